Context: an optimization exercise on an open-source flow, tuned for small area, a short achievable clock period and few clock cycles per item. The choices shown serve that exercise and are no tape-out recipe. RTL that was checked went through simulation tests only; none was proved equivalent to the original. The runs stand in the order in which they began. Some may have run side by side, so a run need not build on the results above it, and the first need not be the original design. Not every run is shown, and edits may drop behaviour that the tests do not exercise. The RTL of run 1 was laid out without a check of its function.

===== flow/run.sh =====
#!/bin/bash
# synth_recipe.tcl (not shown) runs the flow's synth.tcl, then flattens the netlist and writes it again
# the make line also repeats each setting of config.mk as NAME=value (left out here)
make -C /OpenROAD-flow-scripts/flow DESIGN_CONFIG=/design/flow/config.mk WORK_HOME=/design/flow/orfs CLKGATE_MAP_FILE= SYNTH_SCRIPT=/design/flow/synth_recipe.tcl finish

===== flow/constraint.sdc =====
create_clock -name core_clock -period 10.0 [get_ports {clk}]
set_input_delay 2.0000 -clock core_clock [delete_from_list [all_inputs] [get_ports {clk}]]
set_output_delay 2.0000 -clock core_clock [all_outputs]
set_load 0.01 [all_outputs]

===== flow/config.mk =====
export PLATFORM = sky130hd
export DESIGN_NAME = sha512_core
export DESIGN_NICKNAME = sha512_core
export VERILOG_FILES = /design/flow/design.v
export SDC_FILE = /design/flow/constraint.sdc
export NUM_CORES = 4
export LEC_CHECK = 0
export CAP_MARGIN = 20
export CORE_MARGIN = 2
export CORE_UTILIZATION = 40
export PLACE_DENSITY = 0.6
export SETUP_SLACK_MARGIN = 4
export SLEW_MARGIN = 20
export SYNTH_MEMORY_MAX_BITS = 16384

===== flow/design.v =====
module sha512_core (
    input  wire         clk,
    input  wire         rst,
    input  wire         in_valid,
    output wire         in_ready,
    input  wire [63:0]  in_data,
    input  wire         in_first,
    input  wire         in_last,
    output wire         out_valid,
    output wire [511:0] out_digest
);
    localparam [63:0] IV0 = 64'h6a09e667f3bcc908;
    localparam [63:0] IV1 = 64'hbb67ae8584caa73b;
    localparam [63:0] IV2 = 64'h3c6ef372fe94f82b;
    localparam [63:0] IV3 = 64'ha54ff53a5f1d36f1;
    localparam [63:0] IV4 = 64'h510e527fade682d1;
    localparam [63:0] IV5 = 64'h9b05688c2b3e6c1f;
    localparam [63:0] IV6 = 64'h1f83d9abfb41bd6b;
    localparam [63:0] IV7 = 64'h5be0cd19137e2179;
    reg        busy;           
    reg [6:0]  j;              
    reg [3:0]  nw;             
    reg [3:0]  ph;             
    reg        nf, nl;         
    reg        cf, cl;         
    reg        out_valid_q;
    reg [63:0] w [0:15];                        
    reg [63:0] a, b, c, d, e, f, g, h;          
    reg [63:0] hkw;                             
    reg [63:0] r0, r1, r2, r3, r4, r5, r6, r7;  
    function [63:0] rotr(input [63:0] x, input integer n);
        rotr = (x >> n) | (x << (64 - n));
    endfunction
    function [63:0] bsig0(input [63:0] x);
        bsig0 = rotr(x, 28) ^ rotr(x, 34) ^ rotr(x, 39);
    endfunction
    function [63:0] bsig1(input [63:0] x);
        bsig1 = rotr(x, 14) ^ rotr(x, 18) ^ rotr(x, 41);
    endfunction
    function [63:0] ssig0(input [63:0] x);
        ssig0 = rotr(x, 1) ^ rotr(x, 8) ^ (x >> 7);
    endfunction
    function [63:0] ssig1(input [63:0] x);
        ssig1 = rotr(x, 19) ^ rotr(x, 61) ^ (x >> 6);
    endfunction
    function [63:0] csa_s(input [63:0] x, input [63:0] y, input [63:0] z);
        csa_s = x ^ y ^ z;
    endfunction
    function [63:0] csa_c(input [63:0] x, input [63:0] y, input [63:0] z);
        csa_c = {(x[62:0] & y[62:0]) | (x[62:0] & z[62:0]) | (y[62:0] & z[62:0]), 1'b0};
    endfunction
    reg [63:0] kt;
    always @(*) begin
        case (j)
            7'd0: kt = 64'h7137449123ef65cd;
            7'd1: kt = 64'hb5c0fbcfec4d3b2f;
            7'd2: kt = 64'he9b5dba58189dbbc;
            7'd3: kt = 64'h3956c25bf348b538;
            7'd4: kt = 64'h59f111f1b605d019;
            7'd5: kt = 64'h923f82a4af194f9b;
            7'd6: kt = 64'hab1c5ed5da6d8118;
            7'd7: kt = 64'hd807aa98a3030242;
            7'd8: kt = 64'h12835b0145706fbe;
            7'd9: kt = 64'h243185be4ee4b28c;
            7'd10: kt = 64'h550c7dc3d5ffb4e2;
            7'd11: kt = 64'h72be5d74f27b896f;
            7'd12: kt = 64'h80deb1fe3b1696b1;
            7'd13: kt = 64'h9bdc06a725c71235;
            7'd14: kt = 64'hc19bf174cf692694;
            7'd15: kt = 64'he49b69c19ef14ad2;
            7'd16: kt = 64'hefbe4786384f25e3;
            7'd17: kt = 64'h0fc19dc68b8cd5b5;
            7'd18: kt = 64'h240ca1cc77ac9c65;
            7'd19: kt = 64'h2de92c6f592b0275;
            7'd20: kt = 64'h4a7484aa6ea6e483;
            7'd21: kt = 64'h5cb0a9dcbd41fbd4;
            7'd22: kt = 64'h76f988da831153b5;
            7'd23: kt = 64'h983e5152ee66dfab;
            7'd24: kt = 64'ha831c66d2db43210;
            7'd25: kt = 64'hb00327c898fb213f;
            7'd26: kt = 64'hbf597fc7beef0ee4;
            7'd27: kt = 64'hc6e00bf33da88fc2;
            7'd28: kt = 64'hd5a79147930aa725;
            7'd29: kt = 64'h06ca6351e003826f;
            7'd30: kt = 64'h142929670a0e6e70;
            7'd31: kt = 64'h27b70a8546d22ffc;
            7'd32: kt = 64'h2e1b21385c26c926;
            7'd33: kt = 64'h4d2c6dfc5ac42aed;
            7'd34: kt = 64'h53380d139d95b3df;
            7'd35: kt = 64'h650a73548baf63de;
            7'd36: kt = 64'h766a0abb3c77b2a8;
            7'd37: kt = 64'h81c2c92e47edaee6;
            7'd38: kt = 64'h92722c851482353b;
            7'd39: kt = 64'ha2bfe8a14cf10364;
            7'd40: kt = 64'ha81a664bbc423001;
            7'd41: kt = 64'hc24b8b70d0f89791;
            7'd42: kt = 64'hc76c51a30654be30;
            7'd43: kt = 64'hd192e819d6ef5218;
            7'd44: kt = 64'hd69906245565a910;
            7'd45: kt = 64'hf40e35855771202a;
            7'd46: kt = 64'h106aa07032bbd1b8;
            7'd47: kt = 64'h19a4c116b8d2d0c8;
            7'd48: kt = 64'h1e376c085141ab53;
            7'd49: kt = 64'h2748774cdf8eeb99;
            7'd50: kt = 64'h34b0bcb5e19b48a8;
            7'd51: kt = 64'h391c0cb3c5c95a63;
            7'd52: kt = 64'h4ed8aa4ae3418acb;
            7'd53: kt = 64'h5b9cca4f7763e373;
            7'd54: kt = 64'h682e6ff3d6b2b8a3;
            7'd55: kt = 64'h748f82ee5defb2fc;
            7'd56: kt = 64'h78a5636f43172f60;
            7'd57: kt = 64'h84c87814a1f0ab72;
            7'd58: kt = 64'h8cc702081a6439ec;
            7'd59: kt = 64'h90befffa23631e28;
            7'd60: kt = 64'ha4506cebde82bde9;
            7'd61: kt = 64'hbef9a3f7b2c67915;
            7'd62: kt = 64'hc67178f2e372532b;
            7'd63: kt = 64'hca273eceea26619c;
            7'd64: kt = 64'hd186b8c721c0c207;
            7'd65: kt = 64'heada7dd6cde0eb1e;
            7'd66: kt = 64'hf57d4f7fee6ed178;
            7'd67: kt = 64'h06f067aa72176fba;
            7'd68: kt = 64'h0a637dc5a2c898a6;
            7'd69: kt = 64'h113f9804bef90dae;
            7'd70: kt = 64'h1b710b35131c471b;
            7'd71: kt = 64'h28db77f523047d84;
            7'd72: kt = 64'h32caab7b40c72493;
            7'd73: kt = 64'h3c9ebe0a15c9bebc;
            7'd74: kt = 64'h431d67c49c100d4c;
            7'd75: kt = 64'h4cc5d4becb3e42b6;
            7'd76: kt = 64'h597f299cfc657e2a;
            7'd77: kt = 64'h5fcb6fab3ad6faec;
            7'd78: kt = 64'h6c44198c4a475817;
            7'd79: kt = 64'h428a2f98d728ae22;
            default: kt = 64'h0;
        endcase
    end
    wire j77 = (j == 7'd77);
    wire j78 = (j == 7'd78);
    wire j79 = (j == 7'd79);
    wire win = ~busy | (j >= 7'd64);          
    assign in_ready = win & ((nw == 4'd0) | (ph == 4'd0));
    wire acc   = in_valid & in_ready;
    wire last_word = (nw == 4'd15);
    wire pre   = last_word & in_ready;        
    wire start = acc & last_word;
    wire [63:0] s1e = bsig1(e);
    wire [63:0] s0a = bsig0(a);
    wire [63:0] ch  = (e & f) ^ (~e & g);
    wire [63:0] maj = (a & b) ^ (a & c) ^ (b & c);
    wire [63:0] fa  = j79 ? r0 : 64'd0;
    wire [63:0] fe  = j79 ? r4 : 64'd0;
    wire [63:0] x1s = csa_s(hkw, s1e, ch);
    wire [63:0] x1c = csa_c(hkw, s1e, ch);
    wire [63:0] x2s = csa_s(s0a, maj, fa);
    wire [63:0] x2c = csa_c(s0a, maj, fa);
    wire [63:0] x3s = csa_s(x1s, x1c, x2s);
    wire [63:0] x3c = csa_c(x1s, x1c, x2s);
    wire [63:0] x4s = csa_s(x3s, x3c, x2c);
    wire [63:0] x4c = csa_c(x3s, x3c, x2c);
    wire [63:0] na  = x4s + x4c;
    wire [63:0] y3s = csa_s(x1s, x1c, d);
    wire [63:0] y3c = csa_c(x1s, x1c, d);
    wire [63:0] y4s = csa_s(y3s, y3c, fe);
    wire [63:0] y4c = csa_c(y3s, y3c, fe);
    wire [63:0] ne  = y4s + y4c;
    wire [63:0] hn  = last_word ? (nf ? IV7 : r7) : g;
    wire [63:0] p1s = csa_s(hn, kt, w[1]);
    wire [63:0] p1c = csa_c(hn, kt, w[1]);
    wire [63:0] hkw_next = p1s + p1c;
    wire [63:0] q1s = csa_s(ssig1(w[14]), w[9], ssig0(w[1]));
    wire [63:0] q1c = csa_c(ssig1(w[14]), w[9], ssig0(w[1]));
    wire [63:0] q2s = csa_s(q1s, q1c, w[0]);
    wire [63:0] q2c = csa_c(q1s, q1c, w[0]);
    wire [63:0] w_next = q2s + q2c;
    wire [63:0] ra  = (j77 ? r3 : j78 ? r2 : r1) + a;
    wire [63:0] re  = (j77 ? r7 : j78 ? r6 : r5) + e;
    assign out_valid  = out_valid_q;
    assign out_digest = {r0, r1, r2, r3, r4, r5, r6, r7};
    integer i;
    always @(posedge clk) begin
        for (i = 0; i < 15; i = i + 1) w[i] <= w[i + 1];
        if (busy && !j[6])
            w[15] <= w_next;
        else if (acc)
            w[15] <= in_data;
        else
            w[15] <= w[0];
        hkw <= hkw_next;
        if (pre) begin
            if (nf)
                {a, b, c, d, e, f, g, h} <= {IV0, IV1, IV2, IV3, IV4, IV5, IV6, IV7};
            else if (busy)
                {a, b, c, d, e, f, g, h} <= {na, ra, r2, r3, ne, re, r6, r7};
            else
                {a, b, c, d, e, f, g, h} <= {r0, r1, r2, r3, r4, r5, r6, r7};
        end else begin
            {b, c, d} <= {a, b, c};
            {f, g, h} <= {e, f, g};
            a <= na;
            e <= ne;
        end
        if (busy) begin
            if (j77) begin r3 <= ra; r7 <= re; end
            if (j78) begin r2 <= ra; r6 <= re; end
            if (j79) begin r1 <= ra; r5 <= re; r0 <= na; r4 <= ne; end
            if (j == 7'd0 && cf)
                {r0, r1, r2, r3, r4, r5, r6, r7} <= {IV0, IV1, IV2, IV3, IV4, IV5, IV6, IV7};
        end
        if (acc && nw == 4'd0) begin
            nf <= in_first;
            nl <= in_last;
        end
        if (start) begin
            cf <= nf;
            cl <= nl;
        end
        if (rst) begin
            busy        <= 1'b0;
            j           <= 7'd79;
            nw          <= 4'd0;
            ph          <= 4'd0;
            out_valid_q <= 1'b0;
        end else begin
            out_valid_q <= busy & j79 & cl;
            ph <= acc ? 4'd0 : ph + 4'd1;
            if (acc) nw <= nw + 4'd1;
            if (start) begin
                busy <= 1'b1;
                j    <= 7'd0;
            end else if (busy) begin
                if (j79) busy <= 1'b0;
                else     j <= j + 7'd1;
            end
        end
    end
endmodule

==> summary.txt, run 1 <==
Run status
  – Status: no timing/DRC/antenna violations

Placed design
  – Post-placement cell count: 14,600
  – DP Wirelength: 393 mm
  – Routability Congestion: 1.04
  – Port Buffers: 582
  – Placement Setup Slack: 2020 ps

GRT
  – Global Route Usage Sum: 36.3%
  – First-pass GRT wire length: 691 mm
  – Antenna violations before repair: 31
  – Vias in the first global route: 85,300
  – GRT overflow: 0
  – Largest net degree at the start of global routing: 175

Die
  – Rows: 189
  – Core area: 266,000 sq um
  – Starting Density: 40.3%
  – Die ar.: 272,000 sq um
  – Die Y: 521 microns
  – DIE WIDTH: 521 microns
  – IO Count: 583

Drt
  – Remaining antenna violation count: 0
  – Met1 Wirelength: 212 mm
  – Detail Route met3 WL: 53.1 mm
  – 1st-pass router iterations: 6
  – Vias: 89,700
  – Drt via density: 5.89
  – Max Used Layer: met5
  – Met2 Routed Length: 216 mm
  – # DRC: 0
  – Starting DRT DRC Count: 11,000
  – Post-DR wirelength/cell: 33.5 microns
  – Routed WL: 510 mm

Synth
  – Count leader, synth: dfxtp_1
  – Synth top area cells: dfxtp_1 (29%), edfxtp_1 (14%), fa_1 (11%)
  – Mapped Cells: 11,000
  – Syn avg cell area: 9.75 sq um
  – Top cells by count, synth: dfxtp_1 (1,553), nand2_1 (1,419), o21ai_0 (795)
  – Ys flop type: dfxtp_1
  – Post-synth ARST share: 0%
  – Synthesized area: 107,000 sq um
  – #FFs+latches synth: 2,069
  – Area leader, netlist: dfxtp_1
  – Post-synth EDFFs: 516
  – Synthesized Nets: 12,000
  – Synth top area share: 29.1%
  – Register area share after synthesis: 43.5%
  – Netlist cell types: 104
  – Yosys warns: 2

Clocking
  – Root buffer cell: clkbuf_16
  – CTS tree: built
  – Reg clk slew, reported paths: 70 ps
  – Maximum clock path buffer count: 4
  – Later-pin clock latency in the skew report: 940 ps
  – Depth of the CTS H-tree: 4
  – Sink Count: 2,069
  – CTS buffer count: 225

Timing
  – Slew @ Worst Pin: 1250 ps
  – # setup viols final: 0
  – Min Tclk post-route: 6430 ps
  – Slew HR: 15.6%
  – Peak Freq: 0.155 GHz
  – Final Hold Viols: 0
  – Worst setup margin: 3570 ps
  – Final period util: 64.3%
  – Post-Route Hold Slack: 296 ps
  – Fin Clk Skew: 140 ps
  – RSZ-0062 raised after global routing: true
  – Setup TNS: 0 ps
  – Slew Limit Fails: 0

Worst hold path
  – Hold_sp: w[12][3]$_DFF_P_
  – Hold Crit Class: reg -> reg

Setup path
  – Crit-path max FO: 25
  – Crit path required time: 10,840 ps
  – Startpoint types: flop
  – Worst Setup Path Type: reg -> reg
  – Critical path capture point type: flop
  – Worst Setup SP: j[0]$_SDFFE_PP1P_
  – RR Startpoint: j[0]$_SDFFE_PP1P_
  – Reg2reg setup slack: 3570 ps
  – Worst EP arrival: 7270 ps

Layout
  – Layout area overhead: 21.0%
  – Fraction of layout cells with a size suffix above 1: 12.1%
  – Non-filler cells, final: 15,200
  – # nets final: 12,600

Job
  – MaxCap Viol Count: 0
==> stage by stage <==
step / instance area [sq um] / utilization, %
2_1_floorplan: 107000 / -
4_1_cts: 127000 / 47.7
3_3_place_gp: 117000 / 43.9
5_1_grt: 129000 / 48.8
3_5_place_dp: 117000 / 43.9
6_report: 130000 / 48.8
==> path summary, 6_finish.rpt <==
check,endpoint,depth (start not counted)
worst max-delay path,hkw[61]$_DFF_P_,21
worst min-delay path,w[11][3]$_DFF_P_,0
worst max register to register,hkw[61]$_DFF_P_,21
worst min register to register,w[11][3]$_DFF_P_,0
==> logic make-up after synthesis <==
group | count (synthesis) | share of synthesized area, %
mux | 210 | 2.05
compound gates | 2648 | 15.1
simple gates | 2863 | 12.0
buf+inv | 1306 | 4.60
xor+xnor | 883 | 7.24
flops | 2069 | 43.5
fa+ha+maj | 991 | 15.5
==> flip-flops by register name (all words and copies together), names as in the netlist, 4 cells and up <==
signal / flops
hkw: 64
c: 64
r7: 64
r2: 64
b: 64
ph: 4
r4: 64
r3: 64
r1: 64
nw: 4
r0: 64
f: 64
a: 64
j: 7
w: 1024
r6: 64
g: 64
d: 64
r5: 64
e: 64
==> worst max-delay path, stage by stage (launching register included) <==
cell and delay (ps):
dfxtp_4 460, buf_4 490, nand2_1 480, o21ai_0 1120, o21ai_0 220, a21oi_1 190
o22a_1 240, fa_1 450, inv_1 70, ha_1 290, a21o_1 200, a21o_1 170
a21o_1 200, a32o_2 310, nor2_4 210, o31ai_2 120, o41ai_2 300, buf_4 190
o21a_1 210, o21bai_1 80, a21oi_1 180, xnor2_1 150
==> final cells by class <==
class | count | area (sq um)
Timing Repair Buffer | 989 | 9820
Tap cell | 3533 | 4420
Sequential cell | 2069 | 46700
Multi-Input combinational cell | 7596 | 58500
Clock inverter | 116 | 1270
Inverter | 629 | 2390
Fill cell | 24600 | 136000
Antenna cell | 14 | 35.0
Clock buffer | 296 | 6290
==> metal layers <==
metal  track usage, %  up-vias
met4             17.1       14
met1             50.2    44900
met2             53.5     5203
met3             8.46     1072
met5                0        -
li1                 -    38600
==> what timing repair did <==
item	CTS	global route
setup buffers	77	123
hold buffers	0	0
endpoints found under the setup margin	579	229
pin swaps	105	140
resized for setup	438	369
gates cloned	4	7
endpoints found under the hold margin	0	0
==> cells in the final DEF, fill, tap and decap left out, types with 42 or more instances in the layout <==
cell type        instances
dfxtp_1               1482
nand2_1               1385
o21ai_0                739
a21oi_1                690
inv_1                  618
xnor2_1                615
nor2_1                 603
clkdlybuf4s50_1        582
fa_1                   548
edfxtp_1               516
ha_1                   342
buf_4                  320
a21o_1                 302
clkbuf_16              240
xor2_1                 203
mux2i_1                147
and2_1                 105
nand3_1                105
nand3b_1                89
a31oi_1                 89
nand4_1                 88
o21ai_1                 83
nor3_1                  77
o211ai_1                75
nand2b_1                67
nor2b_1                 63
o21bai_1                63
mux2_2                  56
xnor2_2                 53
o22ai_1                 43
o21a_1                  43
dfxtp_2                 42
Power of run 1 is left out: the tool's default activity adds up to more than one toggle a clock period on the data nets, which glitch-free logic cannot reach.
==> inputs of run 2 (changes only) <==
==> flow/design.v (replaced) <==
module sha512_core (
    input  wire         clk,
    input  wire         rst,
    input  wire         in_valid,
    output wire         in_ready,
    input  wire [63:0]  in_data,
    input  wire         in_first,
    input  wire         in_last,
    output wire         out_valid,
    output wire [511:0] out_digest
);
    localparam [63:0] IV0 = 64'h6a09e667f3bcc908;
    localparam [63:0] IV1 = 64'hbb67ae8584caa73b;
    localparam [63:0] IV2 = 64'h3c6ef372fe94f82b;
    localparam [63:0] IV3 = 64'ha54ff53a5f1d36f1;
    localparam [63:0] IV4 = 64'h510e527fade682d1;
    localparam [63:0] IV5 = 64'h9b05688c2b3e6c1f;
    localparam [63:0] IV6 = 64'h1f83d9abfb41bd6b;
    localparam [63:0] IV7 = 64'h5be0cd19137e2179;
    reg        busy;           
    reg [6:0]  j;              
    reg [3:0]  nw;             
    reg [3:0]  ph;             
    reg        nf, nl;         
    reg        cf, cl;         
    reg        out_valid_q;
    reg [63:0] w [0:15];                        
    reg [63:0] a, b, c, d, e, f, g, h;          
    reg [63:0] hkw;                             
    reg [63:0] kq;                              
    reg        f79;                             
    reg [63:0] p0, p1, p2, p3, q0, q1, q2, q3;
    reg [1:0]  rp;             
    reg        fresh;          
    function [63:0] rotr(input [63:0] x, input integer n);
        rotr = (x >> n) | (x << (64 - n));
    endfunction
    function [63:0] bsig0(input [63:0] x);
        bsig0 = rotr(x, 28) ^ rotr(x, 34) ^ rotr(x, 39);
    endfunction
    function [63:0] bsig1(input [63:0] x);
        bsig1 = rotr(x, 14) ^ rotr(x, 18) ^ rotr(x, 41);
    endfunction
    function [63:0] ssig0(input [63:0] x);
        ssig0 = rotr(x, 1) ^ rotr(x, 8) ^ (x >> 7);
    endfunction
    function [63:0] ssig1(input [63:0] x);
        ssig1 = rotr(x, 19) ^ rotr(x, 61) ^ (x >> 6);
    endfunction
    function [63:0] csa_s(input [63:0] x, input [63:0] y, input [63:0] z);
        csa_s = x ^ y ^ z;
    endfunction
    function [63:0] csa_c(input [63:0] x, input [63:0] y, input [63:0] z);
        csa_c = {(x[62:0] & y[62:0]) | (x[62:0] & z[62:0]) | (y[62:0] & z[62:0]), 1'b0};
    endfunction
    function [63:0] add64(input [63:0] x, input [63:0] y);
        reg [63:0] g, p, gn, pn;
        integer l, i, k;
        begin
            g = x & y;
            p = x ^ y;
            for (l = 0; l < 6; l = l + 1) begin
                gn = g;
                pn = p;
                for (i = 0; i < 64; i = i + 1)
                    if ((i >> l) & 1) begin
                        k = ((i >> l) << l) - 1;
                        gn[i] = g[i] | (p[i] & g[k]);
                        pn[i] = p[i] & p[k];
                    end
                g = gn;
                p = pn;
            end
            add64 = x ^ y ^ {g[62:0], 1'b0};
        end
    endfunction
    reg [63:0] kt;
    always @(*) begin
        case (j)
            7'd0: kt = 64'hb5c0fbcfec4d3b2f;
            7'd1: kt = 64'he9b5dba58189dbbc;
            7'd2: kt = 64'h3956c25bf348b538;
            7'd3: kt = 64'h59f111f1b605d019;
            7'd4: kt = 64'h923f82a4af194f9b;
            7'd5: kt = 64'hab1c5ed5da6d8118;
            7'd6: kt = 64'hd807aa98a3030242;
            7'd7: kt = 64'h12835b0145706fbe;
            7'd8: kt = 64'h243185be4ee4b28c;
            7'd9: kt = 64'h550c7dc3d5ffb4e2;
            7'd10: kt = 64'h72be5d74f27b896f;
            7'd11: kt = 64'h80deb1fe3b1696b1;
            7'd12: kt = 64'h9bdc06a725c71235;
            7'd13: kt = 64'hc19bf174cf692694;
            7'd14: kt = 64'he49b69c19ef14ad2;
            7'd15: kt = 64'hefbe4786384f25e3;
            7'd16: kt = 64'h0fc19dc68b8cd5b5;
            7'd17: kt = 64'h240ca1cc77ac9c65;
            7'd18: kt = 64'h2de92c6f592b0275;
            7'd19: kt = 64'h4a7484aa6ea6e483;
            7'd20: kt = 64'h5cb0a9dcbd41fbd4;
            7'd21: kt = 64'h76f988da831153b5;
            7'd22: kt = 64'h983e5152ee66dfab;
            7'd23: kt = 64'ha831c66d2db43210;
            7'd24: kt = 64'hb00327c898fb213f;
            7'd25: kt = 64'hbf597fc7beef0ee4;
            7'd26: kt = 64'hc6e00bf33da88fc2;
            7'd27: kt = 64'hd5a79147930aa725;
            7'd28: kt = 64'h06ca6351e003826f;
            7'd29: kt = 64'h142929670a0e6e70;
            7'd30: kt = 64'h27b70a8546d22ffc;
            7'd31: kt = 64'h2e1b21385c26c926;
            7'd32: kt = 64'h4d2c6dfc5ac42aed;
            7'd33: kt = 64'h53380d139d95b3df;
            7'd34: kt = 64'h650a73548baf63de;
            7'd35: kt = 64'h766a0abb3c77b2a8;
            7'd36: kt = 64'h81c2c92e47edaee6;
            7'd37: kt = 64'h92722c851482353b;
            7'd38: kt = 64'ha2bfe8a14cf10364;
            7'd39: kt = 64'ha81a664bbc423001;
            7'd40: kt = 64'hc24b8b70d0f89791;
            7'd41: kt = 64'hc76c51a30654be30;
            7'd42: kt = 64'hd192e819d6ef5218;
            7'd43: kt = 64'hd69906245565a910;
            7'd44: kt = 64'hf40e35855771202a;
            7'd45: kt = 64'h106aa07032bbd1b8;
            7'd46: kt = 64'h19a4c116b8d2d0c8;
            7'd47: kt = 64'h1e376c085141ab53;
            7'd48: kt = 64'h2748774cdf8eeb99;
            7'd49: kt = 64'h34b0bcb5e19b48a8;
            7'd50: kt = 64'h391c0cb3c5c95a63;
            7'd51: kt = 64'h4ed8aa4ae3418acb;
            7'd52: kt = 64'h5b9cca4f7763e373;
            7'd53: kt = 64'h682e6ff3d6b2b8a3;
            7'd54: kt = 64'h748f82ee5defb2fc;
            7'd55: kt = 64'h78a5636f43172f60;
            7'd56: kt = 64'h84c87814a1f0ab72;
            7'd57: kt = 64'h8cc702081a6439ec;
            7'd58: kt = 64'h90befffa23631e28;
            7'd59: kt = 64'ha4506cebde82bde9;
            7'd60: kt = 64'hbef9a3f7b2c67915;
            7'd61: kt = 64'hc67178f2e372532b;
            7'd62: kt = 64'hca273eceea26619c;
            7'd63: kt = 64'hd186b8c721c0c207;
            7'd64: kt = 64'heada7dd6cde0eb1e;
            7'd65: kt = 64'hf57d4f7fee6ed178;
            7'd66: kt = 64'h06f067aa72176fba;
            7'd67: kt = 64'h0a637dc5a2c898a6;
            7'd68: kt = 64'h113f9804bef90dae;
            7'd69: kt = 64'h1b710b35131c471b;
            7'd70: kt = 64'h28db77f523047d84;
            7'd71: kt = 64'h32caab7b40c72493;
            7'd72: kt = 64'h3c9ebe0a15c9bebc;
            7'd73: kt = 64'h431d67c49c100d4c;
            7'd74: kt = 64'h4cc5d4becb3e42b6;
            7'd75: kt = 64'h597f299cfc657e2a;
            7'd76: kt = 64'h5fcb6fab3ad6faec;
            7'd77: kt = 64'h6c44198c4a475817;
            7'd78: kt = 64'h428a2f98d728ae22;
            7'd79: kt = 64'h7137449123ef65cd;
            default: kt = 64'h0;
        endcase
    end
    wire j77 = (j == 7'd77);
    wire j78 = (j == 7'd78);
    wire j79 = f79;
    wire win = ~busy | (j >= 7'd64);          
    assign in_ready = win & ((nw == 4'd0) ? (rp == 2'd0) : (ph == 4'd0));
    wire acc   = in_valid & in_ready;
    wire last_word = (nw == 4'd15);
    wire pre   = last_word & in_ready;        
    wire start = acc & last_word;
    wire [63:0] s1e = bsig1(e);
    wire [63:0] s0a = bsig0(a);
    wire [63:0] ch  = (e & f) ^ (~e & g);
    wire [63:0] maj = (a & b) ^ (a & c) ^ (b & c);
    wire [63:0] h0a = cf ? IV0 : p2;
    wire [63:0] h0b = cf ? IV0 : p3;
    wire [63:0] h4b = cf ? IV4 : q3;
    wire [63:0] fe  = j79 ? h4b : 64'd0;
    wire [63:0] fn  = j79 ? ~h0b : 64'd0;
    wire [63:0] x1s = csa_s(hkw, s1e, ch);
    wire [63:0] x1c = csa_c(hkw, s1e, ch);
    wire [63:0] x3s = csa_s(x1s, x1c, s0a);
    wire [63:0] x3c = csa_c(x1s, x1c, s0a);
    wire [63:0] x4s = csa_s(x3s, x3c, maj);
    wire [63:0] x4c = csa_c(x3s, x3c, maj);
    wire [63:0] na  = x4s + x4c;
    wire [63:0] y1s = csa_s(d, fe, fn);
    wire [63:0] y1c = csa_c(d, fe, fn) | {63'd0, j79};
    wire [63:0] y3s = csa_s(x1s, x1c, y1s);
    wire [63:0] y3c = csa_c(x1s, x1c, y1s);
    wire [63:0] y4s = csa_s(y3s, y3c, y1c);
    wire [63:0] y4c = csa_c(y3s, y3c, y1c);
    wire [63:0] ne  = y4s + y4c;
    wire [63:0] hn  = last_word ? (nf ? IV7 : q2) : g;
    wire [63:0] f0  = (busy & j78) ? h0a : 64'd0;
    wire [63:0] p1s = csa_s(hn, kq, w[1]);
    wire [63:0] p1c = csa_c(hn, kq, w[1]);
    wire [63:0] p2s = csa_s(p1s, p1c, f0);
    wire [63:0] p2c = csa_c(p1s, p1c, f0);
    wire [63:0] hkw_next = add64(p2s, p2c);
    wire [63:0] q1s = csa_s(ssig1(w[14]), w[9], ssig0(w[1]));
    wire [63:0] q1c = csa_c(ssig1(w[14]), w[9], ssig0(w[1]));
    wire [63:0] q2s = csa_s(q1s, q1c, w[0]);
    wire [63:0] q2c = csa_c(q1s, q1c, w[0]);
    wire [63:0] w_next = add64(q2s, q2c);
    wire [63:0] ha  = cf ? (j77 ? IV3 : j78 ? IV2 : IV1) : p0;
    wire [63:0] he  = cf ? (j77 ? IV7 : j78 ? IV6 : IV5) : q0;
    wire [63:0] ra  = add64(ha, a);
    wire [63:0] re  = add64(he, e);
    assign out_valid  = out_valid_q;
    assign out_digest = {p0, p1, p2, p3, q0, q1, q2, q3};
    integer i;
    always @(posedge clk) begin
        for (i = 0; i < 15; i = i + 1) w[i] <= w[i + 1];
        if (busy && !j[6])
            w[15] <= w_next;
        else if (acc)
            w[15] <= in_data;
        else
            w[15] <= w[0];
        hkw <= hkw_next;
        if (busy && !j79) kq <= kt;
        else              kq <= start ? 64'h7137449123ef65cd : 64'h428a2f98d728ae22;
        if (pre) begin
            if (nf)
                {a, b, c, d, e, f, g, h} <= {IV0, IV1, IV2, IV3, IV4, IV5, IV6, IV7};
            else if (busy)
                {a, b, c, d, e, f, g, h} <= {na, ra, p1, p2, ne, re, q1, q2};
            else     
                {a, b, c, d, e, f, g, h} <= {p3, p0, p1, p2, q3, q0, q1, q2};
        end else begin
            {b, c, d} <= {a, b, c};
            {f, g, h} <= {e, f, g};
            a <= na;
            e <= ne;
        end
        {p2, p3, q2, q3} <= {p1, p2, q1, q2};
        if (busy && (j77 || j78 || j79)) begin
            p1 <= ra;
            q1 <= re;
        end else begin
            p1 <= p0;
            q1 <= q0;
        end
        if (busy && j79) begin
            p0 <= na;
            q0 <= ne;
        end else begin
            p0 <= p3;
            q0 <= q3;
        end
        if (acc && nw == 4'd0) begin
            nf <= in_first;
            nl <= in_last;
        end
        if (start) begin
            cf <= nf;
            cl <= nl;
        end
        if (rst) begin
            busy        <= 1'b0;
            j           <= 7'd79;
            f79         <= 1'b1;
            nw          <= 4'd0;
            ph          <= 4'd0;
            rp          <= 2'd0;
            fresh       <= 1'b1;
            out_valid_q <= 1'b0;
        end else begin
            out_valid_q <= busy & j79 & cl;
            ph <= acc ? 4'd0 : ph + 4'd1;
            if (acc) fresh <= 1'b0;
            rp <= (fresh & ~acc) ? 2'd0 : rp + 2'd1;
            if (acc) nw <= nw + 4'd1;
            if (start) begin
                busy <= 1'b1;
                j    <= 7'd0;
                f79  <= 1'b0;
            end else if (busy) begin
                if (j79) busy <= 1'b0;
                else     j <= j + 7'd1;
                if (j78) f79 <= 1'b1;
            end
        end
    end
endmodule
--- a/flow/config.mk
+++ b/flow/config.mk
@@ -8,7 +8,7 @@
 export CAP_MARGIN = 20
 export CORE_MARGIN = 2
-export CORE_UTILIZATION = 40
-export PLACE_DENSITY = 0.6
-export SETUP_SLACK_MARGIN = 4
+export CORE_UTILIZATION = 65
+export PLACE_DENSITY = 0.8
+export SETUP_SLACK_MARGIN = 5
 export SLEW_MARGIN = 20
 export SYNTH_MEMORY_MAX_BITS = 16384
==> run 2 against run 1 <==
  * The run now fails in global routing (5_1_grt)
  * Synthesized cell count shrank 2.5%
  * Synthesized area is 3.5% lower
==> summary.txt, run 2 <==
Synth
  – Top cells by count, synth: dfxtp_1 (2,133), nand2_1 (901), inv_1 (865)
  – Count leader, synth: dfxtp_1
  – #FFs+latches synth: 2,137
  – Synth top area cells: dfxtp_1 (41%), fa_1 (13%), ha_1 (4.9%)
  – Synthesized area: 103,000 sq um
  – Syn avg cell area: 9.65 sq um
  – Netlist cell types: 98
  – Mapped Cells: 10,700
  – Synthesized Nets: 11,800
  – Ys flop type: dfxtp_1
  – Synth top area share: 41.4%
  – Area leader, netlist: dfxtp_1
  – Post-synth ARST share: 0%
  – Yosys warns: 2
  – Post-synth EDFFs: 4
  – Register area share after synthesis: 41.5%

Placed design
  – Port Buffers: 582
  – DP Wirelength: 344 mm
  – Routability Congestion: 1.15

Clocking
  – Sink Count: 2,137
  – Root buffer cell: clkbuf_16
  – CTS buffer count: 204
  – Depth of the CTS H-tree: 4
  – Maximum clock path buffer count: 3

Die
  – DIE WIDTH: 402 microns
  – IO Count: 583
  – Rows: 146
  – Starting Density: 65.3%
  – Die Y: 402 microns

GRT
  – Largest net degree at the start of global routing: 141
  – GRT overflow: 86
  – Global Route Usage Sum: 73.4%

Run status
  – Status: aborted with a tool error
  – Stop stage: global routing (5_1_grt)
  – Tool Error: [ERROR GRT-0232] Routing congestion too high. Check the congestion heatmap in the GUI.
[run 2: changes by cell type after synthesis, sizes merged, moves of 38 or more]
cell | before | now
a21o | 303 | 170
and2 | 111 | 42
clkbuf | 615 | 562
dfxtp | 1553 | 2133
edfxtp | 516 | 4
fa | 566 | 649
inv | 628 | 865
maj3 | 19 | 57
mux2 | 57 | 125
nand2 | 1419 | 902
nor2 | 642 | 738
o21ai | 855 | 696
xnor2 | 672 | 571
xor2 | 211 | 268
[run 2: logic make-up after synthesis]
group                      Yosys count  share of synthesized area (%)
and+or+nand+nor                   2449                           10.8
xor gates and xnor gates           839                           7.12
AOI/OAI and AO/OA                 2396                           14.3
muxes                              260                           2.70
adders and majority gates         1114                           18.1
DFF                               2137                           41.5
buffers and inverters             1499                           5.46
[run 2: routing by layer]
metal  global-route usage (%)  overflow
met5                     27.7         0
met4                     70.7        26
met3                     57.4         7
met2                     89.7        47
met1                     74.9         6
[run 2: worst min-delay path by stage]
stage | start | to | slack [ps]
2_1_floorplan | w[11][0]$_DFF_P_ | w[10][0]$_DFF_P_ | 310
4_1_cts | w[11][32]$_DFF_P_ | w[10][32]$_DFF_P_ | 260
3_3_place_gp | w[8][36]$_DFF_P_ | w[7][36]$_DFF_P_ | 310
3_5_place_dp | w[7][17]$_DFF_P_ | w[6][17]$_DFF_P_ | 310
[run 2: metrics by stage]
stage / std cells / cell area [sq um] / setup WS, ps / hold slack (ps)
after CTS: 13400 / 124000 / 4510 / 263
after detailed placement: 12900 / 111000 / 3020 / 312
after global placement: 12900 / 111000 / 3320 / 310
after floorplan: 10700 / 104000 / 4710 / 310
[run 2: repair_timing]
action | CTS
setup endpoints to repair | 522
gates resized for setup | 936
setup buffers | 184
pin swaps | 277
gates cloned | 24
hold buffers | 0
Testbench counts for the RTL of run 2, summed over its fixed seeds: cycles 52,360, items 653.
==> inputs of run 3 (changes only) <==
==> flow/flow/run.sh (new file) <==
#!/bin/bash
# Standard layout, except that the port buffers are the smallest buffer cell
# instead of clkdlybuf4s50_1.  Every port still gets its own buffer.
set -euo pipefail
cd "$(dirname "$0")/.."
export BUFFER_PORTS_ARGS="-buffer_cell sky130_fd_sc_hd__buf_1"
bash standard.sh > standard_flow.log 2>&1
==> flow/standard.sh (new file) <==
#!/bin/bash
# synth_recipe.tcl (not shown) runs the flow's synth.tcl, then flattens the netlist and writes it again
# the make line also repeats each setting of config.mk as NAME=value (left out here)
make -C /OpenROAD-flow-scripts/flow DESIGN_CONFIG=/design/flow/config.mk WORK_HOME=/design/flow/orfs CLKGATE_MAP_FILE= SYNTH_SCRIPT=/design/flow/synth_recipe.tcl "${@:-finish}"
--- a/flow/config.mk
+++ b/flow/config.mk
@@ -8,6 +8,6 @@
 export CAP_MARGIN = 20
 export CORE_MARGIN = 2
-export CORE_UTILIZATION = 65
-export PLACE_DENSITY = 0.8
+export CORE_UTILIZATION = 45
+export PLACE_DENSITY = 0.65
 export SETUP_SLACK_MARGIN = 5
 export SLEW_MARGIN = 20
removed: flow/run.sh
==> run 3 against run 2 <==
  * The run now finishes clean
  * Synthesized area did not move
  * Synthesized cell count unchanged
==> summary.txt, run 3 <==
Run status
  – Status: no timing/DRC/antenna violations

Setup path
  – CP cell instances: nor2b_4 -> buf_6 -> clkbuf_16 -> nand2_1 -> fa_1 -> fa_1 -> inv_1 -> fa_1 -> ha_4 -> buf_4 -> buf_4 -> a21oi_2 -> o21ai_2 -> o21ai_1 -> a31oi_2 -> or2_4 -> o31ai_4 -> o21ai_4 -> a31oi_4 -> mux2i_2 -> nand2_1 -> o22ai_1
  – Crit-path max FO: 7
  – CP delay by family, top: adder cells
  – Crit path required time: 10,800 ps
  – Critical path's largest stage delay: 560 ps
  – R2R depth: 22
  – Reg2reg setup slack: 4330 ps
  – Cell mode on critical path: fa_1
  – Critical path capture point type: flop
  – Worst Setup Path Type: reg -> reg
  – Slowest CP cell: fa_1
  – Startpoint types: flop
  – Worst EP arrival: 6470 ps
  – WP buf/inv: 5
  – Worst reg2reg path endpoint: e[53]$_DFF_P_
  – RR Startpoint: cf$_DFFE_PP_

Synth
  – Mapped Cells: 10,700
  – Yosys warns: 2
  – Ys flop type: dfxtp_1
  – Count leader, synth: dfxtp_1
  – Post-synth EDFFs: 4
  – #FFs+latches synth: 2,137
  – Top cells by count, synth: dfxtp_1 (2,133), nand2_1 (901), inv_1 (865)
  – Area leader, netlist: dfxtp_1
  – Synth top area cells: dfxtp_1 (41%), fa_1 (13%), ha_1 (4.9%)
  – Synthesized Nets: 11,800
  – Synthesized area: 103,000 sq um
  – Syn avg cell area: 9.65 sq um
  – Synth top area share: 41.4%
  – Register area share after synthesis: 41.5%
  – Netlist cell types: 98
  – Post-synth ARST share: 0%

GRT
  – Vias in the first global route: 83,800
  – Largest net degree at the start of global routing: 156
  – Antenna violations before repair: 45
  – Global Route Usage Sum: 43.2%
  – First-pass GRT wire length: 694 mm
  – GRT overflow: 0

Timing
  – Peak Freq: 0.176 GHz
  – Slew Limit Fails: 0
  – Final period util: 56.7%
  – # setup viols final: 0
  – Fin Clk Skew: 138 ps
  – Min Tclk post-route: 5670 ps
  – RSZ-0062 raised after global routing: true
  – Setup TNS: 0 ps
  – Slew @ Worst Pin: 1300 ps
  – Final Hold Viols: 0
  – Slew HR: 12.6%

Worst hold path
  – Hold Crit Class: reg -> reg
  – Hold Path Cell Cnt: 0
  – WHS Endpoint: w[3][26]$_DFF_P_
  – Hold_sp: w[4][26]$_DFF_P_

Layout
  – Fraction of layout cells with a size suffix above 1: 17.0%
  – Most common cell after layout, fill and taps aside: dfxtp_1
  – Final core occ: 55.3%
  – # nets final: 12,500
  – Layout area overhead: 22.0%
  – Max reg flops: 1,024
  – Leading cell types in the layout, fill and taps excluded: dfxtp_1 (2,013), nand2_1 (868), inv_1 (841)
  – Most flops, register: w
  – Number of fill cells in the layout: 20,100

Die
  – Die ar.: 233,000 sq um
  – Rows: 175
  – Starting Density: 45.3%
  – DIE WIDTH: 483 microns
  – Die Y: 483 microns
  – Core area: 228,000 sq um
  – IO Count: 583

Clocking
  – CTS buffer count: 217
  – Later-pin clock latency in the skew report: 980 ps
  – Depth of the CTS H-tree: 4
  – Maximum clock path buffer count: 3
  – CTS tree: built
  – Reg clk slew, reported paths: 70 ps
  – Root buffer cell: clkbuf_16
  – Sink Count: 2,137

Placed design
  – Routability Congestion: 1.05
  – Port Buffers: 582
  – DP Wirelength: 388 mm

Drt
  – Drt via density: 5.96
  – Post-DR wirelength/cell: 35.4 microns
  – Remaining antenna violation count: 0
  – 1st-pass router iterations: 7
  – # DRC: 0
  – Starting DRT DRC Count: 10,600
  – Vias: 87,200
  – Routed WL: 518 mm

Job
  – MaxCap Viol Count: 0
==> run 3: how the worst max path moves through the flow <==
stage / from / to / slack (ps) / depth (start not counted)
after global routing: cf$_DFFE_PP_ / e[48]$_DFF_P_ / 4260 / 22
final: cf$_DFFE_PP_ / e[53]$_DFF_P_ / 4330 / 22
after global placement: e[42]$_DFF_P_ / p0[48]$_DFF_P_ / 2990 / 18
after CTS: cf$_DFFE_PP_ / q0[62]$_DFF_P_ / 4470 / 21
after detailed placement: e[42]$_DFF_P_ / p0[48]$_DFF_P_ / 3030 / 18
after floorplan: cf$_DFFE_PP_ / q0[62]$_DFF_P_ / 4710 / 21
==> run 3: layout make-up <==
class | instances | area (sq um) | area share [%]
clock buffer | 283 | 6060 | 4.81
timing repair buffer | 1126 | 7680 | 6.10
tap | 3009 | 3760 | 2.99
inverter | 868 | 3280 | 2.60
sequential | 2137 | 43100 | 34.2
clock inverter | 124 | 1850 | 1.47
antenna | 27 | 67.6 | 0.0537
multi-input combinational | 7062 | 60100 | 47.8
timing repair inverter | 1 | 5.00 | 0.00398
==> run 3: metrics by stage <==
step                      instances  setup WS [ps]  cell area [sq um]  hold WS [ps]
after global placement        13800           2990             109000           310
after floorplan               10700           4710             104000           310
final                         14600           4330             126000           252
after CTS                     14500           4470             123000           244
after detailed placement      13800           3030             109000           312
after global routing          14600           4260             126000           270
==> run 3: cell families (layout without fill, tap and decap cells) <==
group	Yosys count	count (layout)	synth area share (%)
adder cells (fa/ha/maj)	1114	1114	18.1
AND/OR/NAND/NOR	2449	2453	10.8
AO/OA/AOI/OAI	2396	2396	14.3
XOR/XNOR	839	839	7.12
flip-flops	2137	2137	41.5
buffers and inverters	1499	2402	5.46
multiplexers	260	260	2.70
other	0	27	0
==> run 3: metal layers <==
metal | global-route usage [%] | wire (microns) | vias up
li1 | - | - | 37200
met5 | 0 | 69 | -
met3 | 9.61 | 49400 | 1393
met1 | 54.4 | 197000 | 43100
met2 | 64.1 | 221000 | 5463
met4 | 34.3 | 50200 | 10
==> run 3: repair_timing <==
item,CTS,global route
gates cloned,22,5
resized for setup,927,385
setup buffers,232,104
hold buffers,0,0
endpoints found under the setup margin,516,313
pin swaps,272,227
==> run 3: worst register-to-register path, stage by stage, from the launching register on <==
cell	delay [ps]
edfxtp_1	480
nor2b_4	260
buf_6	170
clkbuf_16	160
nand2_1	80
fa_1	500
fa_1	540
inv_1	50
fa_1	560
ha_4	220
buf_4	140
buf_4	140
a21oi_2	160
o21ai_2	90
o21ai_1	200
a31oi_2	160
or2_4	280
o31ai_4	330
o21ai_4	150
a31oi_4	280
mux2i_2	320
nand2_1	130
o22ai_1	170
Power of run 3 is left out for the same reason.
==> inputs of run 4 (changes only) <==
==> flow/run.sh (new file) <==
#!/bin/bash
# synth_recipe.tcl (not shown) runs the flow's synth.tcl, then flattens the netlist and writes it again
# the make line also repeats each setting of config.mk as NAME=value (left out here)
make -C /OpenROAD-flow-scripts/flow DESIGN_CONFIG=/design/flow/config.mk WORK_HOME=/design/flow/orfs CLKGATE_MAP_FILE= SYNTH_SCRIPT=/design/flow/synth_recipe.tcl finish
removed: flow/flow/run.sh
removed: flow/standard.sh
==> run 4 against run 3 <==
  * Clock skew fell by 13 ps
  * Register-to-register slack got worse by 70 ps
  * Critical path type unchanged
  * First-iteration DRC count is 2.5% lower
  * Fmax down 1.3%
  * Utilization increased by 1.2 points
  * Sequential share of layout area fell by 0.72 points
  * Non-clock buffer count fell by 44
  * Cell area up 2.2%
  * Global-route usage fell by 0.11 points
==> summary.txt, run 4 <==
Run status
  – Status: no timing/DRC/antenna violations

Die
  – Core area: 228,000 sq um
  – Starting Density: 45.3%
  – DIE WIDTH: 483 microns
  – IO Count: 583
  – Die Y: 483 microns
  – Rows: 175
  – Die ar.: 233,000 sq um

Clocking
  – Root buffer cell: clkbuf_16
  – CTS tree: built
  – CTS buffer count: 216
  – Maximum clock path buffer count: 3
  – Sink Count: 2,137
  – Depth of the CTS H-tree: 4
  – Later-pin clock latency in the skew report: 950 ps
  – Reg clk slew, reported paths: 60 ps

Layout
  – Most flops, register: w
  – Max reg flops: 1,024
  – Most common cell after layout, fill and taps aside: dfxtp_1
  – Leading cell types in the layout, fill and taps excluded: dfxtp_1 (2,015), nand2_1 (877), inv_1 (845)
  – Layout area overhead: 24.6%
  – # nets final: 12,500
  – Final core occ: 56.5%
  – Fraction of layout cells with a size suffix above 1: 16.1%

Synth
  – Count leader, synth: dfxtp_1
  – Complex-gate fraction of the synthesized area: 14.3%
  – Mapped Cells: 10,700
  – Simple-Gate Fraction of Synth Area: 10.8%
  – Synth top area cells: dfxtp_1 (41%), fa_1 (13%), ha_1 (4.9%)
  – Post-synth ARST share: 0%
  – Post-synthesis mux area share: 2.70%
  – Post-synthesis adder-cell area fraction: 18.1%
  – Syn avg cell area: 9.65 sq um
  – #FFs+latches synth: 2,137
  – Ys flop type: dfxtp_1
  – Post-synth EDFFs: 4
  – Synthesized Nets: 11,800
  – Xor and xnor fraction of the mapped netlist area: 7.12%
  – Top cells by count, synth: dfxtp_1 (2,133), nand2_1 (901), inv_1 (865)
  – Netlist cell types: 98
  – Register area share after synthesis: 41.5%
  – Yosys warns: 2
  – Synth top area share: 41.4%
  – Largest family of logic cells by synthesized area: adder cells
  – Area leader, netlist: dfxtp_1
  – Synthesized area: 103,000 sq um

Timing
  – Setup TNS: 0 ps
  – Worst setup margin: 4260 ps
  – Slew HR: 12.8%
  – RSZ-0062 raised after global routing: true
  – Peak Freq: 0.174 GHz
  – Slew Limit Fails: 0
  – Slew @ Worst Pin: 1300 ps
  – # setup viols final: 0
  – Fin Clk Skew: 125 ps
  – Final Hold Viols: 0
  – Final period util: 57.4%
  – Min Tclk post-route: 5740 ps

GRT
  – GRT overflow: 0
  – Antenna violations before repair: 46
  – Vias in the first global route: 84,200
  – Largest net degree at the start of global routing: 148
  – Global Route Usage Sum: 43.1%
  – First-pass GRT wire length: 694 mm

Placed design
  – Placement Setup Slack: 2880 ps
  – Routability Congestion: 1.05
  – DP Wirelength: 389 mm
  – Port Buffers: 582

Setup path
  – Worst EP arrival: 6440 ps
  – Worst Setup Path Type: reg -> reg
  – Worst setup path endpoint: q0[60]$_DFF_P_
  – RR Startpoint: cf$_DFFE_PP_
  – Critical path capture point type: flop
  – Reg2reg setup slack: 4260 ps
  – Worst reg2reg path endpoint: q0[60]$_DFF_P_
  – Crit-path max FO: 11
  – Worst Setup SP: cf$_DFFE_PP_
  – Crit path required time: 10,700 ps
  – Startpoint types: flop
  – R2R depth: 22

Drt
  – 1st-pass router iterations: 6
  – Remaining antenna violation count: 0
  – Post-DR wirelength/cell: 35.5 microns
  – Vias: 86,900
  – Drt via density: 5.96
  – Starting DRT DRC Count: 10,300
  – # DRC: 0
  – Routed WL: 517 mm

Worst hold path
  – Hold Crit Class: reg -> reg

Job
  – MaxCap Viol Count: 0
run 4: cell counts after synthesis:
Identical to the previous run, type by type.
run 4: critical path, stage by stage, from the launching register on:
cell	delay [ps]
edfxtp_1	430
buf_12	180
buf_4	190
buf_16	190
o21ai_2	220
fa_1	480
fa_1	560
inv_1	50
fa_1	450
ha_2	460
nand2_1	170
o21ai_2	240
a221oi_2	80
buf_4	160
a211oi_2	300
nor2_4	100
a211oi_4	280
a31oi_1	150
nor3_2	180
buf_4	160
a31oi_1	110
xor2_1	250
o21ai_1	120
run 4: kinds of logic after synthesis:
family / after synthesis
AOI/OAI and AO/OA: 2396
xor gates and xnor gates: 839
adders and majority gates: 1114
buffers and inverters: 1499
DFF: 2137
muxes: 260
and+or+nand+nor: 2449
run 4: per-layer routing:
layer / part of all wire, % / vias to the layer above / GRT usage (%)
li1: - / 37100 / -
met1: 38 / 42900 / 54.5
met2: 42 / 5330 / 63.4
met3: 9.4 / 1528 / 9.67
met4: 10 / 20 / 34.4
met5: 0.029 / - / 0
run 4: layout make-up:
cell class              instances  area (sq um)
clock buffers                 290          6130
repair inverters                1          5.00
inverters                     868          3270
well taps                    3009          3760
multi-input cells            7061         59600
clock inverters               116          1810
diodes                         12          30.0
repair buffers               1082         11000
fillers                     19700         99100
flip-flops and latches       2137         43100
run 4: stage by stage:
stage / std cells / cell area [sq um] / hold slack, ps
2_1_floorplan: 10700 / 104000 / 310
3_3_place_gp: 13800 / 112000 / 310
3_5_place_dp: 13800 / 112000 / 312
4_1_cts: 14500 / 126000 / 259
5_1_grt: 14600 / 129000 / 272
6_report: 14600 / 129000 / 265
run 4: repair_timing:
action                     4_1_cts  5_1_grt
hold buffers                     0        0
pin swaps                      232      199
setup endpoints to repair      531      307
gates cloned                    17        6
setup buffers                  189      104
resized for setup              823      387
run 4: worst min path at each step:
stage | start | end | slack (ps) | cells after the start
after floorplan | w[11][0]$_DFF_P_ | w[10][0]$_DFF_P_ | 310 | 0
after global placement | w[3][21]$_DFF_P_ | w[2][21]$_DFF_P_ | 310 | 0
after detailed placement | w[11][17]$_DFF_P_ | w[10][17]$_DFF_P_ | 310 | 0
after CTS | w[6][33]$_DFF_P_ | w[5][33]$_DFF_P_ | 260 | 0
after global routing | w[6][33]$_DFF_P_ | w[5][33]$_DFF_P_ | 270 | 0
final | w[6][33]$_DFF_P_ | w[5][33]$_DFF_P_ | 260 | 0
Power of run 4 is left out for the same reason.
==> inputs of run 5 (changes only) <==
--- a/flow/design.v
+++ b/flow/design.v
@@ -209,4 +209,7 @@
     wire [63:0] ra  = add64(ha, a);
     wire [63:0] re  = add64(he, e);
+    wire        radd = busy & (j77 | j78 | j79);
+    wire [63:0] p1n  = radd ? ra : p0;
+    wire [63:0] q1n  = radd ? re : q0;
     assign out_valid  = out_valid_q;
     assign out_digest = {p0, p1, p2, p3, q0, q1, q2, q3};
@@ -226,8 +229,9 @@
             if (nf)
                 {a, b, c, d, e, f, g, h} <= {IV0, IV1, IV2, IV3, IV4, IV5, IV6, IV7};
-            else if (busy)
-                {a, b, c, d, e, f, g, h} <= {na, ra, p1, p2, ne, re, q1, q2};
-            else     
-                {a, b, c, d, e, f, g, h} <= {p3, p0, p1, p2, q3, q0, q1, q2};
+            else begin
+                {b, c, d, f, g, h} <= {p1n, p1, p2, q1n, q1, q2};
+                a <= busy ? na : p3;
+                e <= busy ? ne : q3;
+            end
         end else begin
             {b, c, d} <= {a, b, c};
@@ -237,11 +241,6 @@
         end
         {p2, p3, q2, q3} <= {p1, p2, q1, q2};
-        if (busy && (j77 || j78 || j79)) begin
-            p1 <= ra;
-            q1 <= re;
-        end else begin
-            p1 <= p0;
-            q1 <= q0;
-        end
+        p1 <= p1n;
+        q1 <= q1n;
         if (busy && j79) begin
             p0 <= na;
==> flow/flow/run.sh (new file) <==
#!/bin/bash
# Standard layout, except that the port buffers are the smallest buffer cell
# instead of clkdlybuf4s50_1.  Every port still gets its own buffer.
set -euo pipefail
cd "$(dirname "$0")/.."
export BUFFER_PORTS_ARGS="-buffer_cell sky130_fd_sc_hd__buf_1"
bash standard.sh > standard_flow.log 2>&1
==> flow/standard.sh (new file) <==
#!/bin/bash
# synth_recipe.tcl (not shown) runs the flow's synth.tcl, then flattens the netlist and writes it again
# the make line also repeats each setting of config.mk as NAME=value (left out here)
make -C /OpenROAD-flow-scripts/flow DESIGN_CONFIG=/design/flow/config.mk WORK_HOME=/design/flow/orfs CLKGATE_MAP_FILE= SYNTH_SCRIPT=/design/flow/synth_recipe.tcl "${@:-finish}"
--- a/flow/config.mk
+++ b/flow/config.mk
@@ -9,4 +9,6 @@
 export CORE_MARGIN = 2
 export CORE_UTILIZATION = 45
+export CTS_CLUSTER_DIAMETER = 60
+export CTS_CLUSTER_SIZE = 30
 export PLACE_DENSITY = 0.65
 export SETUP_SLACK_MARGIN = 5
removed: flow/run.sh
==> run 5 against run 4 <==
  * Still clean on timing, DRC and antenna
  * Register-to-register slack worse by 130 ps
  * Count of clock-buffer cells in the layout decreased by 126
  * Wire length is 7.8% lower
  * Sequential share of layout area is 2.0 points higher
  * Flip-flop and latch count unchanged
  * Utilization down 1.9 points
==> summary.txt, run 5 <==
Run status
  – Status: no timing/DRC/antenna violations

Worst hold path
  – Hold Crit Class: reg -> reg

Synth
  – Synth top area cells: dfxtp_1 (42%), fa_1 (13%), ha_1 (5.1%)
  – Area leader, netlist: dfxtp_1
  – Synthesized Nets: 11,400
  – Register area share after synthesis: 42.4%
  – Post-synth ARST share: 0%
  – Synthesized area: 101,000 sq um
  – Yosys warns: 2
  – Top cells by count, synth: dfxtp_1 (2,133), nand2_1 (875), inv_1 (857)
  – Post-synth EDFFs: 4
  – #FFs+latches synth: 2,137
  – Synth top area share: 42.3%
  – Mapped Cells: 10,300
  – Ys flop type: dfxtp_1
  – Syn avg cell area: 9.80 sq um
  – Netlist cell types: 111
  – Count leader, synth: dfxtp_1

Layout
  – Most flops, register: w
  – # nets final: 12,100
  – Final core occ: 54.6%
  – Non-filler cells, final: 14,100
  – Most common cell after layout, fill and taps aside: dfxtp_1
  – Layout area overhead: 20.3%
  – Leading cell types in the layout, fill and taps excluded: dfxtp_1 (2,010), nand2_1 (844), inv_1 (832)
  – Number of fill cells in the layout: 19,600
  – Max reg flops: 1,024
  – Fraction of layout cells with a size suffix above 1: 16.1%

Die
  – IO Count: 583
  – Die ar.: 228,000 sq um
  – Rows: 173
  – Die Y: 478 microns
  – Core area: 223,000 sq um
  – Starting Density: 45.4%
  – DIE WIDTH: 478 microns

Clocking
  – CTS buffer count: 152
  – Root buffer cell: clkbuf_16
  – Reg clk slew, reported paths: 100 ps
  – CTS tree: built
  – Sink Count: 2,137
  – Maximum clock path buffer count: 3
  – Depth of the CTS H-tree: 4
  – Later-pin clock latency in the skew report: 870 ps

GRT
  – Met2 Use GR: 60.2%
  – First-pass GRT wire length: 643 mm
  – Gr busiest metal: met2
  – Largest net degree at the start of global routing: 175
  – Antenna violations before repair: 40
  – GRT overflow: 0
  – Global Route Usage Sum: 40.4%
  – Vias in the first global route: 79,500
  – Met1 usage: 50.9%
  – Grt met3 use: 9.75%

Placed design
  – DP Wirelength: 359 mm
  – Routability Congestion: 1.07
  – Port Buffers: 582
  – Post-placement cell count: 13,400

Drt
  – # DRC: 0
  – Vias: 82,800
  – 1st-pass router iterations: 6
  – Starting DRT DRC Count: 9,483
  – Post-DR wirelength/cell: 33.8 microns
  – Remaining antenna violation count: 0
  – Drt via density: 5.87
  – Routed WL: 476 mm

Setup path
  – Critical path capture point type: flop
  – Crit-path max FO: 4
  – Crit path required time: 10,740 ps
  – Startpoint types: flop
  – Worst EP arrival: 6610 ps
  – Worst Setup Path Type: reg -> reg

Timing
  – Peak Freq: 0.170 GHz
  – Final Hold Viols: 0
  – Slew Limit Fails: 0
  – Slew @ Worst Pin: 1310 ps
  – Slew HR: 12.2%
  – Min Tclk post-route: 5870 ps
  – Setup TNS: 0 ps
  – Fin Clk Skew: 55.9 ps
  – RSZ-0062 raised after global routing: true
  – # setup viols final: 0
  – Final period util: 58.7%

Job
  – MaxCap Viol Count: 0
-- run 5: cell types whose count changed after synthesis, moves of 17 or more --
cell	previous run	this run
a22o_1	3	72
o21a_1	71	94
nor2_1	738	644
a21o_1	170	190
nor3_1	113	94
buf_1	62	44
o211ai_1	96	73
mux2_2	125	53
clkbuf_1	562	545
a21oi_1	707	601
o31ai_1	47	22
mux2i_1	133	58
nand2_1	901	875
o22a_1	12	70
-- run 5: timing repair --
action	4_1_cts	5_1_grt
hold buffers	0	0
pin swaps	285	298
cloned	19	4
endpoints found under the setup margin	514	311
setup buffers	205	157
gates resized for setup	901	526
-- run 5: critical path, stage by stage (launching register included) --
cell and delay (ps):
edfxtp_1 420, buf_6 140, buf_12 140, nor2b_4 150, buf_6 120, buf_12 110, buf_16 120, buf_12 110
buf_4 120, nand2b_4 50, fa_1 520, fa_1 460, fa_1 510, inv_2 50, ha_4 240, a21o_1 190
a21oi_4 160, o211ai_1 120, buf_4 190, buf_4 140, o21ai_4 200, a311o_2 310, o211a_4 240, nor2_4 50
a2111oi_4 330, buf_4 220, xnor2_4 80, mux2_2 270
-- run 5: routing by layer --
metal / up-vias / wire (microns)
met1: 41000 / 183000
li1: 35700 / -
met2: 4897 / 205000
met3: 1227 / 46300
met5: - / 131
met4: 20 / 42400
-- run 5: worst paths after layout --
kind | slack (ps) | start | endpoint | depth (start not counted)
max | 4130 | cf$_DFFE_PP_ | q0[52]$_DFF_P_ | 27
min | 310 | w[12][34]$_DFF_P_ | w[11][34]$_DFF_P_ | 0
max reg2reg | 4130 | cf$_DFFE_PP_ | q0[52]$_DFF_P_ | 27
min reg2reg | 310 | w[12][34]$_DFF_P_ | w[11][34]$_DFF_P_ | 0
-- run 5: layout make-up --
| class | count | area, sq um | area share (%) |
|---|---|---|---|
| inverters | 860 | 3250 | 2.67 |
| well taps | 2975 | 3720 | 3.06 |
| multi-input cells | 6713 | 57900 | 47.7 |
| clock buffers | 164 | 3930 | 3.23 |
| diodes | 22 | 55.1 | 0.0453 |
| flip-flops and latches | 2137 | 43100 | 35.5 |
| repair buffers | 1119 | 7780 | 6.41 |
| clock inverters | 110 | 1720 | 1.42 |
-- run 5: kinds of logic (layout without fill, tap and decap cells) --
kind of cell | after synthesis | after routing | synth area share (%)
xor gates and xnor gates | 858 | 858 | 7.44
buffers and inverters | 1465 | 2253 | 5.51
and+or+nand+nor | 2260 | 2261 | 10.2
DFF | 2137 | 2137 | 42.4
AOI/OAI and AO/OA | 2366 | 2366 | 14.8
other | 0 | 22 | 0
muxes | 114 | 114 | 1.23
adders and majority gates | 1114 | 1114 | 18.5
-- run 5: per-stage QoR --
| step | setup slack, ps | area [sq um] | hold WS, ps |
|---|---|---|---|
| final | 4130 | 122000 | 312 |
| after global placement | 2740 | 106000 | 310 |
| after global routing | 3970 | 121000 | 303 |
| after floorplan | 4780 | 101000 | 310 |
| after detailed placement | 2640 | 106000 | 312 |
| after CTS | 4110 | 118000 | 317 |
Testbench counts for the RTL of run 5, summed over its fixed seeds: cycles 52,360, items 653.
Power of run 5 is left out for the same reason.
==> inputs of run 6 (changes only) <==
--- a/flow/design.v
+++ b/flow/design.v
@@ -30,4 +30,6 @@
     reg [63:0] kq;                              
     reg        f79;                             
+    reg        gr, gi;    
+    reg        hr, hi;    
     reg [63:0] p0, p1, p2, p3, q0, q1, q2, q3;
     reg [1:0]  rp;             
@@ -170,13 +172,12 @@
     wire pre   = last_word & in_ready;        
     wire start = acc & last_word;
+    wire f79_n = start ? 1'b0 : (busy & j78) ? 1'b1 : f79;    
+    wire cf_n  = start ? nf : cf;                              
     wire [63:0] s1e = bsig1(e);
     wire [63:0] s0a = bsig0(a);
     wire [63:0] ch  = (e & f) ^ (~e & g);
     wire [63:0] maj = (a & b) ^ (a & c) ^ (b & c);
-    wire [63:0] h0a = cf ? IV0 : p2;
-    wire [63:0] h0b = cf ? IV0 : p3;
-    wire [63:0] h4b = cf ? IV4 : q3;
-    wire [63:0] fe  = j79 ? h4b : 64'd0;
-    wire [63:0] fn  = j79 ? ~h0b : 64'd0;
+    wire [63:0] fe  = (q3 & {64{gr}}) | (IV4 & {64{gi}});
+    wire [63:0] fn  = (~p3 & {64{gr}}) | (~IV0 & {64{gi}});
     wire [63:0] x1s = csa_s(hkw, s1e, ch);
     wire [63:0] x1c = csa_c(hkw, s1e, ch);
@@ -185,5 +186,5 @@
     wire [63:0] x4s = csa_s(x3s, x3c, maj);
     wire [63:0] x4c = csa_c(x3s, x3c, maj);
-    wire [63:0] na  = x4s + x4c;
+    wire [63:0] na  = add64(x4s, x4c);
     wire [63:0] y1s = csa_s(d, fe, fn);
     wire [63:0] y1c = csa_c(d, fe, fn) | {63'd0, j79};
@@ -192,7 +193,7 @@
     wire [63:0] y4s = csa_s(y3s, y3c, y1c);
     wire [63:0] y4c = csa_c(y3s, y3c, y1c);
-    wire [63:0] ne  = y4s + y4c;
+    wire [63:0] ne  = add64(y4s, y4c);
     wire [63:0] hn  = last_word ? (nf ? IV7 : q2) : g;
-    wire [63:0] f0  = (busy & j78) ? h0a : 64'd0;
+    wire [63:0] f0  = (p2 & {64{hr}}) | (IV0 & {64{hi}});
     wire [63:0] p1s = csa_s(hn, kq, w[1]);
     wire [63:0] p1c = csa_c(hn, kq, w[1]);
@@ -262,4 +263,8 @@
             j           <= 7'd79;
             f79         <= 1'b1;
+            gr          <= 1'b0;
+            gi          <= 1'b0;
+            hr          <= 1'b0;
+            hi          <= 1'b0;
             nw          <= 4'd0;
             ph          <= 4'd0;
@@ -270,4 +275,8 @@
             out_valid_q <= busy & j79 & cl;
             ph <= acc ? 4'd0 : ph + 4'd1;
+            gr <= f79_n & ~cf_n;
+            gi <= f79_n & cf_n;
+            hr <= busy & j77 & ~start & ~cf;
+            hi <= busy & j77 & ~start & cf;
             if (acc) fresh <= 1'b0;
             rp <= (fresh & ~acc) ? 2'd0 : rp + 2'd1;
--- a/flow/config.mk
+++ b/flow/config.mk
@@ -6,9 +6,8 @@
 export NUM_CORES = 4
 export LEC_CHECK = 0
+export ABC_AREA = 1
 export CAP_MARGIN = 20
 export CORE_MARGIN = 2
 export CORE_UTILIZATION = 45
-export CTS_CLUSTER_DIAMETER = 60
-export CTS_CLUSTER_SIZE = 30
 export PLACE_DENSITY = 0.65
 export SETUP_SLACK_MARGIN = 5
==> run 6 against run 5 <==
  * Still clean
  * Clock skew grew 8.7 ps
  * First-iteration DRC count grew 13%
  * Worst setup slack gained 920 ps
  * Sequential share of layout area shrank 0.21 points
  * Register-to-register slack gained 920 ps
  * Count of clock-buffer cells in the layout grew 121
  * Non-clock buffer count shrank 364
  * Critical path depth shrank 3
  * Flip-flop and latch count grew 4
  * Critical path type unchanged
==> summary.txt, run 6 <==
Run status
  – Status: no timing/DRC/antenna violations

Setup path
  – Worst EP arrival: 5680 ps
  – Slowest CP cell: fa_2
  – Crit path required time: 10,730 ps
  – Worst Setup Path Type: reg -> reg
  – Critical path's largest stage delay: 650 ps
  – Crit-path max FO: 16
  – Cell mode on critical path: inv_1
  – Critical path depth: 24
  – Startpoint types: flop
  – Critical path capture point type: flop
  – R2R depth: 24
  – CP delay by family, top: adder cells
  – WP buf/inv: 6
  – CP cell instances: xnor2_4 -> xor2_2 -> fa_2 -> inv_1 -> fa_1 -> inv_1 -> fa_1 -> inv_1 -> ha_1 -> nand3_1 -> nand2_2 -> nand3_2 -> nand3_4 -> nand2_1 -> nand2_1 -> buf_6 -> nand3_1 -> nand2_4 -> buf_12 -> inv_1 -> fa_1 -> xnor2_1 -> nand2_1 -> o211ai_1

Synth
  – Area leader, netlist: dfxtp_1
  – Synth top area cells: dfxtp_1 (40%), fa_1 (12%), nand2_1 (10%)
  – #FFs+latches synth: 2,141
  – Post-synth EDFFs: 3
  – Count leader, synth: nand2_1
  – Synthesized Nets: 14,200
  – Syn avg cell area: 8.15 sq um
  – Top cells by count, synth: nand2_1 (2,924), inv_1 (2,251), dfxtp_1 (2,138)
  – Synth top area share: 40.2%
  – Register area share after synthesis: 40.3%
  – Mapped Cells: 13,100
  – Post-synth ARST share: 0%
  – Yosys warns: 2
  – Synthesized area: 106,000 sq um
  – Netlist cell types: 62
  – Ys flop type: dfxtp_1

Drt
  – # DRC: 0
  – Detail Route met3 WL: 46.9 mm
  – Vias: 90,900
  – 1st-pass router iterations: 6
  – Met1 Wirelength: 184 mm
  – Post-DR wirelength/cell: 28.0 microns
  – Routed WL: 474 mm
  – Max Used Layer: met5
  – Remaining antenna violation count: 0
  – Drt via density: 5.37
  – Met2 Routed Length: 200 mm
  – Starting DRT DRC Count: 10,700

Clocking
  – Reg clk slew, reported paths: 70 ps
  – Sink Count: 2,141
  – CTS tree: built
  – Depth of the CTS H-tree: 4
  – CTS buffer count: 222
  – Root buffer cell: clkbuf_16
  – Hold Buf Count CTS: 0
  – Later-pin clock latency in the skew report: 910 ps
  – Maximum clock path buffer count: 3

GRT
  – Vias in the first global route: 84,500
  – Largest net degree at the start of global routing: 140
  – GRT overflow: 0
  – Antenna violations before repair: 35
  – First-pass GRT wire length: 652 mm
  – Global Route Usage Sum: 38.4%

Timing
  – Final period util: 49.5%
  – Peak Freq: 0.202 GHz
  – Slew Limit Fails: 0
  – Slew @ Worst Pin: 1160 ps
  – Slew HR: 21.8%
  – # setup viols final: 0
  – Final Hold Viols: 0
  – Setup TNS: 0 ps
  – Fin Clk Skew: 64.6 ps
  – Min Tclk post-route: 4950 ps
  – RSZ-0062 raised after global routing: true

Layout
  – Max reg flops: 1,024
  – Leading cell types in the layout, fill and taps excluded: nand2_1 (2,894), inv_1 (2,238), dfxtp_1 (2,057)
  – # nets final: 14,700
  – Most common cell after layout, fill and taps aside: nand2_1
  – Layout area overhead: 14.8%
  – Most flops, register: w
  – Non-filler cells, final: 16,900
  – Fraction of layout cells with a size suffix above 1: 6.53%

Die
  – IO Count: 583
  – Rows: 178
  – Die Y: 490 microns
  – Core area: 235,000 sq um
  – Die ar.: 240,000 sq um
  – Starting Density: 45.3%
  – DIE WIDTH: 490 microns

Placed design
  – Routability Congestion: 1.10
  – Port Buffers: 582
  – DP Wirelength: 369 mm
  – Post-placement cell count: 16,400

Worst hold path
  – Hold Path Cell Cnt: 0
  – Hold Crit Class: reg -> reg

Job
  – MaxCap Viol Count: 0
-- run 6: cell types whose count changed in the layout (fill, tap and decap cells not counted), sizes merged, moves of 79 or more --
cell    previous run  this run
a31oi            125        46
a21o             193        38
inv              909      2277
xnor2            578       283
buf             1104       744
nand3            128       809
nand2            877      2927
clkbuf           169       291
o21a              94         9
nand2b            79         0
-- run 6: area by class of cell --
| cell class | count | area, sq um |
|---|---|---|
| flip-flops and latches | 2141 | 43100 |
| repair buffers | 755 | 4060 |
| clock buffers | 285 | 6200 |
| inverters | 2264 | 8550 |
| diodes | 17 | 42.5 |
| fillers | 22400 | 113000 |
| multi-input cells | 8173 | 54300 |
| clock inverters | 129 | 1970 |
| well taps | 3150 | 3940 |
-- run 6: per-stage QoR --
stage	area, sq um	worst slack, ps	hold slack (ps)	utilization, %
floorplan	106000	5210	310	-
global placement	112000	4320	310	47.5
detailed placement	112000	4230	312	47.5
CTS	121000	4950	300	51.4
global route	122000	4890	298	51.9
finish	122000	5050	293	52.0
-- run 6: worst register-to-register path, stage by stage, from the launching register on --
cell and delay, ps:
dfxtp_4 390, xnor2_4 160, xor2_2 210, fa_2 650, inv_1 90, fa_1 480, inv_1 60, fa_1 520
inv_1 60, ha_1 270, nand3_1 100, nand2_2 110, nand3_2 100, nand3_4 110, nand2_1 70, nand2_1 90
buf_6 150, nand3_1 120, nand2_4 110, buf_12 160, inv_1 80, fa_1 430, xnor2_1 150, nand2_1 70
o211ai_1 90
-- run 6: per-layer routing --
layer / up-vias / global-route usage [%]
met5: - / 0
met4: 16 / 28.4
met3: 1189 / 8.18
met2: 5099 / 56.8
met1: 43000 / 49.4
li1: 41500 / -
-- run 6: logic make-up after synthesis --
group | Yosys count | synth area share, %
AO/OA/AOI/OAI | 1832 | 9.66
XOR/XNOR | 588 | 4.84
AND/OR/NAND/NOR | 4666 | 18.0
adder cells (fa/ha/maj) | 1078 | 17.3
buffers and inverters | 2741 | 9.83
multiplexers | 9 | 0.0952
flip-flops | 2141 | 40.3
-- run 6: path summary, 6_finish.rpt --
kind | startpoint | end | slack, ps
max | e[20]$_DFF_P_ | a[33]$_DFF_P_ | 5050
min reg2reg | w[6][34]$_DFF_P_ | w[5][34]$_DFF_P_ | 290
min | w[6][34]$_DFF_P_ | w[5][34]$_DFF_P_ | 290
max reg2reg | e[20]$_DFF_P_ | a[33]$_DFF_P_ | 5050
-- run 6: repair_timing --
| item | CTS | global route |
|---|---|---|
| setup buffers | 10 | 27 |
| gates resized for setup | 192 | 211 |
| gates cloned | 7 | 6 |
| setup endpoints to repair | 261 | 177 |
| pin swaps | 6 | 23 |
Testbench counts for the RTL of run 6, summed over its fixed seeds: cycles 52,360, items 653.
Power of run 6 is left out for the same reason.
==> inputs of run 7 (changes only) <==
--- a/flow/config.mk
+++ b/flow/config.mk
@@ -7,9 +7,9 @@
 export LEC_CHECK = 0
 export ABC_AREA = 1
-export CAP_MARGIN = 20
+export CAP_MARGIN = 40
 export CORE_MARGIN = 2
 export CORE_UTILIZATION = 45
 export PLACE_DENSITY = 0.65
 export SETUP_SLACK_MARGIN = 5
-export SLEW_MARGIN = 20
+export SLEW_MARGIN = 40
 export SYNTH_MEMORY_MAX_BITS = 16384
==> run 7 against run 6 <==
  * Hold slack improved by 3.2 ps
  * Global-route usage increased by 0.065 points
  * Utilization about the same
  * Wire length increased by 0.15%
  * Non-clock buffer count increased by 14
  * Register-to-register slack about the same
  * Critical path depth decreased by 4
  * Largest cell class unchanged
==> summary.txt, run 7 <==
Timing
  – Slew Limit Fails: 0
  – Worst setup margin: 5060 ps
  – # setup viols final: 0
  – Slew HR: 32.2%
  – Fin Clk Skew: 57.9 ps
  – RSZ-0062 raised after global routing: true
  – Setup TNS: 0 ps
  – Slew @ Worst Pin: 1010 ps
  – Min Tclk post-route: 4940 ps
  – Peak Freq: 0.203 GHz
  – Final Hold Viols: 0
  – Final period util: 49.4%

GRT
  – First-pass GRT wire length: 653 mm
  – Vias in the first global route: 84,500
  – Largest net degree at the start of global routing: 140
  – Global Route Usage Sum: 38.4%
  – Antenna violations before repair: 43
  – GRT overflow: 0

Synth
  – Ys flop type: dfxtp_1
  – Count leader, synth: nand2_1
  – Synth top area cells: dfxtp_1 (40%), fa_1 (12%), nand2_1 (10%)
  – Synthesized Nets: 14,200
  – Yosys warns: 2
  – Post-synthesis mux area share: 0.0952%
  – Synthesized area: 106,000 sq um
  – Top cells by count, synth: nand2_1 (2,924), inv_1 (2,251), dfxtp_1 (2,138)
  – Mapped Cells: 13,100
  – Post-synthesis adder-cell area fraction: 17.3%
  – Syn avg cell area: 8.15 sq um
  – Area leader, netlist: dfxtp_1
  – Netlist cell types: 62
  – Largest family of logic cells by synthesized area: simple AND/OR/NAND/NOR gates
  – Complex-gate fraction of the synthesized area: 9.66%
  – Synth top area share: 40.2%
  – Simple-Gate Fraction of Synth Area: 18.0%
  – Register area share after synthesis: 40.3%
  – Post-synth ARST share: 0%
  – #FFs+latches synth: 2,141
  – Post-synth EDFFs: 3
  – Xor and xnor fraction of the mapped netlist area: 4.84%

Drt
  – Remaining antenna violation count: 0
  – Starting DRT DRC Count: 10,900
  – Drt via density: 5.38
  – # DRC: 0
  – Routed WL: 474 mm
  – Vias: 91,100
  – 1st-pass router iterations: 8
  – Post-DR wirelength/cell: 28.0 microns

Clocking
  – Hold Buf Count CTS: 0
  – Reg clk slew, reported paths: 60 ps
  – CTS buffer count: 220
  – Sink Count: 2,141
  – Later-pin clock latency in the skew report: 910 ps
  – Maximum clock path buffer count: 3
  – CTS tree: built
  – Depth of the CTS H-tree: 4
  – Root buffer cell: clkbuf_16

Layout
  – Most common cell after layout, fill and taps aside: nand2_1
  – Max reg flops: 1,024
  – # nets final: 14,700
  – Layout area overhead: 14.7%
  – Sequential Area: 43,100 sq um
  – Most flops, register: w
  – Number of fill cells in the layout: 22,500
  – Area of the multi-input gates: 54,300 sq um
  – Leading cell types in the layout, fill and taps excluded: nand2_1 (2,897), inv_1 (2,237), dfxtp_1 (2,053)
  – Fraction of layout cells with a size suffix above 1: 6.59%

Die
  – Die Y: 490 microns
  – Starting Density: 45.3%
  – Rows: 178
  – IO Count: 583
  – Die ar.: 240,000 sq um
  – DIE WIDTH: 490 microns
  – Core area: 235,000 sq um

Placed design
  – Routability Congestion: 1.10
  – DP Wirelength: 369 mm
  – Placement Setup Slack: 4220 ps
  – Port Buffers: 582

Setup path
  – Worst EP arrival: 5690 ps
  – Startpoint types: flop
  – Worst Setup Path Type: reg -> reg
  – Critical path capture point type: flop
  – Crit path required time: 10,760 ps
  – Crit-path max FO: 50

Job
  – MaxCap Viol Count: 0

Worst hold path
  – Hold Crit Class: reg -> reg

Run status
  – Status: no timing/DRC/antenna violations
==> run 7: cell counts after synthesis <==
Identical to the previous run, type by type.
==> run 7: routing by layer <==
layer,share of wire (%),global-route usage [%],vias to the layer above
met2,42,56.5,5055
met4,9.2,28.7,12
met3,9.8,8.38,1137
li1,-,-,41600
met5,0.015,0,-
met1,39,49.5,43300
==> run 7: cells by family (layout without fill, tap and decap cells) <==
logic type | after synthesis | count (layout)
simple gates | 4666 | 4666
other cells | 0 | 16
buf+inv | 2741 | 3446
compound gates | 1832 | 1832
flops | 2141 | 2141
fa+ha+maj | 1078 | 1078
xor+xnor | 588 | 588
mux | 9 | 9
==> run 7: through the flow <==
step	hold WS (ps)	util, %	cell area [sq um]	cells
floorplan	310	-	106000	13100
global placement	310	47.5	112000	16400
detailed placement	312	47.5	112000	16400
CTS	297	51.3	121000	16900
global route	300	51.9	122000	16900
finish	296	51.9	122000	16900
==> run 7: worst paths after layout <==
path                           from                to  slack, ps  depth (start not counted)
setup / recovery         cf$_DFF_P_     f[63]$_DFF_P_       5060                         20
hold / removal    w[10][13]$_DFF_P_  w[9][13]$_DFF_P_        300                          0
setup reg to reg         cf$_DFF_P_     f[63]$_DFF_P_       5060                         20
hold reg to reg   w[10][13]$_DFF_P_  w[9][13]$_DFF_P_        300                          0
==> run 7: cell type report <==
class	count	share of cell area, %
well taps	3150	3.23
repair buffers	769	3.45
clock inverters	135	1.50
clock buffers	278	4.97
diodes	16	0.0328
inverters	2264	7.01
multi-input cells	8173	44.5
flip-flops and latches	2141	35.3
==> run 7: worst max-delay path, cell delays in order, from the launching register on <==
cell	delay [ps]
dfxtp_4	720
buf_6	560
inv_2	70
buf_4	340
buf_4	370
nand2_1	130
nand2_1	60
ha_1	350
nand2_1	120
nor2_1	280
nand2_1	330
inv_1	230
nand2_2	280
nor3_1	290
nand2_1	110
nand2_1	70
nand2_1	50
nand3_1	100
nand3_1	90
nand2_1	100
inv_1	40
==> run 7: repair_timing <==
item / CTS / global route
setup buffers: 13 / 36
gates resized for setup: 188 / 192
pin swaps: 7 / 22
gates cloned: 8 / 4
endpoints found under the hold margin: 0 / 0
setup endpoints to repair: 267 / 179
Power of run 7 is left out for the same reason.

==> afterwards: timing with drivers on the ports <==
In the flow no input, the clock included, has a driving cell. The finished layouts below were timed again as built, in two steps.
Step 1 (the two cells are an assumption about what drives the block):
set clk [get_ports {clk}]
set_driving_cell -lib_cell sky130_fd_sc_hd__clkbuf_16 $clk
set_driving_cell -lib_cell sky130_fd_sc_hd__buf_2 [delete_from_list [all_inputs] $clk]
Step 2 moves the port delays by t, midway between the first and last clock arrival at a register: inputs arrive t later, outputs are due t later. That takes back most of the time a late clock gives input paths.
Slacks: ideal ports / drivers / drivers and shift; pairs: ideal ports / drivers.
| run | t, ns | slack for setup (ns) | latest minus earliest clock arrival (ns) |
|---|---|---|---|
| run 1 | 0.968 | 3.566 / 3.566 / 3.566 | 0.153 / 0.153 |
| run 3 | 1.014 | 4.332 / 4.332 / 4.332 | 0.139 / 0.139 |
| run 4 | 0.984 | 4.260 / 4.260 / 4.260 | 0.137 / 0.137 |
| run 5 | 0.936 | 4.127 / 4.127 / 4.127 | 0.057 / 0.057 |
| run 6 | 0.982 | 5.049 / 5.032 / 5.049 | 0.065 / 0.065 |
| run 7 | 0.978 | 5.062 / 5.062 / 5.062 | 0.058 / 0.058 |
After both steps setup and hold are still met in every run listed.
